This is an optimization exercise on Yosys and OpenROAD, whose aim is small area, not a production implementation.
Function was checked by simulation only, so behaviour that the tests miss may differ from the original.
Order is by start time. A run may have started before the one above it ended, and the first run may already hold edits.
Not every run is shown, and edits may drop behaviour that the tests do not exercise.
Power figures rest on the tool's default switching activity, not on a simulated workload.

<file path="flow/design.v">
module pse #(
    parameter N      = 4,      
    parameter CAP    = 16,     
    parameter W      = 16,     
    parameter TS     = 4,      
    parameter MARGIN = 5       
) (
    input  wire        clk,
    input  wire        rst,
    input  wire        cmd_valid,
    input  wire [31:0] cmd_data,
    output wire        cmd_ready,
    output reg         rsp_valid,
    output reg  [31:0] rsp_data,
    output wire        cb_active,
    output reg  [31:0] cb_handle,
    input  wire        cb_ret,
    output reg         ws,
    output reg         bck,
    output reg         sdata,
    output reg         attached
);
    localparam NB = $clog2(N);         
    localparam SB = $clog2(CAP);       
    localparam LB = $clog2(CAP + 1);   
    localparam OP_INIT      = 8'h01;
    localparam OP_WRITE     = 8'h02;
    localparam OP_READ      = 8'h03;
    localparam OP_PUSH      = 8'h04;
    localparam OP_SETREPLAY = 8'h05;
    localparam OP_SETSYNTH  = 8'h06;
    localparam OP_SETPERIOD = 8'h07;
    localparam OP_SETCB     = 8'h08;
    localparam OP_RESET     = 8'h09;
    localparam OP_STOP      = 8'h0A;
    localparam OP_START     = 8'h0B;
    localparam [3:0] ST_OK           = 4'd0;
    localparam [3:0] ST_ALREADY_INIT = 4'd1;
    localparam [3:0] ST_CONTRACT     = 4'd3;
    localparam [3:0] ST_NOT_INIT     = 4'd4;
    localparam [3:0] ST_STATE        = 4'd5;
    localparam [3:0] ST_ILLEGAL      = 4'd6;
    localparam [1:0] L_UNINIT  = 2'd0;
    localparam [1:0] L_RUNNING = 2'd1;
    localparam [1:0] L_STOPPED = 2'd2;
    localparam [1:0] F_WAIT     = 2'd0;
    localparam [1:0] F_SCAN     = 2'd1;
    localparam [1:0] F_CALLBACK = 2'd2;
    localparam [2:0] LC_NONE   = 3'd0;
    localparam [2:0] LC_STOP   = 3'd1;
    localparam [2:0] LC_START  = 3'd2;
    localparam [2:0] LC_RESET1 = 3'd3;
    localparam [2:0] LC_RESETM = 3'd4;
    localparam [2:0] LC_RESET2 = 3'd5;
    reg  [1:0]    life;
    reg  [31:0]   port;
    reg           mode_synth;
    reg  [31:0]   period;
    reg  [31:0]   cb;
    reg  [31:0]   remaining;
    reg  [LB-1:0] desc_len [0:N-1];
    reg  [NB-1:0] fifo_q [0:N-1];
    reg  [NB-1:0] fifo_head;
    reg  [NB:0]   fifo_cnt;
    reg           tx_active;
    reg  [NB-1:0] tx_cur;
    reg  [LB-1:0] tx_pos;
    reg  [LB-1:0] tx_len;
    reg           irq_pending;
    reg  [NB-1:0] irq_eof_desc;
    reg  [1:0]    fd_phase;
    reg  [NB-1:0] fd_cur;
    reg  [LB-1:0] fd_rw_pos;
    reg  [2:0]    lc_op;
    reg  [31:0]   hdr;
    reg  [31:0]   ops [0:5];
    reg  [2:0]    cmd_cnt;        
    reg           cmd_hdr_seen;   
    reg           cmd_full;       
    function [2:0] op_words;
        input [7:0] opc;
        begin
            case (opc)
                OP_INIT:                          op_words = 3'd6;
                OP_PUSH, OP_SETPERIOD, OP_SETCB:  op_words = 3'd1;
                default:                          op_words = 3'd0;
            endcase
        end
    endfunction
    assign cmd_ready = !cmd_full;
    wire cmd_take = cmd_valid && cmd_ready;
    wire [2:0] hdr_need = op_words(hdr[31:24]);
    wire [2:0] new_need = op_words(cmd_data[31:24]);
    reg           fr_busy;
    reg  [31:0]   fr_shift;
    reg  [6:0]    fr_step;
    reg  [5:0]    fr_nbits;
    wire fr_last = fr_busy && (fr_step == {fr_nbits, 1'b1});
    wire [W-1:0]  slot_q [0:N*CAP-1];
    wire inited   = (life != L_UNINIT);
    wire lc_busy  = (lc_op != LC_NONE);
    wire irq_go   = inited && !lc_busy && irq_pending;
    wire fd_can   = (fd_phase == F_WAIT && fifo_cnt != 0) ||
                    (fd_phase == F_SCAN) ||
                    (fd_phase == F_CALLBACK && cb_ret);
    wire fd_go    = inited && !lc_busy && !irq_go && fd_can;
    wire host_go  = cmd_full && !lc_busy && !irq_go && !fd_go;
    wire [7:0] opc     = hdr[31:24];
    wire [7:0] pin     = hdr[7:0];
    wire       wval    = hdr[8];
    reg        legal;
    always @(*) begin
        case (opc)
            OP_WRITE: legal = (hdr[23:9] == 15'd0);
            OP_READ:  legal = (hdr[23:8] == 16'd0);
            OP_INIT, OP_PUSH, OP_SETREPLAY, OP_SETSYNTH, OP_SETPERIOD,
            OP_SETCB, OP_RESET, OP_STOP, OP_START:
                      legal = (hdr[23:0] == 24'd0);
            default:  legal = 1'b0;
        endcase
    end
    wire [31:0]   push_count = ops[0];
    wire [LB-1:0] push_n     = (push_count == 32'd0) ? 1 : push_count[LB-1:0];
    wire [LB:0]   push_end   = fd_rw_pos + push_n;
    reg  [3:0]    h_status;
    reg  [27:0]   h_value;
    reg           h_do;           
    always @(*) begin
        h_status = ST_OK;
        h_value  = 28'd0;
        h_do     = 1'b0;
        if (!legal) begin
            h_status = ST_ILLEGAL;
        end else if (opc == OP_INIT) begin
            if (inited) h_status = ST_ALREADY_INIT;
            else        h_do = 1'b1;
        end else if (!inited) begin
            h_status = ST_NOT_INIT;
        end else begin
            case (opc)
                OP_WRITE: begin
                    if (pin > 8'd31) h_status = ST_CONTRACT;
                    else             h_do = 1'b1;
                end
                OP_READ: begin
                    if (pin > 8'd31) h_status = ST_CONTRACT;
                    else             h_value = {27'd0, port[pin[4:0]]};
                end
                OP_PUSH: begin
                    if (fd_phase != F_CALLBACK)          h_status = ST_CONTRACT;
                    else if (push_count > MARGIN)        h_status = ST_CONTRACT;
                    else if (push_end > CAP)             h_status = ST_CONTRACT;
                    else begin
                        h_do    = 1'b1;
                        h_value = {{(28-LB){1'b0}}, push_n};
                    end
                end
                OP_START: begin
                    if (life == L_RUNNING) h_status = ST_STATE;
                    else                   h_do = 1'b1;
                end
                default: h_do = 1'b1;
            endcase
        end
    end
    wire host_exec = host_go && h_do;
    wire lc_start  = host_exec && (opc == OP_STOP || opc == OP_START || opc == OP_RESET);
    wire init_exec = host_exec && (opc == OP_INIT);
    wire push_exec = host_exec && (opc == OP_PUSH);
    wire host_now  = host_go && !lc_start;
    wire fd_pop      = fd_go && fd_phase == F_WAIT;
    wire fd_scan     = fd_go && fd_phase == F_SCAN;
    wire fd_return   = fd_go && fd_phase == F_CALLBACK;
    wire fd_replay   = fd_scan && !mode_synth;
    wire fd_end      = fd_scan && mode_synth && (fd_rw_pos >= CAP - MARGIN);
    wire fd_call     = fd_scan && mode_synth && !(fd_rw_pos >= CAP - MARGIN) &&
                       (remaining < TS) && (cb != 32'd0);
    wire fd_slot     = fd_scan && mode_synth && !(fd_rw_pos >= CAP - MARGIN) &&
                       !((remaining < TS) && (cb != 32'd0));
    wire          fifo_full = (fifo_cnt == N);
    wire          irq_evict = irq_go && fifo_full;
    wire [NB-1:0] fifo_tail = fifo_head + fifo_cnt[NB-1:0];
    wire lc_done      = lc_busy && fr_last;
    wire reset_fill   = lc_done && (lc_op == LC_RESET1);
    wire reset2_go    = (lc_op == LC_RESETM);
    wire tx_go       = tx_active && !fr_busy && !lc_start;
    wire tx_sample   = tx_go && (tx_pos < tx_len);
    wire tx_complete = tx_go && !(tx_pos < tx_len);
    wire [NB-1:0] tx_next = (tx_cur == N - 1) ? {NB{1'b0}} : tx_cur + 1'b1;
    wire [W-1:0]  tx_word = slot_q[tx_cur * CAP + tx_pos[SB-1:0]];
    wire [W-1:0]  fill_val = init_exec ? ops[5][W-1:0] : port[W-1:0];
    reg  [N-1:0]  buf_fill;
    always @(*) begin : fill_sel
        integer i;
        for (i = 0; i < N; i = i + 1)
            buf_fill[i] = init_exec || reset_fill ||
                          (fd_replay && fd_cur == i) ||
                          (irq_evict && fifo_q[fifo_head] == i);
    end
    genvar gi, gj;
    generate
        for (gi = 0; gi < N; gi = gi + 1) begin : g_buf
            for (gj = 0; gj < CAP; gj = gj + 1) begin : g_slot
                reg  [W-1:0] q;
                wire slot_we = (fd_slot && fd_cur == gi && fd_rw_pos == gj) ||
                               (push_exec && fd_cur == gi &&
                                gj >= fd_rw_pos && gj < push_end);
                always @(posedge clk) begin
                    if (buf_fill[gi] || slot_we)
                        q <= fill_val;
                end
                assign slot_q[gi * CAP + gj] = q;
            end
        end
    endgenerate
    integer k;
    always @(posedge clk) begin
        if (rst) begin
            life         <= L_UNINIT;
            port         <= 32'd0;
            mode_synth   <= 1'b0;
            period       <= 32'd0;
            cb           <= 32'd0;
            remaining    <= 32'd0;
            for (k = 0; k < N; k = k + 1) begin
                desc_len[k] <= CAP;
                fifo_q[k]   <= {NB{1'b0}};
            end
            fifo_head    <= {NB{1'b0}};
            fifo_cnt     <= {(NB+1){1'b0}};
            tx_active    <= 1'b0;
            tx_cur       <= {NB{1'b0}};
            tx_pos       <= {LB{1'b0}};
            tx_len       <= CAP;
            irq_pending  <= 1'b0;
            irq_eof_desc <= {NB{1'b0}};
            fd_phase     <= F_WAIT;
            fd_cur       <= {NB{1'b0}};
            fd_rw_pos    <= {LB{1'b0}};
            lc_op        <= LC_NONE;
            hdr          <= 32'd0;
            for (k = 0; k < 6; k = k + 1)
                ops[k] <= 32'd0;
            cmd_cnt      <= 3'd0;
            cmd_hdr_seen <= 1'b0;
            cmd_full     <= 1'b0;
            rsp_valid    <= 1'b0;
            rsp_data     <= 32'd0;
            cb_handle    <= 32'd0;
            fr_busy      <= 1'b0;
            fr_shift     <= 32'd0;
            fr_step      <= 7'd0;
            fr_nbits     <= 6'd0;
            ws           <= 1'b1;
            bck          <= 1'b0;
            sdata        <= 1'b0;
            attached     <= 1'b0;
        end else begin
            rsp_valid <= 1'b0;
            if (cmd_take) begin
                if (!cmd_hdr_seen) begin
                    hdr <= cmd_data;
                    if (new_need == 3'd0)
                        cmd_full <= 1'b1;
                    else
                        cmd_hdr_seen <= 1'b1;
                    cmd_cnt <= 3'd0;
                end else begin
                    ops[cmd_cnt] <= cmd_data;
                    if (cmd_cnt + 3'd1 == hdr_need) begin
                        cmd_full     <= 1'b1;
                        cmd_hdr_seen <= 1'b0;
                    end
                    cmd_cnt <= cmd_cnt + 3'd1;
                end
            end
            if (host_now) begin
                rsp_valid <= 1'b1;
                rsp_data  <= {h_status, h_value};
                cmd_full  <= 1'b0;
            end
            if (host_exec) begin
                case (opc)
                    OP_INIT: begin
                        port       <= ops[5];
                        cb         <= ops[3];
                        period     <= ops[4];
                        mode_synth <= 1'b0;
                        remaining  <= 32'd0;
                        for (k = 0; k < N; k = k + 1)
                            desc_len[k] <= CAP;
                        fifo_head    <= {NB{1'b0}};
                        fifo_cnt     <= {(NB+1){1'b0}};
                        attached     <= 1'b1;
                        irq_pending  <= 1'b0;
                        irq_eof_desc <= {NB{1'b0}};
                        fd_phase     <= F_WAIT;
                        fd_cur       <= {NB{1'b0}};
                        fd_rw_pos    <= {LB{1'b0}};
                        tx_cur       <= {NB{1'b0}};
                        tx_pos       <= {LB{1'b0}};
                        tx_len       <= CAP;
                        tx_active    <= 1'b1;
                        life         <= L_RUNNING;
                    end
                    OP_WRITE:     port[pin[4:0]] <= wval;
                    OP_PUSH:      fd_rw_pos <= push_end[LB-1:0];
                    OP_SETREPLAY: mode_synth <= 1'b0;
                    OP_SETSYNTH:  mode_synth <= 1'b1;
                    OP_SETPERIOD: period <= ops[0];
                    OP_SETCB:     cb <= ops[0];
                    OP_STOP: begin
                        lc_op     <= LC_STOP;
                        tx_active <= 1'b0;
                        attached  <= 1'b0;
                    end
                    OP_START: begin
                        lc_op <= LC_START;
                    end
                    OP_RESET: begin
                        lc_op     <= LC_RESET1;
                        tx_active <= 1'b0;
                        attached  <= 1'b0;
                    end
                    default: ;
                endcase
            end
            if (lc_done) begin
                case (lc_op)
                    LC_STOP: begin
                        lc_op     <= LC_NONE;
                        life      <= L_STOPPED;
                        rsp_valid <= 1'b1;
                        rsp_data  <= {ST_OK, 28'd0};
                        cmd_full  <= 1'b0;
                    end
                    LC_RESET1: begin
                        lc_op <= LC_RESETM;
                        for (k = 0; k < N; k = k + 1)
                            desc_len[k] <= CAP;
                    end
                    default: begin   
                        lc_op       <= LC_NONE;
                        attached    <= 1'b1;
                        irq_pending <= 1'b0;
                        fifo_cnt    <= {(NB+1){1'b0}};
                        tx_cur      <= {NB{1'b0}};
                        tx_pos      <= {LB{1'b0}};
                        tx_len      <= desc_len[0];
                        tx_active   <= 1'b1;
                        life        <= L_RUNNING;
                        rsp_valid   <= 1'b1;
                        rsp_data    <= {ST_OK, 28'd0};
                        cmd_full    <= 1'b0;
                    end
                endcase
            end
            if (reset2_go)
                lc_op <= LC_RESET2;
            if (irq_go) begin
                if (irq_evict) begin
                    desc_len[fifo_q[fifo_head]] <= CAP;
                    fifo_q[fifo_tail] <= irq_eof_desc;   
                    fifo_head <= fifo_head + 1'b1;
                end else begin
                    fifo_q[fifo_tail] <= irq_eof_desc;
                    fifo_cnt <= fifo_cnt + 1'b1;
                end
            end
            if (fd_pop) begin
                fd_cur    <= fifo_q[fifo_head];
                fifo_head <= fifo_head + 1'b1;
                fifo_cnt  <= fifo_cnt - 1'b1;
                fd_rw_pos <= {LB{1'b0}};
                fd_phase  <= F_SCAN;
            end
            if (fd_replay) begin
                desc_len[fd_cur] <= CAP;
                fd_phase <= F_WAIT;
            end
            if (fd_end) begin
                desc_len[fd_cur] <= fd_rw_pos;
                fd_phase <= F_WAIT;
            end
            if (fd_call) begin
                cb_handle <= cb;
                fd_phase  <= F_CALLBACK;
            end
            if (fd_slot) begin
                fd_rw_pos <= fd_rw_pos + 1'b1;
                remaining <= (remaining < TS) ? 32'd0 : remaining - TS;
            end
            if (fd_return) begin
                remaining <= period;
                fd_phase  <= F_SCAN;
            end
            if (irq_go)
                irq_pending <= 1'b0;
            if (tx_sample)
                tx_pos <= tx_pos + 1'b1;
            if (tx_complete) begin
                irq_pending  <= 1'b1;
                irq_eof_desc <= tx_cur;
                tx_cur       <= tx_next;
                tx_pos       <= {LB{1'b0}};
                tx_len       <= desc_len[tx_next];
            end
            if (lc_start || reset2_go || tx_sample) begin
                ws       <= 1'b0;
                bck      <= 1'b0;
                fr_busy  <= 1'b1;
                fr_step  <= 7'd1;
                fr_shift <= tx_sample ? {tx_word, {(32-W){1'b0}}} : port;
                fr_nbits <= tx_sample ? W : 6'd32;
            end else if (fr_busy) begin
                if (fr_last) begin
                    ws      <= 1'b1;
                    bck     <= 1'b0;
                    fr_busy <= 1'b0;
                end else if (fr_step[0]) begin
                    sdata <= fr_shift[31];
                    bck   <= 1'b0;
                end else begin
                    bck      <= 1'b1;
                    fr_shift <= {fr_shift[30:0], 1'b0};
                end
                fr_step <= fr_step + 1'b1;
            end
        end
    end
    assign cb_active = (fd_phase == F_CALLBACK);
endmodule
</file>
<file path="flow/run.sh">
#!/bin/bash
# synth_recipe.tcl (not shown) runs the flow's synth.tcl, then flattens the netlist and writes it again
# the make line also repeats each setting of config.mk as NAME=value (left out here)
make -C /OpenROAD-flow-scripts/flow DESIGN_CONFIG=/design/flow/config.mk WORK_HOME=/design/flow/orfs CLKGATE_MAP_FILE= SYNTH_SCRIPT=/design/flow/synth_recipe.tcl finish
</file>
<file path="flow/config.mk">
export PLATFORM = sky130hd
export DESIGN_NAME = pse
export DESIGN_NICKNAME = pse
export VERILOG_FILES = /design/flow/design.v
export SDC_FILE = /design/flow/constraint.sdc
export NUM_CORES = 4
export LEC_CHECK = 0
export CAP_MARGIN = 20
export CORE_MARGIN = 2
export CORE_UTILIZATION = 40
export SLEW_MARGIN = 20
</file>
<file path="flow/constraint.sdc">
create_clock -name core_clock -period 10.0 [get_ports {clk}]
set_input_delay 2.0000 -clock core_clock [delete_from_list [all_inputs] [get_ports {clk}]]
set_output_delay 2.0000 -clock core_clock [all_outputs]
set_load 0.01 [all_outputs]
</file>
==> impl_metrics.yaml, run 1 <==
synth:
  ys_dominant_reg_cell: "sky130_fd_sc_hd__edfxtp_1"
  mean_instance_size_in_the_synthesized_netlist_um2: 13.68
  synth_async_sr_flop_share_pct: 0
  postSynthCellCount: 4395
  synth_cell_types: 94
  share_of_the_yosys_chip_area_belonging_to_registers_pct: 68.96
  number_of_warnings_printed_during_yosys_synthesis: 2
  netlist_area_um2: 60120
  ys_ff_latch: 1486
  post_synth_edffs: 1170
final_layout:
  final_cell_area_um2: 69500
  flow.area_growth_from_synthesis_pct: 15.60
  final_nets: 4572
  mostFrequentLayoutCell: "sky130_fd_sc_hd__edfxtp_1"
  layout-drive-gt1-share_pct: 12.22
  fin_util_pct: 46.46
  commonest_cells_after_routing_fill_and_taps_aside: "sky130_fd_sc_hd__edfxtp_1 (1170), sky130_fd_sc_hd__dfxtp_1 (314), sky130_fd_sc_hd__nand2_1 (296), sky130_fd_sc_hd__nor2_1 (287), sky130_fd_sc_hd__a22oi_1 (188)"
timing:
  grt_setup_unrepaired: "no"
  timing_worst_slew_pin_value_ns: 1.246
  setup_total_negative_slack_ns: 0
  finalSetupViolations: 0
  timing.fmax_mhz: 135.4
  finalMaxSlewViolations: 0
  finalCritPeriodShare_pct: 73.84
  finalClockSkew_ns: 0.05127
  finalHoldViolations: 0
  finalCriticalPeriod_ns: 7.384
  timing.slew.headroom_pct: 16.05
setup_path:
  worst-r2r-setup-slack_ns: 2.62
  start_kind: "flip-flop"
  timing.critical_path.required_ns: 10.42
  worst_path_cell_trace: "or4_1, nor4_1, and3_1, nand4_1, o31ai_1, ha_1, inv_1, fa_1, xnor2_1, nand2_1, o21a_1, o41a_4, nor3_4, nand3_2, o21ai_2"
  critPathKind: "reg2reg"
  arrival_ns: 7.80
  crit_path_max_fanout: 16
  endpoint_kind: "flip-flop"
  slowest_library_cell_on_the_worst_path: "sky130_fd_sc_hd__o21ai_2"
  crit_path_max_incr_delay_ns: 1.22
drt:
  routed_wl_um: 230900
  first_pass_iters: 6
  uppermost_layer_routed: "met5"
  vias_per_cell: 6.419
  met2_routed_wirelength_um: 101000
  drt_first_iter_violations: 6893
  wl_met1_um: 84280
  detail_route.drc_violations: 0
  dr_total_vias: 42684
  route.detailed.wl_per_inst_um: 34.71
  final_antenna_net_count: 0
  met3WireLength_um: 29650
floorplan:
  initial_core_utilization_pct: 40.19
  die-height_um: 391.7
  dieWidth_um: 391.7
  core_area_um2: 149600
  num_rows: 142
  dieArea_um2: 153400
  design.portCount: 107
global_route:
  grt.overflow.total: 0
  global_route_wire_length_before_repair_um: 317200
  grt_max_degree: 82
  initial_antenna_violation_count: 17
  number_of_global_route_vias_before_repair: 39978
  gr-usage-all-layers_pct: 29.59
place:
  gpl.final_weighted_congestion: 1.017
  io_buffer_count: 106
  dpl_cell_area_um2: 64350
  place_hpwl_um: 150200
clock_tree:
  cts.path.max_buffers: 3
  h-tree-depth: 4
  clock_sink_count: 1486
  post_cts_resize_count: 0
  cts_hold_buffers: 0
  cts_root_buf: "sky130_fd_sc_hd__clkbuf_16"
  tritoncts_clock_tree: "built"
  cts.repair_timing.setup_buffer_count: 0
  latest_clock_arrival_within_the_worst_skew_pair_ns: 0.82
  cts.clk_slew.worst_paths_ns: 0.06
  cts-buffers-inserted: 155
worst_hold_path:
  worstHoldPathType: "reg2reg"
power_and_ir_drop:
  p_per_area_nw_per_um2: 183.1
  static-leakage-power_nw: 21.98
  total_power_mw: 12.72
  vdd.ir_drop.worst_v: 0.0001618
flow_run:
  maxCapViolCount: 0
outcome:
  status: "complete, no violations"
==> cell type report <==
| type | count | area, µm² |
|---|---|---|
| clock inverter | 68 | 748.2 |
| antenna | 9 | 22.52 |
| tap | 2016 | 2522 |
| timing repair buffer | 278 | 2372 |
| clock buffer | 212 | 4289 |
| multi-input combinational | 2540 | 17920 |
| sequential | 1486 | 41470 |
| inverter | 41 | 153.9 |
| fill | 13253 | 80100 |
==> layer usage <==
layer	vias to the layer above	global-route usage, %
li1	17541	-
met1	21235	38.37
met2	3243	44.56
met3	653	8.195
met4	12	16.99
met5	-	0
==> final timing paths <==
path / from / to / depth (start not counted)
worst max-delay path: ops[0][10]$_SDFFCE_PN0P_ / g_buf[0].g_slot[14].q[5]$_DFFE_PP_ / 15
worst min-delay path: rsp_data[27]$_SDFF_PP0_ / rsp_data[27]$_SDFF_PP0_ / 1
worst max register to register: ops[0][10]$_SDFFCE_PN0P_ / g_buf[0].g_slot[14].q[5]$_DFFE_PP_ / 15
worst min register to register: rsp_data[27]$_SDFF_PP0_ / rsp_data[27]$_SDFF_PP0_ / 1
==> where the power goes <==
group	leakage, nW	internal [mW]	switching, mW	total [mW]
registers	12.6	6.62	0.0356	6.65
clock network	2.43	3.24	2.54	5.78
logic	6.90	0.0849	0.206	0.291
==> sequential cells by signal, indices dropped and copies added, names as in the netlist, 3 cells and up <==
name            cells
lc_op               3
g_buf.g_slot.q   1024
cb_handle          32
fifo_cnt            3
cmd_cnt             3
hdr                32
period             30
remaining          30
fr_step             7
ops               126
desc_len           20
fd_rw_pos           5
rsp_data           32
fifo_q              8
cb                 32
tx_len              5
port               32
fr_shift           32
tx_pos              5
==> worst max-delay path, delay by kind of cell, from the launching register on <==
| family | cells | cell delay (ns) |
|---|---|---|
| buf+inv | 1 | 0.08 |
| fa+ha+maj | 2 | 0.74 |
| flops | 1 | 0.40 |
| simple gates | 7 | 2.98 |
| xor+xnor | 1 | 0.41 |
| compound gates | 4 | 2.40 |
==> synth_stat cells, types with 10 or more instances <==
cell | n | area (µm²)
sky130_fd_sc_hd__edfxtp_1 | 1170 | 35130
sky130_fd_sc_hd__dfxtp_1 | 316 | 6326
sky130_fd_sc_hd__nand2_1 | 298 | 1119
sky130_fd_sc_hd__nor2_1 | 292 | 1096
sky130_fd_sc_hd__clkbuf_1 | 278 | 1044
sky130_fd_sc_hd__a22oi_1 | 188 | 1411
sky130_fd_sc_hd__and2_1 | 164 | 1026
sky130_fd_sc_hd__a21oi_1 | 159 | 795.8
sky130_fd_sc_hd__a221oi_1 | 148 | 1296
sky130_fd_sc_hd__a22o_1 | 128 | 1121
sky130_fd_sc_hd__mux2i_1 | 127 | 1271
sky130_fd_sc_hd__o21ai_0 | 97 | 485.5
sky130_fd_sc_hd__a211oi_1 | 89 | 668.1
sky130_fd_sc_hd__nand4_1 | 87 | 544.3
sky130_fd_sc_hd__nand3_1 | 74 | 370.4
sky130_fd_sc_hd__nor3_1 | 57 | 285.3
sky130_fd_sc_hd__o221ai_1 | 42 | 367.9
sky130_fd_sc_hd__inv_1 | 41 | 153.9
sky130_fd_sc_hd__nor4_1 | 38 | 237.7
sky130_fd_sc_hd__buf_2 | 35 | 175.2
sky130_fd_sc_hd__and4b_1 | 34 | 340.3
sky130_fd_sc_hd__ha_1 | 33 | 412.9
sky130_fd_sc_hd__mux2_2 | 31 | 349.1
sky130_fd_sc_hd__a222oi_1 | 29 | 290.3
sky130_fd_sc_hd__o211ai_1 | 29 | 217.7
sky130_fd_sc_hd__nor2b_1 | 25 | 156.4
sky130_fd_sc_hd__or4_1 | 24 | 180.2
sky130_fd_sc_hd__and4_1 | 22 | 192.7
sky130_fd_sc_hd__a31oi_1 | 21 | 131.4
sky130_fd_sc_hd__and3_1 | 17 | 106.4
sky130_fd_sc_hd__nand2b_1 | 17 | 106.4
sky130_fd_sc_hd__xnor2_1 | 17 | 148.9
sky130_fd_sc_hd__mux4_2 | 15 | 337.8
sky130_fd_sc_hd__nor4bb_1 | 15 | 150.1
sky130_fd_sc_hd__o22ai_1 | 15 | 93.84
sky130_fd_sc_hd__xor2_1 | 15 | 131.4
sky130_fd_sc_hd__a21o_1 | 13 | 97.59
sky130_fd_sc_hd__a311oi_1 | 11 | 96.34
sky130_fd_sc_hd__a221o_1 | 10 | 100.1
sky130_fd_sc_hd__buf_1 | 10 | 37.54
sky130_fd_sc_hd__o31ai_1 | 10 | 75.07
==> kinds of logic (layout without fill, tap and decap cells) <==
kind of cell | Yosys count | in the layout | synth area share [%]
flops | 1486 | 1486 | 68.96
xor+xnor | 32 | 32 | 0.4662
fa+ha+maj | 35 | 35 | 0.7367
simple gates | 1224 | 1224 | 10.71
compound gates | 1076 | 1076 | 13.46
mux | 173 | 173 | 3.257
buf+inv | 369 | 599 | 2.410
other cells | 0 | 9 | 0
==> per-stage QoR <==
step                hold slack, ns  worst slack [ns]  instances
floorplan                   0.4310             4.176       4395
global placement            0.4416             2.940       6355
detailed placement          0.4427             2.654       6356
CTS                         0.4569             2.686       6636
global route                0.4689             2.345       6642
finish                      0.4558             2.616       6650
==> inputs of run 2 (changes only) <==
==> flow/design.v (replaced) <==
module pse (
    input  wire        clk,
    input  wire        rst,
    input  wire        cmd_valid,
    input  wire [31:0] cmd_data,
    output wire        cmd_ready,
    output reg         rsp_valid,
    output wire [31:0] rsp_data,
    output wire        cb_active,
    output reg  [31:0] cb_handle,
    input  wire        cb_ret,
    output wire        ws,
    output wire        bck,
    output reg         sdata,
    output reg         attached
);
    localparam CAP    = 16;
    localparam MARGIN = 5;
    localparam [3:0] OP_INIT      = 4'h1;
    localparam [3:0] OP_WRITE     = 4'h2;
    localparam [3:0] OP_READ      = 4'h3;
    localparam [3:0] OP_PUSH      = 4'h4;
    localparam [3:0] OP_SETREPLAY = 4'h5;
    localparam [3:0] OP_SETSYNTH  = 4'h6;
    localparam [3:0] OP_SETPERIOD = 4'h7;
    localparam [3:0] OP_SETCB     = 4'h8;
    localparam [3:0] OP_RESET     = 4'h9;
    localparam [3:0] OP_STOP      = 4'hA;
    localparam [3:0] OP_START     = 4'hB;
    localparam [2:0] ST_OK           = 3'd0;
    localparam [2:0] ST_ALREADY_INIT = 3'd1;
    localparam [2:0] ST_CONTRACT     = 3'd3;
    localparam [2:0] ST_NOT_INIT     = 3'd4;
    localparam [2:0] ST_STATE        = 3'd5;
    localparam [2:0] ST_ILLEGAL      = 3'd6;
    localparam [1:0] L_UNINIT  = 2'd0;
    localparam [1:0] L_RUNNING = 2'd1;
    localparam [1:0] L_STOPPED = 2'd2;
    localparam [1:0] F_WAIT     = 2'd0;
    localparam [1:0] F_SCAN     = 2'd1;
    localparam [1:0] F_CALLBACK = 2'd2;
    localparam [2:0] LC_NONE   = 3'd0;
    localparam [2:0] LC_STOP   = 3'd1;
    localparam [2:0] LC_START  = 3'd2;
    localparam [2:0] LC_RESET1 = 3'd3;
    localparam [2:0] LC_RESETM = 3'd4;
    localparam [2:0] LC_RESET2 = 3'd5;
    reg  [1:0]    life;
    reg  [31:0]   port;
    reg           mode_synth;
    reg  [31:2]   period;
    reg  [31:0]   cb;
    reg  [31:2]   remaining;
    reg  [2:0]    desc_len [0:3];    
    reg  [2:0]    fifo_cnt;
    reg           tx_active;
    reg  [1:0]    tx_cur;
    reg  [4:0]    tx_pos;
    reg  [2:0]    tx_len;            
    reg           irq_pending;
    reg  [1:0]    fd_phase;
    reg  [1:0]    fd_cur;
    reg  [4:0]    fd_rw_pos;
    reg  [2:0]    lc_op;
    function [4:0] len_of;
        input [2:0] l;
        len_of = {l == 3'd0, l != 3'd0, l};
    endfunction
    reg  [3:0]    h_op;           
    reg           h_ill;          
    reg  [4:0]    h_pin;
    reg           h_pbad;         
    reg           h_val;
    reg  [31:0]   opnd;
    reg  [2:0]    cmd_left;       
    reg           cmd_hdr_seen;
    reg           cmd_full;
    function [2:0] op_words;
        input [3:0] opc;
        begin
            case (opc)
                OP_INIT:                          op_words = 3'd6;
                OP_PUSH, OP_SETPERIOD, OP_SETCB:  op_words = 3'd1;
                default:                          op_words = 3'd0;
            endcase
        end
    endfunction
    assign cmd_ready = !cmd_full;
    wire       cmd_take = cmd_valid && !cmd_full;
    wire [3:0] new_op   = (cmd_data[31:28] == 4'd0 && cmd_data[27:24] != 4'd0 &&
                           cmd_data[27:24] <= 4'd11) ? cmd_data[27:24] : 4'd0;
    wire [2:0] new_need = op_words(new_op);
    reg        new_legal;
    always @(*) begin
        case (new_op)
            4'd0:     new_legal = 1'b0;
            OP_WRITE: new_legal = (cmd_data[23:9] == 15'd0);
            OP_READ:  new_legal = (cmd_data[23:8] == 16'd0);
            default:  new_legal = (cmd_data[23:0] == 24'd0);
        endcase
    end
    reg           fr_busy;
    reg           fr_port;        
    reg  [6:0]    fr_step;
    reg  [15:0]   fr_sample;
    wire fr_last = fr_busy && (fr_port ? fr_step == 7'd65 : fr_step == 7'd33);
    assign ws  = !fr_busy;
    assign bck = fr_busy && fr_step[0] && (fr_step[6:1] != 6'd0);
    wire inited   = (life != L_UNINIT);
    wire lc_busy  = (lc_op != LC_NONE);
    wire irq_go   = inited && !lc_busy && irq_pending;
    wire fd_can   = (fd_phase == F_WAIT && fifo_cnt != 3'd0) ||
                    (fd_phase == F_SCAN) ||
                    (fd_phase == F_CALLBACK && cb_ret);
    wire fd_go    = inited && !lc_busy && !irq_go && fd_can;
    wire host_go  = cmd_full && !lc_busy && !irq_go && !fd_go;
    wire       push_big = (opnd[31:3] != 29'd0) || (opnd[2:0] > MARGIN);
    wire [2:0] push_n   = (opnd[2:0] == 3'd0) ? 3'd1 : opnd[2:0];
    wire [5:0] push_end = fd_rw_pos + push_n;
    reg  [2:0]    h_status;
    reg  [2:0]    h_value;
    reg           h_do;           
    always @(*) begin
        h_status = ST_OK;
        h_value  = 3'd0;
        h_do     = 1'b0;
        if (h_ill) begin
            h_status = ST_ILLEGAL;
        end else if (h_op == OP_INIT) begin
            if (inited) h_status = ST_ALREADY_INIT;
            else        h_do = 1'b1;
        end else if (!inited) begin
            h_status = ST_NOT_INIT;
        end else begin
            case (h_op)
                OP_WRITE: begin
                    if (h_pbad) h_status = ST_CONTRACT;
                    else        h_do = 1'b1;
                end
                OP_READ: begin
                    if (h_pbad) h_status = ST_CONTRACT;
                    else        h_value = {2'd0, port[h_pin]};
                end
                OP_PUSH: begin
                    if (fd_phase != F_CALLBACK || push_big || push_end > CAP)
                        h_status = ST_CONTRACT;
                    else begin
                        h_do    = 1'b1;
                        h_value = push_n;
                    end
                end
                OP_START: begin
                    if (life == L_RUNNING) h_status = ST_STATE;
                    else                   h_do = 1'b1;
                end
                default: h_do = 1'b1;
            endcase
        end
    end
    wire host_exec = host_go && h_do;
    wire lc_start  = host_exec && (h_op == OP_STOP || h_op == OP_START || h_op == OP_RESET);
    wire init_exec = host_exec && (h_op == OP_INIT);
    wire push_exec = host_exec && (h_op == OP_PUSH);
    wire host_now  = host_go && !lc_start;
    wire fd_pop      = fd_go && fd_phase == F_WAIT;
    wire fd_scan     = fd_go && fd_phase == F_SCAN;
    wire fd_return   = fd_go && fd_phase == F_CALLBACK;
    wire fd_at_end   = (fd_rw_pos >= CAP - MARGIN);
    wire fd_want_cb  = (remaining == 30'd0) && (cb != 32'd0);
    wire fd_replay   = fd_scan && !mode_synth;
    wire fd_end      = fd_scan && mode_synth && fd_at_end;
    wire fd_call     = fd_scan && mode_synth && !fd_at_end && fd_want_cb;
    wire fd_slot     = fd_scan && mode_synth && !fd_at_end && !fd_want_cb;
    wire       irq_evict = irq_go && fifo_cnt[2];
    wire [1:0] evict_buf = tx_cur - 2'd1;
    wire [1:0] fifo_head = tx_cur - fifo_cnt[1:0];
    wire lc_done      = lc_busy && fr_last;
    wire reset_fill   = lc_done && (lc_op == LC_RESET1);
    wire reset2_go    = (lc_op == LC_RESETM);
    wire [4:0] tx_len_v  = len_of(tx_len);
    wire tx_go       = tx_active && !fr_busy && !lc_start;
    wire tx_sample   = tx_go && (tx_pos != tx_len_v);
    wire tx_complete = tx_go && (tx_pos == tx_len_v);
    wire [1:0] tx_next = tx_cur + 2'd1;
    wire [15:0] slot_q [0:63];
    wire [15:0] tx_word = slot_q[{tx_cur, tx_pos[3:0]}];
    wire       fill_all = init_exec || reset_fill;
    reg  [3:0] buf_fill;
    always @(*) begin : fill_sel
        integer i;
        for (i = 0; i < 4; i = i + 1)
            buf_fill[i] = fill_all ||
                          (fd_replay && fd_cur == i) ||
                          (irq_evict && evict_buf == i);
    end
    genvar gi, gj;
    generate
        for (gi = 0; gi < 4; gi = gi + 1) begin : g_buf
            for (gj = 0; gj < CAP; gj = gj + 1) begin : g_slot
                reg  [15:0] q;
                wire slot_we = (fd_slot && fd_cur == gi && fd_rw_pos == gj) ||
                               (push_exec && fd_cur == gi &&
                                gj >= fd_rw_pos && gj < push_end);
                always @(posedge clk) begin
                    if (buf_fill[gi] || slot_we)
                        q <= port[15:0];
                end
                assign slot_q[gi * CAP + gj] = q;
            end
        end
    endgenerate
    reg  [2:0] rsp_st;
    reg  [2:0] rsp_v;
    assign rsp_data = {1'b0, rsp_st, 25'd0, rsp_v};
    integer k;
    always @(posedge clk) begin
        if (rst) begin
            life         <= L_UNINIT;
            mode_synth   <= 1'b0;
            remaining    <= 30'd0;
            for (k = 0; k < 4; k = k + 1)
                desc_len[k] <= 3'd0;
            fifo_cnt     <= 3'd0;
            tx_active    <= 1'b0;
            tx_cur       <= 2'd0;
            tx_pos       <= 5'd0;
            tx_len       <= 3'd0;
            irq_pending  <= 1'b0;
            fd_phase     <= F_WAIT;
            fd_cur       <= 2'd0;
            fd_rw_pos    <= 5'd0;
            lc_op        <= LC_NONE;
            cmd_left     <= 3'd0;
            cmd_hdr_seen <= 1'b0;
            cmd_full     <= 1'b0;
            rsp_valid    <= 1'b0;
            fr_busy      <= 1'b0;
            fr_step      <= 7'd0;
            attached     <= 1'b0;
        end else begin
            rsp_valid <= 1'b0;
            if (cmd_take) begin
                if (!cmd_hdr_seen) begin
                    h_op   <= new_op;
                    h_ill  <= !new_legal;
                    h_pin  <= cmd_data[4:0];
                    h_pbad <= cmd_data[7:5] != 3'd0;
                    h_val  <= cmd_data[8];
                    if (new_need == 3'd0)
                        cmd_full <= 1'b1;
                    else
                        cmd_hdr_seen <= 1'b1;
                    cmd_left <= new_need;
                end else begin
                    opnd <= cmd_data;
                    if (h_op == OP_INIT && !inited) begin
                        if (cmd_left == 3'd3) cb     <= cmd_data;
                        if (cmd_left == 3'd2) period <= cmd_data[31:2];
                        if (cmd_left == 3'd1) port   <= cmd_data;
                    end
                    if (cmd_left == 3'd1) begin
                        cmd_full     <= 1'b1;
                        cmd_hdr_seen <= 1'b0;
                    end
                    cmd_left <= cmd_left - 3'd1;
                end
            end
            if (host_now) begin
                rsp_valid <= 1'b1;
                rsp_st    <= h_status;
                rsp_v     <= h_value;
                cmd_full  <= 1'b0;
            end
            if (host_exec) begin
                case (h_op)
                    OP_INIT: begin
                        mode_synth <= 1'b0;
                        remaining  <= 30'd0;
                        for (k = 0; k < 4; k = k + 1)
                            desc_len[k] <= 3'd0;
                        fifo_cnt     <= 3'd0;
                        attached     <= 1'b1;
                        irq_pending  <= 1'b0;
                        fd_phase     <= F_WAIT;
                        fd_cur       <= 2'd0;
                        fd_rw_pos    <= 5'd0;
                        tx_cur       <= 2'd0;
                        tx_pos       <= 5'd0;
                        tx_len       <= 3'd0;
                        tx_active    <= 1'b1;
                        life         <= L_RUNNING;
                    end
                    OP_WRITE:     port[h_pin] <= h_val;
                    OP_PUSH:      fd_rw_pos <= push_end[4:0];
                    OP_SETREPLAY: mode_synth <= 1'b0;
                    OP_SETSYNTH:  mode_synth <= 1'b1;
                    OP_SETPERIOD: period <= opnd[31:2];
                    OP_SETCB:     cb <= opnd;
                    OP_STOP: begin
                        lc_op     <= LC_STOP;
                        tx_active <= 1'b0;
                        attached  <= 1'b0;
                    end
                    OP_START: begin
                        lc_op <= LC_START;
                    end
                    OP_RESET: begin
                        lc_op     <= LC_RESET1;
                        tx_active <= 1'b0;
                        attached  <= 1'b0;
                    end
                    default: ;
                endcase
            end
            if (lc_done) begin
                case (lc_op)
                    LC_STOP: begin
                        lc_op     <= LC_NONE;
                        life      <= L_STOPPED;
                        rsp_valid <= 1'b1;
                        rsp_st    <= ST_OK;
                        rsp_v     <= 3'd0;
                        cmd_full  <= 1'b0;
                    end
                    LC_RESET1: begin
                        lc_op <= LC_RESETM;
                        for (k = 0; k < 4; k = k + 1)
                            desc_len[k] <= 3'd0;
                    end
                    default: begin   
                        lc_op       <= LC_NONE;
                        attached    <= 1'b1;
                        irq_pending <= 1'b0;
                        fifo_cnt    <= 3'd0;
                        tx_cur      <= 2'd0;
                        tx_pos      <= 5'd0;
                        tx_len      <= desc_len[0];
                        tx_active   <= 1'b1;
                        life        <= L_RUNNING;
                        rsp_valid   <= 1'b1;
                        rsp_st      <= ST_OK;
                        rsp_v       <= 3'd0;
                        cmd_full    <= 1'b0;
                    end
                endcase
            end
            if (reset2_go)
                lc_op <= LC_RESET2;
            if (irq_go) begin
                if (irq_evict)
                    desc_len[evict_buf] <= 3'd0;
                else
                    fifo_cnt <= fifo_cnt + 3'd1;
            end
            if (fd_pop) begin
                fd_cur    <= fifo_head;
                fifo_cnt  <= fifo_cnt - 3'd1;
                fd_rw_pos <= 5'd0;
                fd_phase  <= F_SCAN;
            end
            if (fd_replay) begin
                desc_len[fd_cur] <= 3'd0;
                fd_phase <= F_WAIT;
            end
            if (fd_end) begin
                desc_len[fd_cur] <= fd_rw_pos[2:0];
                fd_phase <= F_WAIT;
            end
            if (fd_call) begin
                cb_handle <= cb;
                fd_phase  <= F_CALLBACK;
            end
            if (fd_slot) begin
                fd_rw_pos <= fd_rw_pos + 5'd1;
                if (remaining != 30'd0)
                    remaining <= remaining - 30'd1;
            end
            if (fd_return) begin
                remaining <= period;
                fd_phase  <= F_SCAN;
            end
            if (irq_go)
                irq_pending <= 1'b0;
            if (tx_sample)
                tx_pos <= tx_pos + 5'd1;
            if (tx_complete) begin
                irq_pending  <= 1'b1;
                tx_cur       <= tx_next;
                tx_pos       <= 5'd0;
                tx_len       <= desc_len[tx_next];
            end
            if (lc_start || reset2_go || tx_sample) begin
                fr_busy  <= 1'b1;
                fr_step  <= 7'd1;
                fr_port  <= !tx_sample;
            end else if (fr_busy) begin
                if (fr_last)
                    fr_busy <= 1'b0;
                fr_step <= fr_step + 7'd1;
            end
        end
        if (tx_sample)
            fr_sample <= tx_word;
        if (fr_busy && !fr_last && fr_step[0])
            sdata <= fr_port ? port[~fr_step[5:1]] : fr_sample[~fr_step[4:1]];
    end
    assign cb_active = (fd_phase == F_CALLBACK);
endmodule
==> impl_metrics.yaml, run 2 <==
timing:
  setup_total_negative_slack_ns: 0
  final.hold.worst_slack_ns: 0.4778
  timing.slew.headroom_pct: 13.61
  grt_setup_unrepaired: "no"
  finalMaxSlewViolations: 0
  postLayoutSetupSlackWorst_ns: 4.845
  finalClockSkew_ns: 0.04275
  finalCriticalPeriod_ns: 5.155
  finalHoldViolations: 0
  timing.fmax_mhz: 194.0
  timing_worst_slew_pin_value_ns: 1.296
  finalCritPeriodShare_pct: 51.55
  finalSetupViolations: 0
drt:
  final_antenna_net_count: 0
  drt_first_iter_violations: 6297
  route.detailed.wl_per_inst_um: 34.65
  routed_wl_um: 189700
  detail_route.drc_violations: 0
  vias_per_cell: 6.534
  dr_total_vias: 35775
  first_pass_iters: 6
synth:
  yosys.area_share.simple_pct: 7.698
  share_of_the_yosys_chip_area_belonging_to_registers_pct: 72.14
  synth.mux.area_fraction_pct: 3.574
  ys_dominant_reg_cell: "sky130_fd_sc_hd__edfxtp_1"
  synthMostInstantiatedCell: "sky130_fd_sc_hd__edfxtp_1"
  post_synth_edffs: 1230
  ys_ff_latch: 1305
  synth_fa_ha_area_share_pct: 0.6763
  post_synthesis_cell_type_with_the_largest_combined_area: "sky130_fd_sc_hd__edfxtp_1"
  synth_comb_area_leader: "compound AO/OA/AOI/OAI gates"
  synth_xor_xnor_area_share_pct: 0.4110
  netlist_area_um2: 53280
  synth_async_sr_flop_share_pct: 0
  yosysTopAreaCellShare_pct: 69.32
  synth_cell_types: 91
  synth_compound_area_share_pct: 12.99
  synth_commonest_cells: "sky130_fd_sc_hd__edfxtp_1 (1230), sky130_fd_sc_hd__clkbuf_1 (232), sky130_fd_sc_hd__nor2_1 (226)"
  postSynthCellCount: 3488
  mean_instance_size_in_the_synthesized_netlist_um2: 15.28
  netlist_top_cells_area: "sky130_fd_sc_hd__edfxtp_1 (69%), sky130_fd_sc_hd__dfxtp_1 (2.8%), sky130_fd_sc_hd__a22o_1 (2.8%), sky130_fd_sc_hd__a221oi_1 (2.7%), sky130_fd_sc_hd__a22oi_1 (2.4%)"
  number_of_warnings_printed_during_yosys_synthesis: 1
global_route:
  number_of_global_route_vias_before_repair: 33131
  grt_max_degree: 68
  initial_antenna_violation_count: 9
  global_route_wire_length_before_repair_um: 261500
  gr-usage-all-layers_pct: 27.37
  grt.overflow.total: 0
floorplan:
  dieArea_um2: 136100
  num_rows: 133
  dieWidth_um: 369.0
  design.portCount: 107
  core_area_um2: 131800
  initial_core_utilization_pct: 40.43
  die-height_um: 369.0
clock_tree:
  cts-buffers-inserted: 138
  latest_clock_arrival_within_the_worst_skew_pair_ns: 0.79
  tritoncts_clock_tree: "built"
  cts_hold_buffers: 0
  cts_root_buf: "sky130_fd_sc_hd__clkbuf_16"
  cts.path.max_buffers: 3
  cts.repair_timing.setup_buffer_count: 0
  h-tree-depth: 4
  post_cts_resize_count: 0
  cts.clk_slew.worst_paths_ns: 0.06
  clock_sink_count: 1305
final_layout:
  layout-drive-gt1-share_pct: 14.04
  mostFrequentLayoutCell: "sky130_fd_sc_hd__edfxtp_1"
  flow.area_growth_from_synthesis_pct: 15.43
  commonest_cells_after_routing_fill_and_taps_aside: "sky130_fd_sc_hd__edfxtp_1 (1230), sky130_fd_sc_hd__nor2_1 (225), sky130_fd_sc_hd__a22oi_1 (169), sky130_fd_sc_hd__a22o_1 (168), sky130_fd_sc_hd__a221oi_1 (162)"
  final_cell_area_um2: 61500
  max_flop_register: "g_buf.g_slot.q"
  fin_util_pct: 46.66
  final_nets: 3675
  final_cells: 5475
  largest_register_ff_count: 1024
place:
  place_hpwl_um: 116300
  dpl_cell_area_um2: 57020
  io_buffer_count: 80
  gpl.final_weighted_congestion: 0.9534
  dp_worst_setup_slack_ns: 3.891
  place_inst: 5222
flow_run:
  maxCapViolCount: 0
setup_path:
  critPathKind: "in2reg"
  cp_top_family: "simple AND/OR/NAND/NOR gates"
  crit_path_max_fanout: 16
  slowest_library_cell_on_the_worst_path: "sky130_fd_sc_hd__o21ai_2"
  worst_path_cell_trace: "clkdlybuf4s50_1, nand2b_1, a22oi_1, or4b_1, nor2_1, nand2_1, o21ai_2"
  start_kind: "input pin"
  crit_path_max_incr_delay_ns: 1.02
  timing.critical_path.required_ns: 10.41
  arrival_ns: 5.56
  cp_num_buf_inv: 1
  endpoint_kind: "flip-flop"
power_and_ir_drop:
  static-leakage-power_nw: 20.27
  p_per_area_nw_per_um2: 186.2
  vdd.ir_drop.worst_v: 0.0001740
  total_power_mw: 11.45
worst_hold_path:
  worstHoldPathType: "reg2reg"
outcome:
  status: "complete, no violations"
## run 2: cell count changes after synthesis, sizes merged, moves of 19 or more
cell    delta
a211oi    -72
nor2      -67
dfxtp    -241
a21oi     -34
nand2    -192
a22oi     -19
edfxtp    +60
and2     -150
o211ai    -19
o21ai     -35
a22o      +40
a222oi    -23
mux2i     -26
clkbuf    -47
## run 2: metal layers
| metal | GRT usage, % | vias up | share of wire (%) |
|---|---|---|---|
| met5 | 0 | - | 0.014 |
| met4 | 13.47 | 4 | 5.5 |
| met3 | 7.792 | 474 | 13 |
| met2 | 40.61 | 2519 | 44 |
| met1 | 36.86 | 18222 | 38 |
| li1 | - | 14556 | - |
## run 2: cells by family (layout without fill, tap and decap cells)
family	count (synthesis)	after routing
other	1	29
AO/OA/AOI/OAI	908	908
XOR/XNOR	25	25
flip-flops	1305	1305
multiplexers	152	152
buffers and inverters	315	519
adder cells (fa/ha/maj)	29	29
AND/OR/NAND/NOR	753	753
## run 2: report_power, final
part / switching [mW] / total (mW) / internal [mW]
clock network: 2.18 / 5.02 / 2.84
logic: 0.255 / 0.348 / 0.0932
registers: 0.0456 / 6.08 / 6.03
## run 2: path summary, 6_finish.rpt
path                         from  depth (start not counted)  slack [ns]                                  to
max                        cb_ret                          7        4.84  g_buf[1].g_slot[11].q[5]$_DFFE_PP_
min reg2reg      cb[12]$_DFFE_PN_                          0        0.48             cb_handle[12]$_DFFE_PP_
max reg2reg  tx_pos[2]$_SDFF_PP0_                          8        4.91              fr_sample[3]$_DFFE_PN_
min              cb[12]$_DFFE_PN_                          0        0.48             cb_handle[12]$_DFFE_PP_
## run 2: layout make-up
cell class,count,area (µm²)
diodes,3,7.507
clock buffers,173,3701
clock inverters,73,666.9
fillers,11343,70300
inverters,36,137.6
multi-input cells,1893,14360
flip-flops and latches,1305,38440
well taps,1755,2196
repair buffers,237,1988
==> inputs of run 3 (changes only) <==
--- a/flow/design.v
+++ b/flow/design.v
@@ -183,8 +183,6 @@
     wire tx_complete = tx_go && (tx_pos == tx_len_v);
     wire [1:0] tx_next = tx_cur + 2'd1;
-    wire [15:0] slot_q [0:63];
-    wire [15:0] tx_word = slot_q[{tx_cur, tx_pos[3:0]}];
-    wire       fill_all = init_exec || reset_fill;
-    reg  [3:0] buf_fill;
+    wire        fill_all = init_exec || reset_fill;
+    reg  [3:0]  buf_fill;
     always @(*) begin : fill_sel
         integer i;
@@ -194,20 +192,96 @@
                           (irq_evict && evict_buf == i);
     end
-    genvar gi, gj;
+    wire        pass_wr  = fd_slot || push_exec;
+    wire [2:0]  pass_n   = fd_slot ? 3'd1 : push_n;
+    wire [5:0]  pass_end = fd_rw_pos + pass_n;
+    wire        any_wr   = (buf_fill != 4'd0) || pass_wr;
+    reg  [15:0] mem_v;
+    wire [15:0] put_val = any_wr ? port[15:0] : mem_v;
+    reg  [1:0]  mem_ph;
+    wire [2:0]  ph_hot = {mem_ph == 2'd2, mem_ph == 2'd1, mem_ph == 2'd0};
+    always @(posedge clk) begin
+        mem_v  <= put_val;
+        mem_ph <= (rst || mem_ph[1]) ? 2'd0 : mem_ph + 2'd1;
+    end
+    wire [15:0] head_q [0:23];    
+    genvar gi, gr;
     generate
         for (gi = 0; gi < 4; gi = gi + 1) begin : g_buf
-            for (gj = 0; gj < CAP; gj = gj + 1) begin : g_slot
-                reg  [15:0] q;
-                wire slot_we = (fd_slot && fd_cur == gi && fd_rw_pos == gj) ||
-                               (push_exec && fd_cur == gi &&
-                                gj >= fd_rw_pos && gj < push_end);
+            wire [15:0] slot_w;
+            genvar gj;
+            for (gj = 0; gj < 16; gj = gj + 1) begin : g_w
+                assign slot_w[gj] = buf_fill[gi] ||
+                                    (pass_wr && fd_cur == gi &&
+                                     gj >= fd_rw_pos && gj < pass_end);
+            end
+            for (gr = 0; gr < 5; gr = gr + 1) begin : g_ring
+                reg  [15:0] e0, e1, e2;
+                reg  [2:0]  pend;
+                wire [2:0]  w   = slot_w[3 * gr + 2 : 3 * gr];
+                wire        put = |((w | pend) & ph_hot);
                 always @(posedge clk) begin
-                    if (buf_fill[gi] || slot_we)
-                        q <= port[15:0];
+                    e0   <= e1;
+                    e1   <= e2;
+                    e2   <= put ? put_val : e0;
+                    pend <= (w | pend) & ~ph_hot;
                 end
-                assign slot_q[gi * CAP + gj] = q;
+                assign head_q[gi * 6 + gr] = e0;
             end
+            reg [15:0] s15;
+            always @(posedge clk)
+                if (slot_w[15])
+                    s15 <= port[15:0];
+            assign head_q[gi * 6 + 5] = s15;
         end
     endgenerate
+    wire       tg_restart = (lc_op == LC_START || lc_op == LC_RESET1 ||
+                             lc_op == LC_RESETM || lc_op == LC_RESET2);
+    wire       tx_at_end  = (tx_pos == tx_len_v);
+    wire [1:0] tg_b = tg_restart ? 2'd0 : tx_at_end ? tx_next : tx_cur;
+    wire [3:0] tg_s = (tg_restart || tx_at_end) ? 4'd0 : tx_pos[3:0];
+    reg  [2:0] tg_r;              
+    reg  [1:0] tg_k;              
+    always @(*) begin
+        case (tg_s)
+            4'd0:  begin tg_r = 3'd0; tg_k = 2'd0; end
+            4'd1:  begin tg_r = 3'd0; tg_k = 2'd1; end
+            4'd2:  begin tg_r = 3'd0; tg_k = 2'd2; end
+            4'd3:  begin tg_r = 3'd1; tg_k = 2'd0; end
+            4'd4:  begin tg_r = 3'd1; tg_k = 2'd1; end
+            4'd5:  begin tg_r = 3'd1; tg_k = 2'd2; end
+            4'd6:  begin tg_r = 3'd2; tg_k = 2'd0; end
+            4'd7:  begin tg_r = 3'd2; tg_k = 2'd1; end
+            4'd8:  begin tg_r = 3'd2; tg_k = 2'd2; end
+            4'd9:  begin tg_r = 3'd3; tg_k = 2'd0; end
+            4'd10: begin tg_r = 3'd3; tg_k = 2'd1; end
+            4'd11: begin tg_r = 3'd3; tg_k = 2'd2; end
+            4'd12: begin tg_r = 3'd4; tg_k = 2'd0; end
+            4'd13: begin tg_r = 3'd4; tg_k = 2'd1; end
+            4'd14: begin tg_r = 3'd4; tg_k = 2'd2; end
+            default: begin tg_r = 3'd5; tg_k = 2'd0; end
+        endcase
+    end
+    wire tg_hit  = buf_fill[tg_b] ||
+                   (pass_wr && fd_cur == tg_b && tg_s >= fd_rw_pos && tg_s < pass_end);
+    wire tg_head = (tg_r == 3'd5) || (tg_k == mem_ph);
+    wire tg_new  = rst || tx_sample || lc_start;
+    reg  [15:0] tx_word;
+    reg  [1:0]  tg_age;           
+    reg         tg_dirty;         
+    always @(posedge clk) begin
+        if (tg_new) begin
+            tg_age   <= 2'd0;
+            tg_dirty <= 1'b0;
+        end else begin
+            if (!tg_age[1])
+                tg_age <= tg_age + 2'd1;
+            if (tg_hit)
+                tg_dirty <= 1'b1;
+        end
+        if (tg_hit)
+            tx_word <= port[15:0];
+        else if (tg_age[1] && !tg_dirty && tg_head)
+            tx_word <= head_q[{tg_b, 1'b0} * 3 + tg_r];
+    end
     reg  [2:0] rsp_st;
     reg  [2:0] rsp_v;
--- a/flow/config.mk
+++ b/flow/config.mk
@@ -8,4 +8,7 @@
 export CAP_MARGIN = 20
 export CORE_MARGIN = 2
-export CORE_UTILIZATION = 40
+export CORE_UTILIZATION = 60
+export CTS_BUF_LIST = sky130_fd_sc_hd__clkbuf_16
+export CTS_CLUSTER_DIAMETER = 60
+export CTS_CLUSTER_SIZE = 30
 export SLEW_MARGIN = 20
==> impl_metrics.yaml, run 3 <==
outcome:
  status: "complete, no violations"
global_route:
  grt_max_degree: 74
  gr-usage-all-layers_pct: 31.15
  number_of_global_route_vias_before_repair: 30600
  global_route_wire_length_before_repair_um: 194800
  grt.overflow.total: 0
  initial_antenna_violation_count: 5
floorplan:
  core_area_um2: 80290
  dieWidth_um: 288.2
  die-height_um: 288.2
  num_rows: 104
  initial_core_utilization_pct: 60.37
  design.portCount: 107
  dieArea_um2: 83080
synth:
  number_of_warnings_printed_during_yosys_synthesis: 1
  synth_async_sr_flop_share_pct: 0
  post_synth_edffs: 286
  ys_dominant_reg_cell: "sky130_fd_sc_hd__dfxtp_1"
  share_of_the_yosys_chip_area_belonging_to_registers_pct: 63.81
  synth_commonest_cells: "sky130_fd_sc_hd__dfxtp_1 (1116), sky130_fd_sc_hd__mux2_2 (334), sky130_fd_sc_hd__nand2_1 (293)"
  yosysTopAreaCellShare_pct: 46.09
  postSynthCellCount: 3930
  mean_instance_size_in_the_synthesized_netlist_um2: 12.33
  synth_cell_types: 92
  post_synthesis_cell_type_with_the_largest_combined_area: "sky130_fd_sc_hd__dfxtp_1"
  synthMostInstantiatedCell: "sky130_fd_sc_hd__dfxtp_1"
  netlist_top_cells_area: "sky130_fd_sc_hd__dfxtp_1 (46%), sky130_fd_sc_hd__edfxtp_1 (18%), sky130_fd_sc_hd__mux2_2 (7.8%), sky130_fd_sc_hd__nand2_1 (2.3%), sky130_fd_sc_hd__mux2i_1 (2.1%)"
  ys_ff_latch: 1402
  netlist_area_um2: 48470
clock_tree:
  tritoncts_clock_tree: "built"
  cts-buffers-inserted: 86
  cts_root_buf: "sky130_fd_sc_hd__clkbuf_16"
  h-tree-depth: 3
  cts.repair_timing.setup_buffer_count: 0
  cts.clk_slew.worst_paths_ns: 0.10
  post_cts_resize_count: 0
  latest_clock_arrival_within_the_worst_skew_pair_ns: 0.69
  cts.path.max_buffers: 3
  clock_sink_count: 1402
  cts_hold_buffers: 0
setup_path:
  endpoint_kind: "flip-flop"
  start_kind: "flip-flop"
  slowest_library_cell_on_the_worst_path: "sky130_fd_sc_hd__fa_4"
  path_common_cell: "sky130_fd_sc_hd__a31oi_1"
  critPathKind: "reg2reg"
  reg2reg_depth: 17
  arrival_ns: 7.16
  crit_path_max_incr_delay_ns: 0.85
  timing.critical_path.required_ns: 10.56
  crit_path_max_fanout: 26
  worst_path_cell_trace: "nand2b_1, mux2i_1, nand2_1, a31oi_1, inv_1, ha_1, fa_4, buf_4, nor2b_1, and2_1, buf_4, a22oi_1, a21oi_1, a31oi_1, a31oi_1, a221o_1, mux2_2"
final_layout:
  layout-drive-gt1-share_pct: 17.37
  mostFrequentLayoutCell: "sky130_fd_sc_hd__dfxtp_1"
  flow.area_growth_from_synthesis_pct: 9.967
  final_cell_area_um2: 53300
  commonest_cells_after_routing_fill_and_taps_aside: "sky130_fd_sc_hd__dfxtp_1 (1116), sky130_fd_sc_hd__mux2_2 (334), sky130_fd_sc_hd__nand2_1 (290), sky130_fd_sc_hd__edfxtp_1 (286), sky130_fd_sc_hd__nor2_1 (261)"
  top_regs: "g_buf.g_ring.e0: 320 flops, g_buf.g_ring.e1: 320 flops, g_buf.g_ring.e2: 320 flops"
  final_nets: 3995
drt:
  drt_first_iter_violations: 3168
  final_antenna_net_count: 0
  routed_wl_um: 130900
  dr_total_vias: 31362
  vias_per_cell: 6.220
  detail_route.drc_violations: 0
  first_pass_iters: 6
  route.detailed.wl_per_inst_um: 25.96
timing:
  timing_worst_slew_pin_value_ns: 1.175
  timing.fmax_mhz: 151.4
  finalHoldViolations: 0
  timing.slew.headroom_pct: 21.67
  finalCriticalPeriod_ns: 6.607
  finalCritPeriodShare_pct: 66.07
  grt_setup_unrepaired: "no"
  setup_total_negative_slack_ns: 0
  finalClockSkew_ns: 0.04222
  finalSetupViolations: 0
  finalMaxSlewViolations: 0
place:
  dpl_cell_area_um2: 50100
  place_hpwl_um: 84080
  gpl.final_weighted_congestion: 0.8569
  io_buffer_count: 80
power_and_ir_drop:
  p_per_area_nw_per_um2: 214.9
  clock_power_share_pct: 35.5
  netSwitchingPower_mw: 2.943
  intPower_mw: 8.512
  pwr-share-seq_pct: 58.0
  vdd.ir_drop.worst_v: 0.0001729
  power.share.switching_pct: 25.69
  power.share.combinational_pct: 6.5
  static-leakage-power_nw: 20.75
worst_hold_path:
  timing.hold.worst_path_depth: 0
  worstHoldPathType: "reg2reg"
flow_run:
  maxCapViolCount: 0
run 3: changes by cell type after synthesis, moves of 76 or more:
cell	change
sky130_fd_sc_hd__o21ai_0	+80
sky130_fd_sc_hd__a22o_1	-159
sky130_fd_sc_hd__edfxtp_1	-944
sky130_fd_sc_hd__a221oi_1	-131
sky130_fd_sc_hd__mux2_2	+313
sky130_fd_sc_hd__nand2_1	+187
sky130_fd_sc_hd__a22oi_1	-122
sky130_fd_sc_hd__dfxtp_1	+1041
sky130_fd_sc_hd__nand4_1	-76
run 3: worst paths after layout:
path / slack (ns) / to / from
max reg2reg: 3.39 / tx_word[2]$_DFFE_PP_ / tx_pos[3]$_SDFF_PP0_
min reg2reg: 0.31 / g_buf[3].g_ring[4].e1[15]$_DFF_P_ / g_buf[3].g_ring[4].e2[15]$_DFF_P_
max: 3.39 / tx_word[2]$_DFFE_PP_ / tx_pos[3]$_SDFF_PP0_
min: 0.31 / g_buf[3].g_ring[4].e1[15]$_DFF_P_ / g_buf[3].g_ring[4].e2[15]$_DFF_P_
run 3: layout make-up:
class,count,area [µm²]
sequential,1402,30930
timing repair buffer,140,1254
multi-input combinational,2231,16430
clock inverter,71,1018
clock buffer,86,2152
inverter,49,186.4
fill,5902,26980
antenna,3,7.507
tap,1060,1326
run 3: cell families after synthesis:
kind of cell / Yosys count / share of synthesized area [%]
DFF: 1402 / 63.81
and+or+nand+nor: 908 / 8.709
AOI/OAI and AO/OA: 710 / 10.04
muxes: 502 / 12.52
buffers and inverters: 322 / 2.961
adders and majority gates: 50 / 1.316
xor gates and xnor gates: 35 / 0.6324
other: 1 / 0.007737
run 3: layer usage:
layer	GRT usage, %	vias up	wire length, µm
li1	-	14150	-
met1	46.85	15551	59470
met2	46.67	1441	56950
met3	5.197	218	10940
met4	8.575	2	3503
met5	0	-	13
run 3: stage by stage:
stage / setup slack (ns) / total power, mW / util [%] / instances / hold WS (ns)
4_1_cts: 3.432 / 11.49 / 66.35 / 5039 / 0.3081
2_1_floorplan: 4.038 / 7.165 / - / 3955 / 0.3096
3_5_place_dp: 3.420 / 7.492 / 62.40 / 4882 / 0.3121
3_3_place_gp: 3.659 / 7.447 / 62.38 / 4881 / 0.3099
5_1_grt: 2.913 / 11.81 / 66.38 / 5040 / 0.3203
6_report: 3.393 / 11.46 / 66.39 / 5042 / 0.3112
run 3: worst max-delay path: cells and delay by family, from the launching register on:
kind	cells	cell delay (ns)
AO/OA/AOI/OAI	6	1.52
adder cells (fa/ha/maj)	2	1.20
buffers and inverters	3	1.04
flip-flops	1	0.71
multiplexers	2	0.39
AND/OR/NAND/NOR	4	1.56
run 3: power by group through the flow:
stage | combinational, mW | clock [mW] | sequential (mW)
floorplan | 0.518 | 0 | 6.65
global placement | 0.713 | 0 | 6.73
detailed placement | 0.734 | 0 | 6.76
CTS | 0.739 | 4.11 | 6.64
global route | 0.797 | 4.31 | 6.69
finish | 0.745 | 4.07 | 6.64
==> inputs of run 4 (changes only) <==
--- a/flow/design.v
+++ b/flow/design.v
@@ -217,12 +217,16 @@
             for (gr = 0; gr < 5; gr = gr + 1) begin : g_ring
                 reg  [15:0] e0, e1, e2;
-                reg  [2:0]  pend;
+                reg         pend0, pend1;
                 wire [2:0]  w   = slot_w[3 * gr + 2 : 3 * gr];
-                wire        put = |((w | pend) & ph_hot);
+                wire        w0  = |(w & ph_hot);
+                wire        w1  = |(w & {ph_hot[1:0], ph_hot[2]});
+                wire        w2  = |(w & {ph_hot[0], ph_hot[2:1]});
+                wire        put = pend0 || w0;
                 always @(posedge clk) begin
-                    e0   <= e1;
-                    e1   <= e2;
-                    e2   <= put ? put_val : e0;
-                    pend <= (w | pend) & ~ph_hot;
+                    e0    <= e1;
+                    e1    <= e2;
+                    e2    <= put ? put_val : e0;
+                    pend0 <= pend1 || w1;
+                    pend1 <= w2;
                 end
                 assign head_q[gi * 6 + gr] = e0;
@@ -329,6 +333,6 @@
                     opnd <= cmd_data;
                     if (h_op == OP_INIT && !inited) begin
-                        if (cmd_left == 3'd3) cb     <= cmd_data;
-                        if (cmd_left == 3'd2) period <= cmd_data[31:2];
+                        if (cmd_left == 3'd2) cb     <= opnd;
+                        if (cmd_left == 3'd1) period <= opnd[31:2];
                         if (cmd_left == 3'd1) port   <= cmd_data;
                     end
==> flow/flow/run.sh (new file) <==
#!/bin/bash
set -euo pipefail
export CTS_ARGS="-sink_clustering_enable -repair_clock_nets -dont_use_dummy_load -sink_clustering_size 25 -sink_clustering_max_diameter 50 -buf_list sky130_fd_sc_hd__clkbuf_16"
export BUFFER_PORTS_ARGS="-buffer_cell sky130_fd_sc_hd__buf_1"
bash standard.sh > standard.log 2>&1
==> flow/standard.sh (new file) <==
#!/bin/bash
# synth_recipe.tcl (not shown) runs the flow's synth.tcl, then flattens the netlist and writes it again
# the make line also repeats each setting of config.mk as NAME=value (left out here)
make -C /OpenROAD-flow-scripts/flow DESIGN_CONFIG=/design/flow/config.mk WORK_HOME=/design/flow/orfs CLKGATE_MAP_FILE= SYNTH_SCRIPT=/design/flow/synth_recipe.tcl "${@:-finish}"
--- a/flow/config.mk
+++ b/flow/config.mk
@@ -8,7 +8,4 @@
 export CAP_MARGIN = 20
 export CORE_MARGIN = 2
-export CORE_UTILIZATION = 60
-export CTS_BUF_LIST = sky130_fd_sc_hd__clkbuf_16
-export CTS_CLUSTER_DIAMETER = 60
-export CTS_CLUSTER_SIZE = 30
+export CORE_UTILIZATION = 75
 export SLEW_MARGIN = 20
removed: flow/run.sh
==> impl_metrics.yaml, run 4 <==
clock_tree:
  cts.path.max_buffers: 3
  clock_sink_count: 1382
  post_cts_resize_count: 0
  cts-buffers-inserted: 94
  tritoncts_clock_tree: "built"
  latest_clock_arrival_within_the_worst_skew_pair_ns: 0.71
  cts_root_buf: "sky130_fd_sc_hd__clkbuf_16"
  cts.clk_slew.worst_paths_ns: 0.09
  cts.repair_timing.setup_buffer_count: 0
  cts_hold_buffers: 0
  h-tree-depth: 3
final_layout:
  top_regs: "g_buf.g_ring.e0: 320 flops, g_buf.g_ring.e1: 320 flops, g_buf.g_ring.e2: 320 flops"
  final_nets: 3827
  mostFrequentLayoutCell: "sky130_fd_sc_hd__dfxtp_1"
  flow.area_growth_from_synthesis_pct: 7.031
  commonest_cells_after_routing_fill_and_taps_aside: "sky130_fd_sc_hd__dfxtp_1 (1096), sky130_fd_sc_hd__mux2_2 (309), sky130_fd_sc_hd__edfxtp_1 (286), sky130_fd_sc_hd__nor2_1 (209), sky130_fd_sc_hd__nand2_1 (173)"
  multi_input_area_um2: 15460
  area.sequential_um2: 30530
  fin_util_pct: 81.61
  fillCellCount: 3333
  layout-drive-gt1-share_pct: 15.02
floorplan:
  initial_core_utilization_pct: 76.25
  dieArea_um2: 64990
  num_rows: 91
  dieWidth_um: 254.9
  die-height_um: 254.9
  core_area_um2: 61940
  design.portCount: 107
synth:
  netlist_area_um2: 47230
  synth_cell_types: 90
  ys_ff_latch: 1382
  synthMostInstantiatedCell: "sky130_fd_sc_hd__dfxtp_1"
  synth_commonest_cells: "sky130_fd_sc_hd__dfxtp_1 (1096), sky130_fd_sc_hd__mux2_2 (309), sky130_fd_sc_hd__edfxtp_1 (286)"
  number_of_warnings_printed_during_yosys_synthesis: 1
  post_synthesis_cell_type_with_the_largest_combined_area: "sky130_fd_sc_hd__dfxtp_1"
  mean_instance_size_in_the_synthesized_netlist_um2: 12.70
  netlist_top_cells_area: "sky130_fd_sc_hd__dfxtp_1 (46%), sky130_fd_sc_hd__edfxtp_1 (18%), sky130_fd_sc_hd__mux2_2 (7.4%), sky130_fd_sc_hd__mux2_1 (2.6%), sky130_fd_sc_hd__o21ai_0 (1.7%)"
  yosysTopAreaCellShare_pct: 46.46
  post_synth_edffs: 286
  share_of_the_yosys_chip_area_belonging_to_registers_pct: 64.64
  synth_async_sr_flop_share_pct: 0
  postSynthCellCount: 3719
  ys_dominant_reg_cell: "sky130_fd_sc_hd__dfxtp_1"
timing:
  postLayoutSetupSlackWorst_ns: 3.619
  finalHoldViolations: 0
  grt_setup_unrepaired: "no"
  timing.fmax_mhz: 156.7
  timing.slew.headroom_pct: 21.46
  finalSetupViolations: 0
  finalMaxSlewViolations: 0
  finalCriticalPeriod_ns: 6.381
  finalClockSkew_ns: 0.1143
  finalCritPeriodShare_pct: 63.81
  setup_total_negative_slack_ns: 0
  timing_worst_slew_pin_value_ns: 1.174
global_route:
  initial_antenna_violation_count: 5
  grt_max_degree: 59
  number_of_global_route_vias_before_repair: 31483
  global_route_wire_length_before_repair_um: 195300
  gr-usage-all-layers_pct: 40.39
  grt.overflow.total: 0
drt:
  first_pass_iters: 6
  wl_met1_um: 48330
  met3WireLength_um: 12410
  final_antenna_net_count: 0
  uppermost_layer_routed: "met5"
  detail_route.drc_violations: 0
  route.detailed.wl_per_inst_um: 28.73
  dr_total_vias: 31392
  vias_per_cell: 6.854
  routed_wl_um: 131600
  drt_first_iter_violations: 3967
  met2_routed_wirelength_um: 61580
worst_hold_path:
  worstHoldPathType: "reg2reg"
place:
  place_hpwl_um: 81480
  gpl.final_weighted_congestion: 0.9627
  dp_worst_setup_slack_ns: 3.954
  io_buffer_count: 80
setup_path:
  endpoint_kind: "flip-flop"
  start_kind: "flip-flop"
  critPathKind: "reg2reg"
  timing.critical_path.required_ns: 10.42
  arrival_ns: 6.81
  crit_path_max_fanout: 15
flow_run:
  maxCapViolCount: 0
outcome:
  status: "complete, no violations"
power_and_ir_drop:
  p_per_area_nw_per_um2: 222.8
  static-leakage-power_nw: 19.63
  vdd.ir_drop.worst_v: 0.0002078
-- run 4: metal layers --
metal | vias up | track usage [%]
li1 | 13506 | -
met1 | 15304 | 51.21
met2 | 1995 | 65.48
met3 | 585 | 7.109
met4 | 2 | 24.04
met5 | - | 0
-- run 4: path summary, 6_finish.rpt --
kind	start	to	slack (ns)	cells after the start
setup / recovery	tx_cur[0]$_SDFF_PP0_	tx_word[6]$_DFFE_PP_	3.62	17
hold reg to reg	g_buf[2].g_ring[3].e1[9]$_DFF_P_	g_buf[2].g_ring[3].e0[9]$_DFF_P_	0.29	0
setup reg to reg	tx_cur[0]$_SDFF_PP0_	tx_word[6]$_DFFE_PP_	3.62	17
hold / removal	g_buf[2].g_ring[3].e1[9]$_DFF_P_	g_buf[2].g_ring[3].e0[9]$_DFF_P_	0.29	0
-- run 4: critical path: stages, from the launching register on --
cell                       delay [ns]
sky130_fd_sc_hd__dfxtp_1         0.56
sky130_fd_sc_hd__inv_1           0.20
sky130_fd_sc_hd__ha_1            0.46
sky130_fd_sc_hd__nand2_1         0.11
sky130_fd_sc_hd__nor3_1          0.05
sky130_fd_sc_hd__a31oi_1         0.33
sky130_fd_sc_hd__inv_1           0.13
sky130_fd_sc_hd__ha_1            0.36
sky130_fd_sc_hd__fa_1            0.62
sky130_fd_sc_hd__nor2b_1         0.39
sky130_fd_sc_hd__o21bai_1        0.42
sky130_fd_sc_hd__a211oi_4        0.28
sky130_fd_sc_hd__buf_4           0.38
sky130_fd_sc_hd__a222oi_1        1.05
sky130_fd_sc_hd__and3_1          0.36
sky130_fd_sc_hd__a31oi_1         0.08
sky130_fd_sc_hd__a211oi_1        0.27
sky130_fd_sc_hd__o31ai_1         0.11
-- run 4: area by class of cell --
cell class | count | share of cell area, %
Antenna cell | 1 | 0.004950
Clock buffer | 94 | 4.653
Inverter | 80 | 0.5990
Multi-Input combinational cell | 2037 | 30.59
Sequential cell | 1382 | 60.39
Tap cell | 837 | 2.072
Timing Repair Buffer | 149 | 1.686
-- run 4: metrics by stage --
| stage | total power, mW | area (µm²) | hold WS [ns] | std cells |
|---|---|---|---|---|
| floorplan | 7.508 | 47320 | 0.3096 | 3744 |
| global placement | 7.757 | 48150 | 0.3095 | 4483 |
| detailed placement | 7.866 | 48150 | 0.3121 | 4483 |
| CTS | 11.22 | 50500 | 0.2884 | 4577 |
| global route | 11.53 | 50550 | 0.2887 | 4580 |
| finish | 11.26 | 50550 | 0.2873 | 4580 |
-- run 4: cell families after synthesis --
group                      share of synthesized area, %
muxes                                             12.20
and+or+nand+nor                                   7.431
AOI/OAI and AO/OA                                 10.73
DFF                                               64.64
xor gates and xnor gates                         0.5192
buffers and inverters                             3.174
adders and majority gates                         1.298
other                                          0.007940
-- run 4: report_power, final --
part	total, mW	switching [mW]	internal, mW
Combinational	0.807	0.492	0.315
Sequential	7.03	0.411	6.62
Clock	3.42	1.76	1.66
Total	11.3	2.67	8.60
==> inputs of run 5 (changes only) <==
==> flow/flow/run.sh (replaced) <==
#!/bin/bash
set -euo pipefail
export CTS_ARGS="-sink_clustering_enable -repair_clock_nets -dont_use_dummy_load -sink_clustering_size 30 -sink_clustering_max_diameter 60 -buf_list sky130_fd_sc_hd__clkbuf_16"
export BUFFER_PORTS_ARGS="-buffer_cell sky130_fd_sc_hd__buf_1"
bash standard.sh > standard.log 2>&1
==> impl_metrics.yaml, run 5 <==
outcome:
  status: "complete, no violations"
clock_tree:
  post_cts_resize_count: 0
  cts_root_buf: "sky130_fd_sc_hd__clkbuf_16"
  latest_clock_arrival_within_the_worst_skew_pair_ns: 0.72
  tritoncts_clock_tree: "built"
  clock_sink_count: 1382
  h-tree-depth: 2
  cts_hold_buffers: 0
  cts.repair_timing.setup_buffer_count: 0
  cts.path.max_buffers: 3
  cts.clk_slew.worst_paths_ns: 0.10
  cts-buffers-inserted: 61
timing:
  finalCritPeriodShare_pct: 61.63
  finalMaxSlewViolations: 0
  timing.fmax_mhz: 162.3
  grt_setup_unrepaired: "no"
  postLayoutSetupSlackWorst_ns: 3.837
  setup_total_negative_slack_ns: 0
  finalSetupViolations: 0
  timing_worst_slew_pin_value_ns: 1.187
  finalClockSkew_ns: 0.1195
  finalCriticalPeriod_ns: 6.163
  finalHoldViolations: 0
  timing.slew.headroom_pct: 20.56
synth:
  netlist_top_cells_area: "sky130_fd_sc_hd__dfxtp_1 (46%), sky130_fd_sc_hd__edfxtp_1 (18%), sky130_fd_sc_hd__mux2_2 (7.4%), sky130_fd_sc_hd__mux2_1 (2.6%), sky130_fd_sc_hd__o21ai_0 (1.7%)"
  ys_dominant_reg_cell: "sky130_fd_sc_hd__dfxtp_1"
  yosysTopAreaCellShare_pct: 46.46
  synthMostInstantiatedCell: "sky130_fd_sc_hd__dfxtp_1"
  post_synth_edffs: 286
  post_synthesis_cell_type_with_the_largest_combined_area: "sky130_fd_sc_hd__dfxtp_1"
  netlist_area_um2: 47230
  synth_cell_types: 90
  ys_ff_latch: 1382
  number_of_warnings_printed_during_yosys_synthesis: 1
  share_of_the_yosys_chip_area_belonging_to_registers_pct: 64.64
  mean_instance_size_in_the_synthesized_netlist_um2: 12.70
  postSynthCellCount: 3719
  synth_async_sr_flop_share_pct: 0
  synth_commonest_cells: "sky130_fd_sc_hd__dfxtp_1 (1096), sky130_fd_sc_hd__mux2_2 (309), sky130_fd_sc_hd__edfxtp_1 (286)"
final_layout:
  top_regs: "g_buf.g_ring.e0: 320 flops, g_buf.g_ring.e1: 320 flops, g_buf.g_ring.e2: 320 flops"
  final_cells: 4547
  commonest_cells_after_routing_fill_and_taps_aside: "sky130_fd_sc_hd__dfxtp_1 (1096), sky130_fd_sc_hd__mux2_2 (309), sky130_fd_sc_hd__edfxtp_1 (286), sky130_fd_sc_hd__nor2_1 (209), sky130_fd_sc_hd__nand2_1 (173)"
  fillCellCount: 3583
  final_cell_area_um2: 49720
  layout-drive-gt1-share_pct: 14.26
  flow.area_growth_from_synthesis_pct: 5.282
  final_nets: 3794
  mostFrequentLayoutCell: "sky130_fd_sc_hd__dfxtp_1"
power_and_ir_drop:
  vdd.ir_drop.worst_v: 0.0002574
  p_per_area_nw_per_um2: 211.4
  static-leakage-power_nw: 19.22
place:
  place_inst: 4483
  dpl_cell_area_um2: 48150
  dp_worst_setup_slack_ns: 3.954
  gpl.final_weighted_congestion: 0.9627
  io_buffer_count: 80
  place_hpwl_um: 81480
floorplan:
  dieWidth_um: 254.9
  die-height_um: 254.9
  num_rows: 91
  dieArea_um2: 64990
  design.portCount: 107
  core_area_um2: 61940
  initial_core_utilization_pct: 76.25
drt:
  vias_per_cell: 6.755
  final_antenna_net_count: 0
  dr_total_vias: 30715
  routed_wl_um: 126200
  drt_first_iter_violations: 3697
  detail_route.drc_violations: 0
  first_pass_iters: 6
  route.detailed.wl_per_inst_um: 27.75
worst_hold_path:
  timing.hold.worst_path_depth: 0
  worstHoldEndpoint: "g_buf[0].g_ring[1].e0[3]$_DFF_P_"
  worstHoldPathType: "reg2reg"
  timing.hold.worst.start: "g_buf[0].g_ring[1].e1[3]$_DFF_P_"
global_route:
  initial_antenna_violation_count: 2
  global_route_wire_length_before_repair_um: 188000
  number_of_global_route_vias_before_repair: 30488
  gr-usage-all-layers_pct: 38.68
  grt_max_degree: 59
  grt.overflow.total: 0
setup_path:
  crit_path_max_fanout: 18
  timing.critical_path.required_ns: 10.45
  endpoint_kind: "flip-flop"
  arrival_ns: 6.61
  critPathKind: "reg2reg"
  slowest_library_cell_on_the_worst_path: "sky130_fd_sc_hd__a222oi_1"
  worst-r2r-setup-slack_ns: 3.84
  start_kind: "flip-flop"
  worst_path_cell_trace: "xnor2_1, and3_1, nand2_1, a31oi_1, inv_1, ha_1, fa_1, nor2b_1, o21bai_1, a211oi_4, buf_4, a222oi_1, and3_1, a31oi_1, a211oi_1, o31ai_1"
  timing.rr.end: "tx_word[6]$_DFFE_PP_"
  reg2reg_depth: 16
  crit_path_max_incr_delay_ns: 0.93
  worst_r2r_startpoint: "tx_pos[2]$_SDFF_PP0_"
flow_run:
  maxCapViolCount: 0
[run 5: worst max-delay path by stage]
stage | start | end | slack (ns)
floorplan | rst | opnd[0]$_DFFE_PP_ | 4.31
global route | tx_pos[2]$_SDFF_PP0_ | tx_word[6]$_DFFE_PP_ | 3.57
finish | tx_pos[2]$_SDFF_PP0_ | tx_word[6]$_DFFE_PP_ | 3.84
global placement | tx_cur[0]$_SDFF_PP0_ | tx_word[6]$_DFFE_PP_ | 4.08
detailed placement | tx_pos[2]$_SDFF_PP0_ | tx_word[6]$_DFFE_PP_ | 3.95
CTS | remaining[12]$_SDFF_PP0_ | g_buf[3].g_ring[4].e2[2]$_DFF_P_ | 3.94
[run 5: cells by family (layout without fill, tap and decap cells)]
| kind of cell | after synthesis | in the layout | share of synthesized area [%] |
|---|---|---|---|
| flops | 1382 | 1382 | 64.64 |
| simple gates | 726 | 726 | 7.431 |
| compound gates | 714 | 714 | 10.73 |
| mux | 495 | 495 | 12.20 |
| buf+inv | 325 | 290 | 3.174 |
| fa+ha+maj | 48 | 48 | 1.298 |
| xor+xnor | 28 | 28 | 0.5192 |
| other cells | 1 | 27 | 0.007940 |
[run 5: final cells by class]
type                       instances  area, µm²  share of cell area (%)
antenna                            1      2.502                0.005033
clock buffer                      61       1526                   3.070
inverter                          80      302.8                  0.6089
multi-input combinational       2037      15460                   31.10
sequential                      1382      30530                   61.40
tap                              837       1047                   2.106
timing repair buffer             149      852.1                   1.714
[run 5: stage by stage]
| step | util (%) | hold WS [ns] | total power, mW |
|---|---|---|---|
| after floorplan | - | 0.3096 | 7.508 |
| after global placement | 77.73 | 0.3095 | 7.757 |
| after detailed placement | 77.73 | 0.3121 | 7.866 |
| after CTS | 80.20 | 0.2759 | 10.48 |
| after global routing | 80.28 | 0.2696 | 10.78 |
| final | 80.28 | 0.2768 | 10.51 |
[run 5: worst max-delay path, delay by kind of cell (launching register included)]
kind | cells | cell delay [ns]
AO/OA/AOI/OAI | 7 | 2.43
XOR/XNOR | 1 | 0.20
adder cells (fa/ha/maj) | 2 | 0.97
buffers and inverters | 2 | 0.50
flip-flops | 1 | 0.72
AND/OR/NAND/NOR | 4 | 1.09
[run 5: routing by layer]
metal / vias up / part of all wire (%) / global-route usage, % / routed length [µm]
met5: - / 0 / 0 / 0
met4: 0 / 6.1 / 21.55 / 7650
met3: 430 / 9.2 / 5.726 / 11590
met2: 1799 / 47 / 63.23 / 59610
met1: 15076 / 38 / 49.92 / 47330
li1: 13410 / - / - / -
[run 5: power by group]
part | internal (mW) | switching, mW | total (mW)
Combinational | 0.314 | 0.482 | 0.797
Clock | 1.09 | 1.62 | 2.71
Sequential | 6.62 | 0.390 | 7.01
==> inputs of run 6 (changes only) <==
--- a/flow/design.v
+++ b/flow/design.v
@@ -103,5 +103,4 @@
     reg           fr_port;        
     reg  [6:0]    fr_step;
-    reg  [15:0]   fr_sample;
     wire fr_last = fr_busy && (fr_port ? fr_step == 7'd65 : fr_step == 7'd33);
     assign ws  = !fr_busy;
@@ -205,4 +204,5 @@
     end
     wire [15:0] head_q [0:23];    
+    wire [23:0] head_put;
     genvar gi, gr;
     generate
@@ -231,4 +231,5 @@
                 end
                 assign head_q[gi * 6 + gr] = e0;
+                assign head_put[gi * 6 + gr] = put;
             end
             reg [15:0] s15;
@@ -237,4 +238,5 @@
                     s15 <= port[15:0];
             assign head_q[gi * 6 + 5] = s15;
+            assign head_put[gi * 6 + 5] = slot_w[15];
         end
     endgenerate
@@ -269,22 +271,14 @@
                    (pass_wr && fd_cur == tg_b && tg_s >= fd_rw_pos && tg_s < pass_end);
     wire tg_head = (tg_r == 3'd5) || (tg_k == mem_ph);
-    wire tg_new  = rst || tx_sample || lc_start;
+    wire tx_hold = tx_sample || (fr_busy && !fr_port && fr_step < 7'd31);
     reg  [15:0] tx_word;
-    reg  [1:0]  tg_age;           
-    reg         tg_dirty;         
     always @(posedge clk) begin
-        if (tg_new) begin
-            tg_age   <= 2'd0;
-            tg_dirty <= 1'b0;
-        end else begin
-            if (!tg_age[1])
-                tg_age <= tg_age + 2'd1;
-            if (tg_hit)
-                tg_dirty <= 1'b1;
+        if (!tx_hold) begin
+            if (tg_head)
+                tx_word <= head_put[{tg_b, 1'b0} * 3 + tg_r] ? put_val
+                                                             : head_q[{tg_b, 1'b0} * 3 + tg_r];
+            else if (tg_hit)
+                tx_word <= port[15:0];
         end
-        if (tg_hit)
-            tx_word <= port[15:0];
-        else if (tg_age[1] && !tg_dirty && tg_head)
-            tx_word <= head_q[{tg_b, 1'b0} * 3 + tg_r];
     end
     reg  [2:0] rsp_st;
@@ -478,8 +472,6 @@
             end
         end
-        if (tx_sample)
-            fr_sample <= tx_word;
         if (fr_busy && !fr_last && fr_step[0])
-            sdata <= fr_port ? port[~fr_step[5:1]] : fr_sample[~fr_step[4:1]];
+            sdata <= fr_port ? port[~fr_step[5:1]] : tx_word[~fr_step[4:1]];
     end
     assign cb_active = (fd_phase == F_CALLBACK);
==> impl_metrics.yaml, run 6 <==
timing:
  timing.slew.headroom_pct: 15.77
  timing_worst_slew_pin_value_ns: 1.263
  setup_total_negative_slack_ns: 0
  finalCritPeriodShare_pct: 78.19
  finalHoldViolations: 0
  grt_setup_unrepaired: "no"
  finalMaxSlewViolations: 0
  finalClockSkew_ns: 0.1427
  timing.fmax_mhz: 127.9
  finalCriticalPeriod_ns: 7.819
  finalSetupViolations: 0
synth:
  post_synthesis_cell_type_with_the_largest_combined_area: "sky130_fd_sc_hd__dfxtp_1"
  number_of_warnings_printed_during_yosys_synthesis: 1
  synth_async_sr_flop_share_pct: 0
  share_of_the_yosys_chip_area_belonging_to_registers_pct: 64.93
  postSynthCellCount: 3941
  synthMostInstantiatedCell: "sky130_fd_sc_hd__dfxtp_1"
  post_synth_edffs: 270
  yosysTopAreaCellShare_pct: 47.37
  ys_dominant_reg_cell: "sky130_fd_sc_hd__dfxtp_1"
  synth_cell_types: 98
  ys_ff_latch: 1363
  netlist_area_um2: 46190
  synth_commonest_cells: "sky130_fd_sc_hd__dfxtp_1 (1093), sky130_fd_sc_hd__nor2_1 (428), sky130_fd_sc_hd__a21oi_1 (306)"
  mean_instance_size_in_the_synthesized_netlist_um2: 11.72
  netlist_top_cells_area: "sky130_fd_sc_hd__dfxtp_1 (47%), sky130_fd_sc_hd__edfxtp_1 (18%), sky130_fd_sc_hd__mux2_2 (4.3%), sky130_fd_sc_hd__nor2_1 (3.5%), sky130_fd_sc_hd__a21oi_1 (3.3%)"
final_layout:
  fillCellCount: 3293
  layout-drive-gt1-share_pct: 11.18
  commonest_cells_after_routing_fill_and_taps_aside: "sky130_fd_sc_hd__dfxtp_1 (1093), sky130_fd_sc_hd__nor2_1 (422), sky130_fd_sc_hd__a21oi_1 (305), sky130_fd_sc_hd__edfxtp_1 (270), sky130_fd_sc_hd__nand2_1 (217)"
  fin_util_pct: 80.76
  top_regs: "g_buf.g_ring.e0: 320 flops, g_buf.g_ring.e1: 320 flops, g_buf.g_ring.e2: 320 flops"
  final_nets: 4039
  flow.area_growth_from_synthesis_pct: 5.933
  mostFrequentLayoutCell: "sky130_fd_sc_hd__dfxtp_1"
outcome:
  status: "complete, no violations"
setup_path:
  critPathKind: "reg2reg"
  reg2reg_depth: 20
  start_kind: "flip-flop"
  setup.worst_path.start: "remaining[8]$_SDFF_PP0_"
  worst_r2r_startpoint: "remaining[8]$_SDFF_PP0_"
  timing.critical_path.required_ns: 10.38
  arrival_ns: 8.20
  crit_path_max_fanout: 33
  endpoint_kind: "flip-flop"
clock_tree:
  cts.clk_slew.worst_paths_ns: 0.09
  post_cts_resize_count: 0
  cts.path.max_buffers: 3
  latest_clock_arrival_within_the_worst_skew_pair_ns: 0.71
  cts.repair_timing.setup_buffer_count: 0
  tritoncts_clock_tree: "built"
  cts-buffers-inserted: 60
  clock_sink_count: 1363
  cts_root_buf: "sky130_fd_sc_hd__clkbuf_16"
  cts_hold_buffers: 0
  h-tree-depth: 2
drt:
  vias_per_cell: 7.037
  first_pass_iters: 7
  detail_route.drc_violations: 0
  drt_first_iter_violations: 4841
  dr_total_vias: 33342
  final_antenna_net_count: 0
  route.detailed.wl_per_inst_um: 29.19
  routed_wl_um: 138300
global_route:
  grt.overflow.total: 0
  grt_max_degree: 75
  number_of_global_route_vias_before_repair: 33098
  global_route_wire_length_before_repair_um: 205100
  gr-usage-all-layers_pct: 43.30
  initial_antenna_violation_count: 5
place:
  gpl.final_weighted_congestion: 0.9390
  place_hpwl_um: 88350
  io_buffer_count: 80
floorplan:
  initial_core_utilization_pct: 76.24
  dieArea_um2: 63580
  num_rows: 90
  design.portCount: 107
  dieWidth_um: 252.2
  die-height_um: 252.2
  core_area_um2: 60580
power_and_ir_drop:
  static-leakage-power_nw: 18.79
  vdd.ir_drop.worst_v: 0.0002335
  total_power_mw: 10.45
  p_per_area_nw_per_um2: 213.5
worst_hold_path:
  timing.hold.worst.start: "g_buf[1].g_ring[4].e2[7]$_DFF_P_"
  worstHoldPathType: "reg2reg"
  timing.hold.worst_path_depth: 0
flow_run:
  maxCapViolCount: 0
run 6: cell types whose count changed in the layout (fill, tap and decap cells not counted), sizes merged, moves of 17 or more:
| cell | delta |
|---|---|
| mux2 | -239 |
| o21ai | -52 |
| nor2 | +217 |
| a211oi | -27 |
| nand2 | +41 |
| nor3 | +18 |
| a21oi | +206 |
| a221oi | +28 |
| nand4 | +17 |
| buf | +24 |
run 6: final cells by class:
type                    instances  area, µm²  share of cell area (%)
diodes                          2      5.005                 0.01023
clock buffers                  60       1501                   3.069
inverters                      98      370.4                  0.7570
multi-input cells            2260      15080                   30.82
flip-flops and latches       1363      29990                   61.29
well taps                     782      978.4                   2.000
repair buffers                173       1003                   2.051
run 6: cells by family after synthesis:
family / synth area share [%]
AOI/OAI and AO/OA: 12.98
xor gates and xnor gates: 0.6637
adders and majority gates: 1.327
buffers and inverters: 3.132
DFF: 64.93
muxes: 6.791
other: 0.008119
and+or+nand+nor: 10.17
run 6: worst max-delay path, stage by stage, from the launching register on:
cell,delay (ns)
sky130_fd_sc_hd__dfxtp_1,0.39
sky130_fd_sc_hd__or4_1,0.68
sky130_fd_sc_hd__or4_4,0.51
sky130_fd_sc_hd__nor3_4,0.21
sky130_fd_sc_hd__a21o_4,0.28
sky130_fd_sc_hd__nand2_1,0.08
sky130_fd_sc_hd__ha_1,0.23
sky130_fd_sc_hd__inv_1,0.08
sky130_fd_sc_hd__fa_1,0.58
sky130_fd_sc_hd__nand2b_1,0.29
sky130_fd_sc_hd__nor2_1,0.27
sky130_fd_sc_hd__nand3_1,0.11
sky130_fd_sc_hd__a31o_2,0.33
sky130_fd_sc_hd__o2bb2ai_1,0.43
sky130_fd_sc_hd__a311o_2,0.87
sky130_fd_sc_hd__mux2i_1,0.23
sky130_fd_sc_hd__a32oi_1,0.42
sky130_fd_sc_hd__a41oi_4,0.40
sky130_fd_sc_hd__nor4b_4,0.79
sky130_fd_sc_hd__buf_6,0.24
sky130_fd_sc_hd__a221oi_1,0.10
run 6: per-layer routing:
metal / vias up / wire, µm / share of wire [%] / GRT usage (%)
met5: - / 92 / 0.067 / 0.4633
met4: 10 / 8302 / 6.0 / 21.34
met3: 637 / 19180 / 14 / 12.12
met2: 2616 / 61830 / 45 / 66.89
met1: 15932 / 48890 / 35 / 56.68
li1: 14147 / - / - / -
run 6: worst paths after layout:
kind	slack [ns]	endpoint
worst max register to register	2.18	tx_word[3]$_DFFE_PP_
worst min-delay path	0.28	g_buf[1].g_ring[4].e1[7]$_DFF_P_
worst min register to register	0.28	g_buf[1].g_ring[4].e1[7]$_DFF_P_
worst max-delay path	2.18	tx_word[3]$_DFFE_PP_
run 6: through the flow:
step	std cells	setup slack [ns]	area, µm²	hold WS [ns]
final	4738	2.181	48930	0.2784
after global routing	4736	2.055	48920	0.2991
after CTS	4735	2.174	48900	0.2862
after detailed placement	4675	2.154	47400	0.3121
after global placement	4675	2.535	47400	0.3097
after floorplan	3966	4.064	46280	0.3096
run 6: report_power, final:
group / leakage, nW / switching (mW) / internal (mW)
registers: 11.5 / 0.406 / 6.44
logic: 6.56 / 0.614 / 0.310
clock network: 0.739 / 1.60 / 1.07
total: 18.8 / 2.62 / 7.82
==> inputs of run 7 (changes only) <==
==> flow/flow/run.sh (replaced) <==
#!/bin/bash
set -euo pipefail
export CTS_ARGS="-sink_clustering_enable -repair_clock_nets -dont_use_dummy_load -sink_clustering_size 25 -sink_clustering_max_diameter 50 -buf_list sky130_fd_sc_hd__clkbuf_16"
export BUFFER_PORTS_ARGS="-buffer_cell sky130_fd_sc_hd__buf_1"
bash standard.sh > standard.log 2>&1
==> impl_metrics.yaml, run 7 <==
setup_path:
  endpoint_kind: "flip-flop"
  crit_path_max_incr_delay_ns: 0.88
  worst_path_cell_trace: "or4_1, or4_4, nor3_4, a21o_4, nand2_1, ha_1, inv_1, fa_1, nand2b_1, nor2_1, nand3_1, a31o_2, o2bb2ai_1, a311o_2, mux2i_1, a32oi_1, a41oi_4, nor4b_4, buf_6, a221oi_1"
  start_kind: "flip-flop"
  setup.worst_path.start: "remaining[8]$_SDFF_PP0_"
  critPathKind: "reg2reg"
  crit_path_max_fanout: 33
  arrival_ns: 8.18
  timing.critical_path.required_ns: 10.36
  slowest_library_cell_on_the_worst_path: "sky130_fd_sc_hd__a311o_2"
  reg2reg_depth: 20
  worst_r2r_startpoint: "remaining[8]$_SDFF_PP0_"
place:
  gpl.final_weighted_congestion: 0.9390
  place_inst: 4675
  dp_worst_setup_slack_ns: 2.154
  place_hpwl_um: 88350
  dpl_cell_area_um2: 47400
  io_buffer_count: 80
floorplan:
  die-height_um: 252.2
  num_rows: 90
  dieArea_um2: 63580
  initial_core_utilization_pct: 76.24
  design.portCount: 107
  dieWidth_um: 252.2
  core_area_um2: 60580
drt:
  dr_total_vias: 34243
  first_pass_iters: 9
  route.detailed.wl_per_inst_um: 29.88
  final_antenna_net_count: 0
  detail_route.drc_violations: 0
  drt_first_iter_violations: 4843
  vias_per_cell: 7.183
  routed_wl_um: 142500
worst_hold_path:
  timing.hold.worst.start: "g_buf[2].g_ring[4].e2[10]$_DFF_P_"
  timing.hold.worst_path_depth: 0
  worstHoldPathType: "reg2reg"
final_layout:
  commonest_cells_after_routing_fill_and_taps_aside: "sky130_fd_sc_hd__dfxtp_1 (1093), sky130_fd_sc_hd__nor2_1 (422), sky130_fd_sc_hd__a21oi_1 (305), sky130_fd_sc_hd__edfxtp_1 (270), sky130_fd_sc_hd__nand2_1 (217)"
  mostFrequentLayoutCell: "sky130_fd_sc_hd__dfxtp_1"
  layout-drive-gt1-share_pct: 11.87
  fillCellCount: 3096
  flow.area_growth_from_synthesis_pct: 7.555
  final_cells: 4767
  multi_input_area_um2: 15080
  top_regs: "g_buf.g_ring.e0: 320 flops, g_buf.g_ring.e1: 320 flops, g_buf.g_ring.e2: 320 flops"
  final_nets: 4069
  area.sequential_um2: 29990
  final_cell_area_um2: 49680
  fin_util_pct: 82.00
clock_tree:
  latest_clock_arrival_within_the_worst_skew_pair_ns: 0.70
  cts.path.max_buffers: 3
  post_cts_resize_count: 0
  cts_root_buf: "sky130_fd_sc_hd__clkbuf_16"
  cts-buffers-inserted: 90
  cts.repair_timing.setup_buffer_count: 0
  cts.clk_slew.worst_paths_ns: 0.08
  h-tree-depth: 3
  tritoncts_clock_tree: "built"
  clock_sink_count: 1363
  cts_hold_buffers: 0
timing:
  grt_setup_unrepaired: "no"
  finalCriticalPeriod_ns: 7.820
  finalHoldViolations: 0
  timing.fmax_mhz: 127.9
  finalMaxSlewViolations: 0
  finalCritPeriodShare_pct: 78.20
  finalClockSkew_ns: 0.1229
  timing.slew.headroom_pct: 17.42
  timing_worst_slew_pin_value_ns: 1.235
  final.hold.worst_slack_ns: 0.2907
  postLayoutSetupSlackWorst_ns: 2.180
  setup_total_negative_slack_ns: 0
  finalSetupViolations: 0
synth:
  mean_instance_size_in_the_synthesized_netlist_um2: 11.72
  number_of_warnings_printed_during_yosys_synthesis: 1
  post_synth_edffs: 270
  yosysTopAreaCellShare_pct: 47.37
  post_synthesis_cell_type_with_the_largest_combined_area: "sky130_fd_sc_hd__dfxtp_1"
  synth_cell_types: 98
  netlist_top_cells_area: "sky130_fd_sc_hd__dfxtp_1 (47%), sky130_fd_sc_hd__edfxtp_1 (18%), sky130_fd_sc_hd__mux2_2 (4.3%), sky130_fd_sc_hd__nor2_1 (3.5%), sky130_fd_sc_hd__a21oi_1 (3.3%)"
  synthMostInstantiatedCell: "sky130_fd_sc_hd__dfxtp_1"
  postSynthCellCount: 3941
  ys_ff_latch: 1363
  synth_commonest_cells: "sky130_fd_sc_hd__dfxtp_1 (1093), sky130_fd_sc_hd__nor2_1 (428), sky130_fd_sc_hd__a21oi_1 (306)"
  netlist_area_um2: 46190
  synth_async_sr_flop_share_pct: 0
  share_of_the_yosys_chip_area_belonging_to_registers_pct: 64.93
  ys_dominant_reg_cell: "sky130_fd_sc_hd__dfxtp_1"
global_route:
  number_of_global_route_vias_before_repair: 33733
  grt.overflow.total: 0
  grt_util_met2_pct: 69.08
  groute.layer.met1.usage_pct: 56.99
  global_route.usage.met3_pct: 12.60
  grt_max_degree: 75
  gr-usage-all-layers_pct: 44.52
  global_route_wire_length_before_repair_um: 210000
  grt.busiest_layer: "met2"
  initial_antenna_violation_count: 6
power_and_ir_drop:
  vdd.ir_drop.worst_v: 0.0002139
  p_per_area_nw_per_um2: 224.3
  static-leakage-power_nw: 19.16
  total_power_mw: 11.14
outcome:
  status: "complete, no violations"
flow_run:
  maxCapViolCount: 0
## run 7: cell count changes in the layout (fill, tap and decap cells not counted)
cell | previous run | this run
sky130_fd_sc_hd__a211o_1 | 5 | 4
sky130_fd_sc_hd__clkbuf_16 | 60 | 90
sky130_fd_sc_hd__a211o_2 | 0 | 1
sky130_fd_sc_hd__diode_2 | 2 | 1
## run 7: worst paths after layout
| path | endpoint | slack, ns |
|---|---|---|
| worst min register to register | g_buf[2].g_ring[4].e1[10]$_DFF_P_ | 0.29 |
| worst min-delay path | g_buf[2].g_ring[4].e1[10]$_DFF_P_ | 0.29 |
| worst max register to register | tx_word[3]$_DFFE_PP_ | 2.18 |
| worst max-delay path | tx_word[3]$_DFFE_PP_ | 2.18 |
## run 7: cells by family after synthesis
kind of cell / count (synthesis) / synth area share [%]
AO/OA/AOI/OAI: 879 / 12.98
XOR/XNOR: 35 / 0.6637
adder cells (fa/ha/maj): 48 / 1.327
buffers and inverters: 343 / 3.132
flip-flops: 1363 / 64.93
multiplexers: 255 / 6.791
other: 1 / 0.008119
AND/OR/NAND/NOR: 1017 / 10.17
## run 7: area by class of cell
cell class | instances | area share (%)
Inverter | 98 | 0.7455
Tap cell | 782 | 1.970
Multi-Input combinational cell | 2260 | 30.36
Sequential cell | 1363 | 60.37
Clock buffer | 90 | 4.534
Timing Repair Buffer | 173 | 2.020
Antenna cell | 1 | 0.005037
## run 7: metal layers
layer,wire (µm),up-vias,share of wire (%)
met4,9030,6,6.3
met1,49380,16514,35
li1,-,14214,-
met3,20010,713,14
met5,39,-,0.027
met2,63990,2796,45
## run 7: power by group
group,switching [mW],internal [mW]
Clock,1.74,1.59
Combinational,0.639,0.311
Sequential,0.417,6.45
## run 7: critical path, delay by kind of cell, from the launching register on
| kind | cells | cell delay [ns] |
|---|---|---|
| and+or+nand+nor | 8 | 2.98 |
| AOI/OAI and AO/OA | 7 | 2.82 |
| adders and majority gates | 2 | 0.81 |
| DFF | 1 | 0.38 |
| buffers and inverters | 2 | 0.33 |
| muxes | 1 | 0.25 |
==> inputs of run 8 (changes only) <==
--- a/flow/design.v
+++ b/flow/design.v
@@ -205,4 +205,5 @@
     wire [15:0] head_q [0:23];    
     wire [23:0] head_put;
+    wire [3:0]  s15_w;            
     genvar gi, gr;
     generate
@@ -233,12 +234,31 @@
                 assign head_put[gi * 6 + gr] = put;
             end
-            reg [15:0] s15;
-            always @(posedge clk)
-                if (slot_w[15])
-                    s15 <= port[15:0];
-            assign head_q[gi * 6 + 5] = s15;
-            assign head_put[gi * 6 + 5] = slot_w[15];
+            assign s15_w[gi] = slot_w[15];
         end
     endgenerate
+    reg  [15:0] x0, x1, x2;
+    reg         xpend0, xpend1;
+    wire        xw0  = |(s15_w[2:0] & ph_hot);
+    wire        xw1  = |(s15_w[2:0] & {ph_hot[1:0], ph_hot[2]});
+    wire        xw2  = |(s15_w[2:0] & {ph_hot[0], ph_hot[2:1]});
+    wire        xput = xpend0 || xw0;
+    reg  [15:0] s15_3;
+    always @(posedge clk) begin
+        x0     <= x1;
+        x1     <= x2;
+        x2     <= xput ? put_val : x0;
+        xpend0 <= xpend1 || xw1;
+        xpend1 <= xw2;
+        if (s15_w[3])
+            s15_3 <= port[15:0];
+    end
+    assign head_q[5]   = x0;
+    assign head_q[11]  = x0;
+    assign head_q[17]  = x0;
+    assign head_q[23]  = s15_3;
+    assign head_put[5]  = xput;
+    assign head_put[11] = xput;
+    assign head_put[17] = xput;
+    assign head_put[23] = s15_w[3];
     wire       tg_restart = (lc_op == LC_START || lc_op == LC_RESET1 ||
                              lc_op == LC_RESETM || lc_op == LC_RESET2);
@@ -270,5 +290,5 @@
     wire tg_hit  = buf_fill[tg_b] ||
                    (pass_wr && fd_cur == tg_b && tg_s >= fd_rw_pos && tg_s < pass_end);
-    wire tg_head = (tg_r == 3'd5) || (tg_k == mem_ph);
+    wire tg_head = (tg_r == 3'd5) ? (tg_b == 2'd3 || tg_b == mem_ph) : (tg_k == mem_ph);
     wire tx_hold = tx_sample || (fr_busy && !fr_port && fr_step < 7'd31);
     reg  [15:0] tx_word;
==> flow/flow/run.sh (replaced) <==
#!/bin/bash
set -euo pipefail
export CTS_ARGS="-sink_clustering_enable -repair_clock_nets -dont_use_dummy_load -sink_clustering_size 30 -sink_clustering_max_diameter 60 -buf_list sky130_fd_sc_hd__clkbuf_16"
export BUFFER_PORTS_ARGS="-buffer_cell sky130_fd_sc_hd__buf_1"
bash standard.sh > standard.log 2>&1
==> impl_metrics.yaml, run 8 <==
outcome:
  status: "complete, no violations"
clock_tree:
  cts.path.max_buffers: 3
  tritoncts_clock_tree: "built"
  cts_hold_buffers: 0
  latest_clock_arrival_within_the_worst_skew_pair_ns: 0.72
  h-tree-depth: 2
  cts_root_buf: "sky130_fd_sc_hd__clkbuf_16"
  clock_sink_count: 1365
  post_cts_resize_count: 0
  cts.repair_timing.setup_buffer_count: 0
  cts.clk_slew.worst_paths_ns: 0.11
  cts-buffers-inserted: 61
synth:
  netlist_top_cells_area: "sky130_fd_sc_hd__dfxtp_1 (49%), sky130_fd_sc_hd__edfxtp_1 (14%), sky130_fd_sc_hd__mux2_2 (6.6%), sky130_fd_sc_hd__nor2_1 (2.9%), sky130_fd_sc_hd__a21oi_1 (2.4%)"
  ys_ff_latch: 1365
  postSynthCellCount: 3923
  post_synth_edffs: 222
  ys_dominant_reg_cell: "sky130_fd_sc_hd__dfxtp_1"
  synth_cell_types: 91
  synth_commonest_cells: "sky130_fd_sc_hd__dfxtp_1 (1143), sky130_fd_sc_hd__nor2_1 (363), sky130_fd_sc_hd__mux2_2 (270)"
  number_of_warnings_printed_during_yosys_synthesis: 1
  synth_async_sr_flop_share_pct: 0
  synthMostInstantiatedCell: "sky130_fd_sc_hd__dfxtp_1"
  netlist_area_um2: 46270
  yosysTopAreaCellShare_pct: 49.46
  post_synthesis_cell_type_with_the_largest_combined_area: "sky130_fd_sc_hd__dfxtp_1"
  mean_instance_size_in_the_synthesized_netlist_um2: 11.79
  share_of_the_yosys_chip_area_belonging_to_registers_pct: 63.87
flow_run:
  maxCapViolCount: 0
timing:
  finalMaxSlewViolations: 0
  timing.fmax_mhz: 118.0
  grt_setup_unrepaired: "no"
  postLayoutSetupSlackWorst_ns: 1.528
  finalCritPeriodShare_pct: 84.72
  timing.slew.headroom_pct: 18.67
  finalCriticalPeriod_ns: 8.472
  timing_worst_slew_pin_value_ns: 1.216
  finalClockSkew_ns: 0.1413
  setup_total_negative_slack_ns: 0
  finalSetupViolations: 0
  finalHoldViolations: 0
worst_hold_path:
  worstHoldPathType: "reg2reg"
power_and_ir_drop:
  netSwitchingPower_mw: 2.312
  total_power_mw: 9.605
  vdd.ir_drop.worst_v: 0.0002680
  static-leakage-power_nw: 18.70
  p_per_area_nw_per_um2: 195.8
  intPower_mw: 7.292
  pwr-share-seq_pct: 64.3
  power.share.combinational_pct: 7.5
  clock_power_share_pct: 28.2
  power.share.switching_pct: 24.08
drt:
  dr_total_vias: 33052
  drt_first_iter_violations: 3984
  routed_wl_um: 136700
  first_pass_iters: 7
  detail_route.drc_violations: 0
  vias_per_cell: 6.997
  route.detailed.wl_per_inst_um: 28.94
  final_antenna_net_count: 0
setup_path:
  arrival_ns: 9.01
  timing.critical_path.required_ns: 10.54
  endpoint_kind: "flip-flop"
  start_kind: "flip-flop"
  critPathKind: "reg2reg"
  crit_path_max_fanout: 33
final_layout:
  final_cells: 4724
  flow.area_growth_from_synthesis_pct: 6.044
  layout-drive-gt1-share_pct: 13.02
  commonest_cells_after_routing_fill_and_taps_aside: "sky130_fd_sc_hd__dfxtp_1 (1142), sky130_fd_sc_hd__nor2_1 (357), sky130_fd_sc_hd__mux2_2 (270), sky130_fd_sc_hd__nand2_1 (229)"
  final_cell_area_um2: 49060
  final_nets: 4018
  top_regs: "g_buf.g_ring.e0: 320 flops, g_buf.g_ring.e1: 320 flops, g_buf.g_ring.e2: 320 flops"
  mostFrequentLayoutCell: "sky130_fd_sc_hd__dfxtp_1"
floorplan:
  dieWidth_um: 252.4
  initial_core_utilization_pct: 75.39
  core_area_um2: 61370
  num_rows: 91
  dieArea_um2: 63690
  die-height_um: 252.4
  design.portCount: 107
global_route:
  initial_antenna_violation_count: 3
  number_of_global_route_vias_before_repair: 32848
  gr-usage-all-layers_pct: 42.20
  grt_max_degree: 73
  grt.overflow.total: 0
  global_route_wire_length_before_repair_um: 201700
place:
  io_buffer_count: 80
  dpl_cell_area_um2: 47510
  dp_worst_setup_slack_ns: 1.761
  gpl.final_weighted_congestion: 0.9497
  place_hpwl_um: 86410
  place_inst: 4660
run 8: critical path: stages, from the launching register on:
cell,delay [ns]
sky130_fd_sc_hd__dfxtp_1,0.37
sky130_fd_sc_hd__or4_1,0.60
sky130_fd_sc_hd__or4b_1,0.54
sky130_fd_sc_hd__or4_1,0.68
sky130_fd_sc_hd__o31ai_4,0.78
sky130_fd_sc_hd__nand2_1,0.13
sky130_fd_sc_hd__ha_1,0.26
sky130_fd_sc_hd__inv_1,0.08
sky130_fd_sc_hd__fa_1,0.29
sky130_fd_sc_hd__nor2b_1,0.15
sky130_fd_sc_hd__o31ai_1,0.58
sky130_fd_sc_hd__nor2_1,0.32
sky130_fd_sc_hd__o311a_1,0.53
sky130_fd_sc_hd__a221o_1,0.44
sky130_fd_sc_hd__a211o_1,0.31
sky130_fd_sc_hd__buf_4,0.30
sky130_fd_sc_hd__o31a_1,0.31
sky130_fd_sc_hd__a311oi_1,0.34
sky130_fd_sc_hd__nor3_2,0.10
sky130_fd_sc_hd__buf_4,0.25
sky130_fd_sc_hd__a21oi_2,0.74
sky130_fd_sc_hd__o211a_1,0.23
run 8: layout make-up:
class,count,area (µm²)
Clock buffer,61,1526
Timing Repair Buffer,167,952.2
Inverter,77,291.5
Fill cell,3270,12310
Tap cell,790,988.4
Multi-Input combinational cell,2263,15750
Sequential cell,1365,29550
Antenna cell,1,2.502
run 8: power by group through the flow:
stage	combinational (mW)	sequential, mW	clock (mW)
floorplan	0.444	6.19	0
global placement	0.634	6.24	0
detailed placement	0.667	6.27	0
CTS	0.689	6.17	2.69
global route	0.747	6.20	2.85
finish	0.719	6.18	2.71
run 8: cell families (layout without fill, tap and decap cells):
| kind of cell | count (synthesis) | in the layout | share of synthesized area, % |
|---|---|---|---|
| AND/OR/NAND/NOR | 984 | 984 | 10.02 |
| AO/OA/AOI/OAI | 821 | 821 | 12.37 |
| XOR/XNOR | 30 | 30 | 0.5679 |
| other | 1 | 27 | 0.008105 |
| flip-flops | 1365 | 1365 | 63.87 |
| adder cells (fa/ha/maj) | 48 | 48 | 1.325 |
| multiplexers | 354 | 354 | 9.011 |
| buffers and inverters | 320 | 305 | 2.831 |
run 8: final timing paths:
path | depth (start not counted) | start | slack, ns | to
setup / recovery | 21 | remaining[11]$_SDFF_PP0_ | 1.53 | tx_word[15]$_DFFE_PP_
setup reg to reg | 21 | remaining[11]$_SDFF_PP0_ | 1.53 | tx_word[15]$_DFFE_PP_
hold reg to reg | 0 | g_buf[0].g_ring[0].e2[9]$_DFF_P_ | 0.29 | g_buf[0].g_ring[0].e1[9]$_DFF_P_
hold / removal | 0 | g_buf[0].g_ring[0].e2[9]$_DFF_P_ | 0.29 | g_buf[0].g_ring[0].e1[9]$_DFF_P_
run 8: through the flow:
step	utilization, %	hold WS (ns)
2_1_floorplan	-	0.3096
3_3_place_gp	77.39	0.3096
3_5_place_dp	77.42	0.3121
4_1_cts	79.91	0.2982
5_1_grt	79.94	0.2991
6_report	79.94	0.2878
run 8: metal layers:
metal | wire length, µm | vias to the layer above | global-route usage (%)
met4 | 10370 | 4 | 28.49
li1 | - | 14107 | -
met1 | 48580 | 15887 | 52.16
met3 | 14990 | 678 | 9.475
met5 | 25 | - | 0
met2 | 62750 | 2376 | 66.73
==> inputs of run 9 (changes only) <==
==> flow/flow/run.sh (replaced) <==
#!/bin/bash
set -euo pipefail
export CTS_ARGS="-sink_clustering_enable -repair_clock_nets -dont_use_dummy_load -sink_clustering_size 30 -sink_clustering_max_diameter 55 -buf_list sky130_fd_sc_hd__clkbuf_16"
export BUFFER_PORTS_ARGS="-buffer_cell sky130_fd_sc_hd__buf_1"
bash standard.sh > standard.log 2>&1
==> impl_metrics.yaml, run 9 <==
synth:
  synth_async_sr_flop_share_pct: 0
  postSynthCellCount: 3923
  synth_cell_types: 91
  post_synthesis_cell_type_with_the_largest_combined_area: "sky130_fd_sc_hd__dfxtp_1"
  netlist_area_um2: 46270
  post_synth_edffs: 222
  mean_instance_size_in_the_synthesized_netlist_um2: 11.79
  synthMostInstantiatedCell: "sky130_fd_sc_hd__dfxtp_1"
  netlist_top_cells_area: "sky130_fd_sc_hd__dfxtp_1 (49%), sky130_fd_sc_hd__edfxtp_1 (14%), sky130_fd_sc_hd__mux2_2 (6.6%), sky130_fd_sc_hd__nor2_1 (2.9%), sky130_fd_sc_hd__a21oi_1 (2.4%)"
  ys_dominant_reg_cell: "sky130_fd_sc_hd__dfxtp_1"
  share_of_the_yosys_chip_area_belonging_to_registers_pct: 63.87
  number_of_warnings_printed_during_yosys_synthesis: 1
  ys_ff_latch: 1365
  synth_commonest_cells: "sky130_fd_sc_hd__dfxtp_1 (1143), sky130_fd_sc_hd__nor2_1 (363), sky130_fd_sc_hd__mux2_2 (270)"
  yosysTopAreaCellShare_pct: 49.46
place:
  gpl.final_weighted_congestion: 0.9497
  dpl_cell_area_um2: 47510
  place_hpwl_um: 86410
  io_buffer_count: 80
  dp_worst_setup_slack_ns: 1.761
final_layout:
  flow.area_growth_from_synthesis_pct: 6.764
  final_nets: 4030
  final_cell_area_um2: 49390
  commonest_cells_after_routing_fill_and_taps_aside: "sky130_fd_sc_hd__dfxtp_1 (1142), sky130_fd_sc_hd__nor2_1 (357), sky130_fd_sc_hd__mux2_2 (270), sky130_fd_sc_hd__nand2_1 (229)"
  layout-drive-gt1-share_pct: 13.31
  mostFrequentLayoutCell: "sky130_fd_sc_hd__dfxtp_1"
  top_regs: "g_buf.g_ring.e0: 320 flops, g_buf.g_ring.e1: 320 flops, g_buf.g_ring.e2: 320 flops"
clock_tree:
  cts.path.max_buffers: 3
  post_cts_resize_count: 0
  tritoncts_clock_tree: "built"
  cts.clk_slew.worst_paths_ns: 0.10
  clock_sink_count: 1365
  cts-buffers-inserted: 74
  cts.repair_timing.setup_buffer_count: 0
  h-tree-depth: 3
  cts_root_buf: "sky130_fd_sc_hd__clkbuf_16"
  cts_hold_buffers: 0
  latest_clock_arrival_within_the_worst_skew_pair_ns: 0.66
outcome:
  status: "complete, no violations"
timing:
  finalMaxSlewViolations: 0
  grt_setup_unrepaired: "no"
  final.hold.worst_slack_ns: 0.2998
  finalSetupViolations: 0
  postLayoutSetupSlackWorst_ns: 1.510
  timing.fmax_mhz: 117.8
  finalHoldViolations: 0
  finalClockSkew_ns: 0.1311
  setup_total_negative_slack_ns: 0
  finalCriticalPeriod_ns: 8.490
  timing.slew.headroom_pct: 20.83
  finalCritPeriodShare_pct: 84.90
  timing_worst_slew_pin_value_ns: 1.184
global_route:
  groute.layer.met1.usage_pct: 53.36
  grt_max_degree: 73
  global_route.usage.met3_pct: 7.981
  initial_antenna_violation_count: 2
  grt.busiest_layer: "met2"
  gr-usage-all-layers_pct: 42.35
  global_route_wire_length_before_repair_um: 202600
  grt_util_met2_pct: 66.62
  grt.overflow.total: 0
  number_of_global_route_vias_before_repair: 33131
floorplan:
  core_area_um2: 61370
  initial_core_utilization_pct: 75.39
  design.portCount: 107
  dieWidth_um: 252.4
  die-height_um: 252.4
  num_rows: 91
  dieArea_um2: 63690
setup_path:
  arrival_ns: 8.98
  timing.critical_path.required_ns: 10.49
  endpoint_kind: "flip-flop"
  crit_path_max_fanout: 33
  critPathKind: "reg2reg"
  start_kind: "flip-flop"
drt:
  route.detailed.wl_per_inst_um: 28.83
  detail_route.drc_violations: 0
  first_pass_iters: 8
  drt_first_iter_violations: 4216
  vias_per_cell: 7.003
  dr_total_vias: 33181
  routed_wl_um: 136600
  final_antenna_net_count: 0
power_and_ir_drop:
  total_power_mw: 9.882
  static-leakage-power_nw: 18.86
  p_per_area_nw_per_um2: 200.1
  vdd.ir_drop.worst_v: 0.0002475
flow_run:
  maxCapViolCount: 0
worst_hold_path:
  worstHoldPathType: "reg2reg"
==> run 9: cell count changes in the layout (fill, tap and decap cells not counted) <==
cell	change
sky130_fd_sc_hd__buf_4	-1
sky130_fd_sc_hd__clkbuf_16	+13
sky130_fd_sc_hd__diode_2	+2
sky130_fd_sc_hd__nor3_2	-1
sky130_fd_sc_hd__nor3_4	+1
sky130_fd_sc_hd__o21ai_1	-1
sky130_fd_sc_hd__o21ai_2	+1
==> run 9: cell type report <==
| type | instances | area, µm² |
|---|---|---|
| inverter | 77 | 291.5 |
| sequential | 1365 | 29550 |
| fill | 3207 | 11980 |
| clock buffer | 74 | 1852 |
| antenna | 3 | 7.507 |
| multi-input combinational | 2263 | 15760 |
| tap | 790 | 988.4 |
| timing repair buffer | 166 | 944.7 |
==> run 9: final timing paths <==
kind                                       end                               from  slack [ns]  cells past startpoint
max reg2reg               tx_word[3]$_DFFE_PP_           remaining[11]$_SDFF_PP0_        1.51                     21
max                       tx_word[3]$_DFFE_PP_           remaining[11]$_SDFF_PP0_        1.51                     21
min reg2reg  g_buf[2].g_ring[1].e0[10]$_DFF_P_  g_buf[2].g_ring[1].e1[10]$_DFF_P_        0.30                      0
min          g_buf[2].g_ring[1].e0[10]$_DFF_P_  g_buf[2].g_ring[1].e1[10]$_DFF_P_        0.30                      0
==> run 9: cell families (layout without fill, tap and decap cells) <==
family,count (synthesis),count (layout),synth area share (%)
other,1,29,0.008105
muxes,354,354,9.011
and+or+nand+nor,984,984,10.02
buffers and inverters,320,317,2.831
AOI/OAI and AO/OA,821,821,12.37
adders and majority gates,48,48,1.325
xor gates and xnor gates,30,30,0.5679
DFF,1365,1365,63.87
==> run 9: report_power, final <==
group	total, mW	switching, mW	internal (mW)
combinational	0.714	0.489	0.225
clock	2.99	1.67	1.32
sequential	6.18	0.196	5.98
total	9.88	2.35	7.53
==> run 9: critical path, cell delays in order (launching register included) <==
cell and delay [ns]:
sky130_fd_sc_hd__dfxtp_1 0.35, sky130_fd_sc_hd__or4_1 0.60, sky130_fd_sc_hd__or4b_1 0.54, sky130_fd_sc_hd__or4_1 0.69
sky130_fd_sc_hd__o31ai_4 0.77, sky130_fd_sc_hd__nand2_1 0.13, sky130_fd_sc_hd__ha_1 0.26, sky130_fd_sc_hd__inv_1 0.08
sky130_fd_sc_hd__fa_1 0.29, sky130_fd_sc_hd__nor2b_1 0.15, sky130_fd_sc_hd__o31ai_1 0.59, sky130_fd_sc_hd__nor2_1 0.32
sky130_fd_sc_hd__o311a_1 0.54, sky130_fd_sc_hd__a221o_1 0.44, sky130_fd_sc_hd__a211o_1 0.31, sky130_fd_sc_hd__buf_4 0.31
sky130_fd_sc_hd__o31a_1 0.31, sky130_fd_sc_hd__a311oi_1 0.34, sky130_fd_sc_hd__nor3_2 0.10, sky130_fd_sc_hd__buf_4 0.26
sky130_fd_sc_hd__a21oi_2 0.72, sky130_fd_sc_hd__o211a_1 0.23
==> run 9: through the flow <==
step,utilization (%),std cells
after CTS,80.44,4734
after global routing,80.47,4735
final,80.49,4738
after detailed placement,77.42,4660
after floorplan,-,3948
after global placement,77.39,4660
==> run 9: metal layers <==
layer  vias to the layer above  wire length, µm
met3                       704            15020
met4                         2            10680
li1                      14130                -
met1                     15958            48880
met5                         -               13
met2                      2387            62010
==> inputs of run 10 (changes only) <==
==> flow/flow/run.sh (replaced) <==
#!/bin/bash
set -euo pipefail
export CTS_ARGS="-sink_clustering_enable -repair_clock_nets -dont_use_dummy_load -sink_clustering_size 30 -sink_clustering_max_diameter 60 -buf_list sky130_fd_sc_hd__clkbuf_16"
export BUFFER_PORTS_ARGS="-buffer_cell sky130_fd_sc_hd__buf_1"
bash standard.sh > standard.log 2>&1
--- a/flow/config.mk
+++ b/flow/config.mk
@@ -8,4 +8,4 @@
 export CAP_MARGIN = 20
 export CORE_MARGIN = 2
-export CORE_UTILIZATION = 75
+export CORE_UTILIZATION = 70
 export SLEW_MARGIN = 20
==> impl_metrics.yaml, run 10 <==
global_route:
  number_of_global_route_vias_before_repair: 31523
  gr-usage-all-layers_pct: 37.53
  global_route_wire_length_before_repair_um: 193100
  grt_max_degree: 94
  initial_antenna_violation_count: 1
  grt.overflow.total: 0
drt:
  drt_first_iter_violations: 3959
  dr_total_vias: 32108
  detail_route.drc_violations: 0
  first_pass_iters: 10
  vias_per_cell: 6.686
  final_antenna_net_count: 0
  routed_wl_um: 130000
  route.detailed.wl_per_inst_um: 27.07
clock_tree:
  tritoncts_clock_tree: "built"
  cts.clk_slew.worst_paths_ns: 0.11
  post_cts_resize_count: 0
  h-tree-depth: 2
  cts.repair_timing.setup_buffer_count: 0
  clock_sink_count: 1365
  cts_root_buf: "sky130_fd_sc_hd__clkbuf_16"
  latest_clock_arrival_within_the_worst_skew_pair_ns: 0.69
  cts-buffers-inserted: 61
  cts.path.max_buffers: 3
  cts_hold_buffers: 0
floorplan:
  die-height_um: 261.1
  num_rows: 94
  design.portCount: 107
  dieArea_um2: 68170
  dieWidth_um: 261.1
  core_area_um2: 65630
  initial_core_utilization_pct: 70.50
place:
  dp_worst_setup_slack_ns: 1.688
  io_buffer_count: 80
  dpl_cell_area_um2: 47670
  place_hpwl_um: 85170
  gpl.final_weighted_congestion: 0.9190
final_layout:
  top_regs: "g_buf.g_ring.e0: 320 flops, g_buf.g_ring.e1: 320 flops, g_buf.g_ring.e2: 320 flops"
  final_nets: 4023
  layout-drive-gt1-share_pct: 13.10
  mostFrequentLayoutCell: "sky130_fd_sc_hd__dfxtp_1"
  area.sequential_um2: 29550
  multi_input_area_um2: 15760
  flow.area_growth_from_synthesis_pct: 6.363
  fillCellCount: 4088
  final_cell_area_um2: 49210
  commonest_cells_after_routing_fill_and_taps_aside: "sky130_fd_sc_hd__dfxtp_1 (1143), sky130_fd_sc_hd__nor2_1 (357), sky130_fd_sc_hd__mux2_2 (270), sky130_fd_sc_hd__nand2_1 (230)"
  antenna-diode-count: 0
timing:
  finalCriticalPeriod_ns: 8.458
  finalHoldViolations: 0
  timing.slew.headroom_pct: 20.02
  grt_setup_unrepaired: "no"
  timing.fmax_mhz: 118.2
  final.hold.worst_slack_ns: 0.2860
  finalSetupViolations: 0
  setup_total_negative_slack_ns: 0
  finalCritPeriodShare_pct: 84.58
  postLayoutSetupSlackWorst_ns: 1.542
  finalMaxSlewViolations: 0
  timing_worst_slew_pin_value_ns: 1.193
  finalClockSkew_ns: 0.1261
synth:
  number_of_warnings_printed_during_yosys_synthesis: 1
  post_synth_edffs: 222
  ys_ff_latch: 1365
  ys_dominant_reg_cell: "sky130_fd_sc_hd__dfxtp_1"
  share_of_the_yosys_chip_area_belonging_to_registers_pct: 63.87
  post_synthesis_cell_type_with_the_largest_combined_area: "sky130_fd_sc_hd__dfxtp_1"
  postSynthCellCount: 3923
  synth_commonest_cells: "sky130_fd_sc_hd__dfxtp_1 (1143), sky130_fd_sc_hd__nor2_1 (363), sky130_fd_sc_hd__mux2_2 (270)"
  mean_instance_size_in_the_synthesized_netlist_um2: 11.79
  synth_async_sr_flop_share_pct: 0
  synthMostInstantiatedCell: "sky130_fd_sc_hd__dfxtp_1"
  netlist_area_um2: 46270
  yosysTopAreaCellShare_pct: 49.46
  synth_cell_types: 91
  netlist_top_cells_area: "sky130_fd_sc_hd__dfxtp_1 (49%), sky130_fd_sc_hd__edfxtp_1 (14%), sky130_fd_sc_hd__mux2_2 (6.6%), sky130_fd_sc_hd__nor2_1 (2.9%), sky130_fd_sc_hd__a21oi_1 (2.4%)"
setup_path:
  timing.critical_path.required_ns: 10.54
  endpoint_kind: "flip-flop"
  worst_r2r_startpoint: "remaining[11]$_SDFF_PP0_"
  crit_path_max_fanout: 33
  setup.worst_path.start: "remaining[11]$_SDFF_PP0_"
  critPathKind: "reg2reg"
  arrival_ns: 9.00
  start_kind: "flip-flop"
power_and_ir_drop:
  vdd.ir_drop.worst_v: 0.0002255
  static-leakage-power_nw: 18.74
  total_power_mw: 9.540
  p_per_area_nw_per_um2: 193.9
flow_run:
  maxCapViolCount: 0
worst_hold_path:
  worstHoldPathType: "reg2reg"
  timing.hold.worst.start: "g_buf[1].g_ring[1].e2[9]$_DFF_P_"
outcome:
  status: "complete, no violations"
-- run 10: where the power goes --
group | switching (mW) | total, mW | internal, mW
clock | 1.58 | 2.67 | 1.09
sequential | 0.181 | 6.16 | 5.98
combinational | 0.482 | 0.711 | 0.229
-- run 10: worst max-delay path, stage by stage (launching register included) --
cell                       delay [ns]
sky130_fd_sc_hd__dfxtp_1         0.37
sky130_fd_sc_hd__or4_1           0.59
sky130_fd_sc_hd__or4b_1          0.54
sky130_fd_sc_hd__or4_1           0.67
sky130_fd_sc_hd__o31ai_4         0.81
sky130_fd_sc_hd__nand2_1         0.22
sky130_fd_sc_hd__inv_1           0.12
sky130_fd_sc_hd__ha_1            0.26
sky130_fd_sc_hd__a211oi_1        0.62
sky130_fd_sc_hd__and4_1          0.42
sky130_fd_sc_hd__nor2_1          0.17
sky130_fd_sc_hd__o311a_1         0.53
sky130_fd_sc_hd__a221o_1         0.43
sky130_fd_sc_hd__a211o_1         0.31
sky130_fd_sc_hd__buf_4           0.28
sky130_fd_sc_hd__o31a_1          0.30
sky130_fd_sc_hd__a311oi_1        0.32
sky130_fd_sc_hd__nor3_2          0.10
sky130_fd_sc_hd__buf_4           0.26
sky130_fd_sc_hd__a21oi_2         0.77
sky130_fd_sc_hd__o211a_1         0.24
-- run 10: cell type report --
cell class	count	share of cell area [%]
flip-flops and latches	1365	60.05
multi-input cells	2263	32.02
clock buffers	61	3.102
well taps	864	2.197
repair buffers	172	2.039
inverters	77	0.5924
-- run 10: cell families (layout without fill, tap and decap cells) --
logic type | Yosys count | in the layout | share of synthesized area, %
multiplexers | 354 | 354 | 9.011
AND/OR/NAND/NOR | 984 | 984 | 10.02
XOR/XNOR | 30 | 30 | 0.5679
flip-flops | 1365 | 1365 | 63.87
other | 1 | 26 | 0.008105
buffers and inverters | 320 | 310 | 2.831
AO/OA/AOI/OAI | 821 | 821 | 12.37
adder cells (fa/ha/maj) | 48 | 48 | 1.325
-- run 10: routing by layer --
metal	vias to the layer above	part of all wire, %	routed length, µm	track usage, %
met1	15793	39	50820	49.64
met4	0	5.7	7403	19.11
met2	1782	47	60460	60.57
li1	14106	-	-	-
met5	-	0	0	0
met3	427	8.7	11320	5.788
-- run 10: worst paths after layout --
kind                                       to  slack, ns  cells past startpoint
min          g_buf[1].g_ring[1].e1[9]$_DFF_P_       0.29                      0
min reg2reg  g_buf[1].g_ring[1].e1[9]$_DFF_P_       0.29                      0
max                     tx_word[14]$_DFFE_PP_       1.54                     20
max reg2reg             tx_word[14]$_DFFE_PP_       1.54                     20
-- run 10: per-stage QoR --
step	instances	util, %
final	4802	74.98
after global routing	4802	74.98
after CTS	4802	74.96
after detailed placement	4741	72.64
after global placement	4740	72.61
after floorplan	3948	-

==> separate check: timing with driven ports <==
The flow's constraints put no driver on any port. The routed layouts listed below were extracted and timed again, unchanged, in two steps. Step 1: set_driving_cell puts a clkbuf_16 on clk and a buf_2 on each other input, an assumption about the parent block. Step 2 times the ports against the registers' clock, not the clock port: input delays grow and output delays shrink by t, the midpoint of the rising clock arrivals with the driver on. a / b / c = no drivers / after step 1 / after step 2; a / b = the first two.
| run | t (ns) | setup WS [ns] | hold WS [ns] | worst setup path at the end | worst register clock-pin slew, ns |
|---|---|---|---|---|---|
| run 1 | 0.876 | 2.616 / 2.616 / 2.616 | 0.456 / 0.456 / 0.456 | register to register | 0.07 / 0.07 |
| run 2 | 0.843 | 4.845 / 4.892 / 4.049 | 0.478 / 0.478 / 0.478 | input to register | 0.06 / 0.06 |
| run 3 | 0.742 | 3.393 / 3.393 / 3.393 | 0.311 / 0.311 / 0.311 | register to register | 0.11 / 0.11 |
| run 4 | 0.717 | 3.619 / 3.619 / 3.619 | 0.287 / 0.287 / 0.287 | register to register | 0.10 / 0.10 |
| run 5 | 0.723 | 3.837 / 3.837 / 3.837 | 0.277 / 0.277 / 0.277 | register to register | 0.12 / 0.12 |
| run 6 | 0.706 | 2.181 / 2.181 / 2.181 | 0.278 / 0.278 / 0.278 | register to register | 0.13 / 0.13 |
| run 7 | 0.705 | 2.180 / 2.180 / 2.180 | 0.291 / 0.291 / 0.291 | register to register | 0.10 / 0.10 |
| run 8 | 0.709 | 1.528 / 1.528 / 1.528 | 0.288 / 0.288 / 0.288 | register to register | 0.12 / 0.12 |
| run 9 | 0.669 | 1.510 / 1.510 / 1.510 | 0.300 / 0.300 / 0.300 | register to register | 0.11 / 0.11 |
| run 10 | 0.696 | 1.542 / 1.542 / 1.542 | 0.286 / 0.286 / 0.286 | register to register | 0.11 / 0.11 |
After both steps every run listed still meets setup and hold. The setup slack of run 2, which loses most, moves by +0.047 ns with the drivers and by -0.796 ns with both steps.
